What follows belongs to an exercise in optimizing a design on an open flow for small area, a short achievable clock period and few clock cycles per item; a production flow would make more cautious choices. RTL that was checked went through simulation tests only; none was proved equivalent to the original. The runs stand in the order in which they began. Some may have run side by side, so a run need not build on the results above it, and the first need not be the original design. Some runs may be left out. An edit can pass the tests and still lose a function that they never use. The RTL of runs 1 and 3 to 5 was laid out without a check of its function.

**design/flow/run.sh**
```bash
#!/bin/bash
# synth_recipe.tcl (not shown) runs the flow's synth.tcl, then flattens the netlist and writes it again
# the make line also repeats each setting of config.mk as NAME=value (left out here)
make -C /OpenROAD-flow-scripts/flow DESIGN_CONFIG=/design/flow/config.mk WORK_HOME=/design/flow/orfs CLKGATE_MAP_FILE= SYNTH_SCRIPT=/design/flow/synth_recipe.tcl finish
```
**design/flow/config.mk**
```make
export PLATFORM = sky130hd
export DESIGN_NAME = pxc_color
export DESIGN_NICKNAME = pxc_color
export VERILOG_FILES = /design/flow/design.v
export SDC_FILE = /design/flow/constraint.sdc
export NUM_CORES = 4
export LEC_CHECK = 0
export CAP_MARGIN = 20
export CORE_MARGIN = 2
export CORE_UTILIZATION = 40
export SLEW_MARGIN = 20
```
**design/flow/constraint.sdc**
```tcl
create_clock -name core_clock -period 60.0 [get_ports {clk}]
set_input_delay 12.0000 -clock core_clock [delete_from_list [all_inputs] [get_ports {clk}]]
set_output_delay 12.0000 -clock core_clock [all_outputs]
set_load 0.01 [all_outputs]
```
**design/flow/design.v**
```verilog
module pxc_rgb2hsv (
    input  wire [7:0] a,
    input  wire [7:0] b,
    input  wire [7:0] c,
    output wire [7:0] hue,
    output wire [7:0] sat,
    output wire [7:0] val
);
    wire [7:0] max_ab = (a >= b) ? a : b;
    wire [7:0] min_ab = (a <= b) ? a : b;
    wire [7:0] vmax   = (max_ab >= c) ? max_ab : c;
    wire [7:0] vmin   = (min_ab <= c) ? min_ab : c;
    wire [7:0] delta  = vmax - vmin;
    reg  [7:0]  pos, neg;    
    reg  [10:0] offset;
    always @(*) begin
        if (a == vmax) begin
            pos = b; neg = c; offset = 11'd0;
        end else if (b == vmax) begin
            pos = c; neg = a; offset = 11'd510;
        end else begin
            pos = a; neg = b; offset = 11'd1020;
        end
    end
    wire        d_neg = (pos < neg);
    wire [7:0]  d_abs = d_neg ? (neg - pos) : (pos - neg);
    wire [15:0] num      = d_abs * 8'd255;
    wire [7:0]  divisor  = (delta == 8'd0) ? 8'd1 : delta;
    wire [15:0] quot     = num / divisor;
    wire signed [12:0] h6   = $signed({2'b00, offset}) +
                              (d_neg ? -$signed({5'b0, quot[7:0]}) : $signed({5'b0, quot[7:0]}));
    wire signed [12:0] h6m  = (h6 < 0) ? (h6 + 13'sd1530) : h6;
    wire [12:0]        hq   = $unsigned(h6m) / 13'd6;
    assign hue = (delta == 8'd0) ? 8'd0 : hq[7:0];
    wire [15:0] snum  = delta * 8'd255;
    wire [7:0]  sdiv  = (vmax == 8'd0) ? 8'd1 : vmax;
    wire [15:0] squot = snum / sdiv;
    assign sat = (vmax == 8'd0) ? 8'd0 : squot[7:0];
    assign val = vmax;
endmodule
module pxc_hsv2rgb (
    input  wire [7:0] h,
    input  wire [7:0] s,
    input  wire [7:0] v,
    output reg  [7:0] r,
    output reg  [7:0] g,
    output reg  [7:0] b
);
    wire [15:0] sv     = s * v;
    wire [15:0] chroma_w = sv / 16'd255;
    wire [7:0]  chroma = chroma_w[7:0];
    wire [10:0] h6   = h * 11'd6;
    wire [10:0] t    = h6 % 11'd510;
    wire [7:0]  ramp = (t >= 11'd255) ? (11'd510 - t) : t[7:0];
    wire [15:0] cx   = chroma * ramp;
    wire [15:0] x_w  = cx / 16'd255;
    wire [7:0]  x    = x_w[7:0];
    wire [7:0]  m    = v - chroma;
    wire [7:0]  mc   = m + chroma;
    wire [7:0]  mx   = m + x;
    always @(*) begin
        if (h <= 8'd42) begin
            r = mc; g = mx; b = m;
        end else if (h <= 8'd85) begin
            r = mx; g = mc; b = m;
        end else if (h <= 8'd127) begin
            r = m;  g = mc; b = mx;
        end else if (h <= 8'd170) begin
            r = m;  g = mx; b = mc;
        end else if (h <= 8'd212) begin
            r = mx; g = m;  b = mc;
        end else begin
            r = mc; g = m;  b = mx;
        end
    end
endmodule
module pxc_color (
    input  wire        clk,
    input  wire        rst,         
    input  wire        in_valid,
    output wire        in_ready,
    input  wire        in_dir,      
    input  wire [31:0] in_pixel,
    output reg         out_valid,
    input  wire        out_ready,
    output reg  [31:0] out_pixel
);
    reg        s1_valid;
    reg        s1_dir;
    reg [31:0] s1_pixel;
    wire s2_free  = !out_valid || out_ready;
    wire s1_move  = s1_valid && s2_free;
    assign in_ready = !s1_valid || s2_free;
    always @(posedge clk) begin
        if (rst) begin
            s1_valid <= 1'b0;
        end else if (in_ready) begin
            s1_valid <= in_valid;
        end
        if (in_ready && in_valid) begin
            s1_dir   <= in_dir;
            s1_pixel <= in_pixel;
        end
    end
    wire [7:0] hv_h, hv_s, hv_v;
    wire [7:0] rg_r, rg_g, rg_b;
    pxc_rgb2hsv u_rgb2hsv (
        .a   (s1_pixel[31:24]),
        .b   (s1_pixel[23:16]),
        .c   (s1_pixel[15:8]),
        .hue (hv_h),
        .sat (hv_s),
        .val (hv_v)
    );
    pxc_hsv2rgb u_hsv2rgb (
        .h (s1_pixel[31:24]),
        .s (s1_pixel[23:16]),
        .v (s1_pixel[15:8]),
        .r (rg_r),
        .g (rg_g),
        .b (rg_b)
    );
    wire [31:0] conv = s1_dir ? {rg_r, rg_g, rg_b, s1_pixel[7:0]}
                              : {hv_h, hv_s, hv_v, s1_pixel[7:0]};
    always @(posedge clk) begin
        if (rst) begin
            out_valid <= 1'b0;
        end else if (s2_free) begin
            out_valid <= s1_valid;
        end
        if (s1_move) begin
            out_pixel <= conv;
        end
    end
endmodule
```
==> results of run 1 <==
-- logic make-up (layout without fill, tap and decap cells) --
group | Yosys count | after routing | synth area share, %
DFF | 67 | 67 | 7.11
buffers and inverters | 443 | 480 | 6.17
adders and majority gates | 593 | 593 | 30.0
and+or+nand+nor | 1175 | 1175 | 20.4
muxes | 143 | 143 | 5.58
xor gates and xnor gates | 224 | 224 | 7.08
AOI/OAI and AO/OA | 979 | 979 | 23.7
-- how the worst max path moves through the flow --
stage	slack, ns	endpoint
final	5.87	out_pixel[24]
after global routing	1.05	out_pixel[24]
after CTS	6.40	out_pixel[24]
after detailed placement	6.55	out_pixel[24]
after global placement	7.86	out_pixel[24]
after floorplan	12.34	out_pixel[24]
-- critical path: cells and delay by family (launching register included) --
kind                     cells  cell delay, ns
AO/OA/AOI/OAI              132           26.60
XOR/XNOR                     4            1.32
adder cells (fa/ha/maj)     27            9.50
buffers and inverters       11            1.47
flip-flops                   1            0.58
multiplexers                10            3.11
AND/OR/NAND/NOR             51           11.15
-- per-layer routing --
metal / global-route usage (%) / routed length [um] / vias to the layer above
met3: 3.50 / 4840 / 96
met1: 30.5 / 38300 / 12200
met4: 4.34 / 1480 / 4
met5: 0 / 30 / -
met2: 35.7 / 35400 / 667
li1: - / - / 13100
-- registers in the layout (all words and copies together), names as in the netlist --
| signal | cells |
|---|---|
| out_valid | 1 |
| s1_valid | 1 |
| s1_pixel | 32 |
| s1_dir | 1 |
| out_pixel | 32 |
-- metrics by stage --
stage	utilization [%]	hold WS, ns	area [um2]	instances	worst slack [ns]
floorplan	-	0.400	28000	3624	12.34
global placement	42.8	0.404	29800	4585	7.86
detailed placement	42.8	0.405	29800	4585	6.55
CTS	43.2	0.420	30100	4601	6.40
global route	43.2	0.425	30100	4601	1.05
finish	43.2	0.419	30100	4601	5.87
-- final cells by class --
| type | instances | area (um2) |
|---|---|---|
| inverters | 366 | 1380 |
| clock inverters | 7 | 82.6 |
| clock buffers | 9 | 225 |
| fillers | 7146 | 39500 |
| repair buffers | 98 | 911 |
| flip-flops and latches | 67 | 1990 |
| multi-input cells | 3114 | 24400 |
| well taps | 940 | 1180 |
-- Yosys cell counts (9+ instances only) --
cell type,instances
sky130_fd_sc_hd__ha_1,458
sky130_fd_sc_hd__inv_1,358
sky130_fd_sc_hd__nor2_1,315
sky130_fd_sc_hd__nand2_1,312
sky130_fd_sc_hd__a21oi_1,218
sky130_fd_sc_hd__o21ai_0,192
sky130_fd_sc_hd__nor3_1,162
sky130_fd_sc_hd__xnor2_1,157
sky130_fd_sc_hd__o21a_1,137
sky130_fd_sc_hd__fa_1,132
sky130_fd_sc_hd__mux2i_1,71
sky130_fd_sc_hd__mux2_2,66
sky130_fd_sc_hd__a21o_1,65
sky130_fd_sc_hd__edfxtp_1,65
sky130_fd_sc_hd__xor2_1,64
sky130_fd_sc_hd__clkbuf_1,59
sky130_fd_sc_hd__nand3_1,58
sky130_fd_sc_hd__nand4_1,47
sky130_fd_sc_hd__o31ai_1,41
sky130_fd_sc_hd__o21bai_1,38
sky130_fd_sc_hd__nand2b_1,36
sky130_fd_sc_hd__nor2b_1,36
sky130_fd_sc_hd__and2_1,35
sky130_fd_sc_hd__a31oi_1,33
sky130_fd_sc_hd__nor4_1,31
sky130_fd_sc_hd__or2_2,26
sky130_fd_sc_hd__o211ai_1,25
sky130_fd_sc_hd__or3_1,25
sky130_fd_sc_hd__and3_1,20
sky130_fd_sc_hd__o22ai_1,18
sky130_fd_sc_hd__a211oi_1,16
sky130_fd_sc_hd__o21ai_1,14
sky130_fd_sc_hd__a21boi_0,11
sky130_fd_sc_hd__o31a_1,11
sky130_fd_sc_hd__a22o_1,9
sky130_fd_sc_hd__a22oi_1,9
==> metrics.md, run 1 <==
| Metric | Value |
|---|---|
| Class of the tightest hold or removal check | `reg2reg` |
| Launching element of the worst setup path | `s1_pixel[17]` |
| Mean instance size in the synthesized netlist | `between 7 and 8 um2` |
| Critical R2R Launch | `s1_pixel[17]` |
| Hold Vio Cnt, Final | `0` |
| Summed instance area of the synthesized netlist | `roughly 28,000 um2` |
| Max stage delay cell, worst path | `sky130_fd_sc_hd__nor2_2` |
| Ratio of routed vias to standard cells | `~5.7` |
| Die X-Extent | `269 um` |
| Post-Synthesis Cells | `3,624` |
| Share of the clock period used by the worst path | `90.2%` |
| Clock buffers created by TritonCTS | `9` |
| Number of global-route vias before repair | `24,500` |
| Number of post-CTS setup repair buffers | `0` |
| Share of synthesized registers carrying an async set or reset | `0%` |
| Leading cell type in the layout, fill and taps excluded | `sky130_fd_sc_hd__ha_1` |
| Post-cts repair resize count | `0` |
| Number of search-and-repair iterations in the first detailed-routing pass | `6` |
| Final setup vio count | `0` |
| Ports | `71` |
| Slowest Stage Delay on Critical Path | `0.79 ns` |
| Number of sinks handled by clock tree synthesis | `67` |
| Final WL | `around 80 mm` |
| Post-detailed-route DRC marker count | `0` |
| Final Net Count | `~4,300` |
| Status | `timing/DRC/antenna clean` |
| Required time of the worst setup path | `between 60 and 70 ns` |
| Fmax | `18.5 MHz` |
| Diode count | `0` |
| Routed Antenna Nets | `0` |
| Post-Route Setup TNS | `0 ns` |
| Antenna violations before repair | `2` |
| Area growth from synthesis to layout | `7.46%` |
| Deepest level of the CTS H-tree | `3` |
| Count of cell types in the netlist | `between 100 and 150` |
| Most common cell type on the critical path | `sky130_fd_sc_hd__o21a_1` |
| Worst Reg-to-Reg Cells | `235` |
| Max-capacitance violation count | `0` |
| Die Y | `269 um` |
| Hold endpoint | `out_pixel[5]` |
| Area leader, netlist | `sky130_fd_sc_hd__ha_1` |
| Number of pins exceeding their max-slew limit in the final report | `0` |
| Worst-path fanout max | `19` |
| Top post-synthesis cells by area | `sky130_fd_sc_hd__ha_1 (20%), sky130_fd_sc_hd__fa_1 (9.4%), sky130_fd_sc_hd__edfxtp_1 (7.0%)` |
| HP Start | `s1_pixel[5]` |
| RSZ-0062 raised after global routing | `no` |
| Clock period minus worst slack | `54.13 ns` |
| Worst max-slew margin expressed relative to the limit | `29.3%` |
| Critical path type | `reg2reg` |
| Floorplan die area | `72,200 um2` |
| Number of hold-repair buffers added at the cts stage | `0` |
| Number of enable-type register cells in the synthesized netlist | `65` |
| Std-Cell Core Area | `69,700 um2` |
| Clk pin slew, worst setup/hold paths | `approximately 0.06 ns` |
| Worst-margin pin slew | `1.06 ns` |
| Post-synth top flop | `sky130_fd_sc_hd__edfxtp_1` |
| Rows | `a little under 100` |
| DR vias | `26,100` |
| Clock insertion delay at the later pin of the skew report | `about 0.35 ns` |
| Deepest clock path buffer count | `2` |
| Proportion of layout cells with a drive suffix above 1 | `6.20%` |
| Aggregate global-route resource usage | `21.9%` |
| Critical path launch point type | `flip-flop` |
| Synth Warn # | `3` |
| Setup crit end kind | `flip-flop` |
| Wire length of the first global-routing pass | `approximately 130 mm` |
| End of the worst register-to-register path | `out_pixel[24]` |
| Minimum setup slack among reg-to-reg paths | `about 6 ns` |
| Clock root buffer | `sky130_fd_sc_hd__clkbuf_16` |
| Highest-count cells in the layout ignoring fill and taps | `sky130_fd_sc_hd__ha_1 (458), sky130_fd_sc_hd__inv_1 (358), sky130_fd_sc_hd__nor2_1 (314)` |
| Cell depth of the worst min-delay path | `0` |
| Clock skew | `0.0103 ns` |
| Avg WL per Cell | `17.4 um` |
| Final HPWL from detailed placement | `65.7 mm` |
| IO Port Bufs | `70` |
| Area share of the largest cell type after synthesis | `between 20% and 30%` |
| CTS tree | `done` |
| Starting utilization of the core area | `40.2%` |
| Sequential share of the synthesized area | `between 7 and 8%` |
| Placer Congestion | `between 0.9 and 1` |
| Number of nets in the synthesized netlist | `between 4,000 and 5,000` |
| Initial detailed-routing violation count | `roughly 1,900` |
| Flops & latches, synth | `67` |
| Critical Path AT | `approximately 54 ns` |
| Overflow after GRT | `0` |
| Pin count of the biggest net entering global routing | `37` |
Power of run 1 is left out: the tool's default activity adds up to more than one toggle a clock period on the data nets, which glitch-free logic cannot reach.
==> run 2: changes to the inputs <==
==> design/flow/design.v (replaced) <==
module pxc_rgb_pre (
    input  wire [7:0] a,
    input  wire [7:0] b,
    input  wire [7:0] c,
    output wire [7:0] vmax,
    output wire [7:0] hs,
    output wire [7:0] hh,
    output wire [1:0] k,
    output wire       d_neg
);
    wire a_ge_b, a_ge_c, b_ge_c;
    pxc_ge8 u_ab (.x(a), .y(b), .ge(a_ge_b));
    pxc_ge8 u_ac (.x(a), .y(c), .ge(a_ge_c));
    pxc_ge8 u_bc (.x(b), .y(c), .ge(b_ge_c));
    wire amax = a_ge_b & a_ge_c;
    wire bmax = !amax & b_ge_c;
    reg [7:0] mx, md, mn;
    reg       dn;
    always @(*) begin
        if (amax) begin
            mx = a;
            md = b_ge_c ? b : c;
            mn = b_ge_c ? c : b;
            dn = !b_ge_c;             
        end else if (bmax) begin
            mx = b;
            md = a_ge_c ? a : c;
            mn = a_ge_c ? c : a;
            dn = a_ge_c;              
        end else begin
            mx = c;
            md = a_ge_b ? a : b;
            mn = a_ge_b ? b : a;
            dn = !a_ge_b;             
        end
    end
    assign vmax  = mx;
    assign k     = amax ? 2'd0 : (bmax ? 2'd1 : 2'd2);
    assign d_neg = dn;
    pxc_addn8 u_hs (.x(mx), .y(mn), .s(hs));
    pxc_addn8 u_hh (.x(md), .y(mn), .s(hh));
endmodule
module pxc_ge8 (
    input  wire [7:0] x,
    input  wire [7:0] y,
    output wire       ge
);
    wire [8:0] cy;
    assign cy[0] = 1'b1;
    genvar j;
    generate
        for (j = 0; j < 8; j = j + 1) begin : g_bit
            assign cy[j + 1] = (x[j] & ~y[j]) | (x[j] & cy[j]) | (~y[j] & cy[j]);
        end
    endgenerate
    assign ge = cy[8];
endmodule
module pxc_addn8 (
    input  wire [7:0] x,
    input  wire [7:0] y,
    output wire [7:0] s
);
    wire [7:0] yn = ~y;
    wire [8:0] cy;
    assign cy[0] = 1'b0;
    genvar j;
    generate
        for (j = 0; j < 8; j = j + 1) begin : g_bit
            assign s[j]      = x[j] ^ yn[j] ^ cy[j];
            assign cy[j + 1] = (x[j] & yn[j]) | (x[j] & cy[j]) | (yn[j] & cy[j]);
        end
    endgenerate
endmodule
module pxc_nrstep (
    input  wire [8:0] n,
    input  wire       nb,
    input  wire [7:0] yn,
    input  wire       yc,
    output wire [8:0] nn,
    output wire       q
);
    wire       sub = !n[8];
    wire [8:0] t   = {n[7:0], nb};
    wire [8:0] op  = sub ? {1'b1, yn} : {1'b0, ~yn};
    wire [9:0] cy;
    assign cy[0] = sub ? yc : !yc;
    genvar j;
    generate
        for (j = 0; j < 9; j = j + 1) begin : g_bit
            assign nn[j]     = t[j] ^ op[j] ^ cy[j];
            assign cy[j + 1] = (t[j] & op[j]) | (t[j] & cy[j]) | (op[j] & cy[j]);
        end
    endgenerate
    assign q = !nn[8];
endmodule
module pxc_rgb_post (
    input  wire [7:0] qh,
    input  wire [7:0] qs,
    input  wire       delta_zero,
    input  wire       d_zero,
    input  wire [1:0] k,
    input  wire       d_neg,
    output wire [7:0] hue,
    output wire [7:0] sat
);
    wire [1:0] rm [0:7];
    wire [6:0] f;
    assign rm[7] = 2'd0;
    genvar i;
    generate
        for (i = 6; i >= 0; i = i - 1) begin : g_d3
            wire [2:0] t = {rm[i + 1], qh[i + 1]};    
            assign f[i]  = (t >= 3'd3);
            assign rm[i] = (t >= 3'd3) ? (t - 3'd3) : t[1:0];
        end
    endgenerate
    wire       inexact = (rm[0] != 2'd0) | qh[0];
    wire [7:0] g  = d_zero ? 8'd0 : {1'b0, f};
    wire       neg = d_neg & !d_zero;
    wire [7:0] base = (k == 2'd0) ? (neg ? 8'd255 : 8'd0) : ((k == 2'd1) ? 8'd85 : 8'd170);
    wire [7:0] opd  = neg ? ~g : g;
    wire       ci   = neg & !inexact;
    assign hue = base + opd + {7'd0, ci};
    assign sat = delta_zero ? 8'd0 : qs;
endmodule
module pxc_hsv_hue (
    input  wire [7:0] h,
    output wire [2:0] sec,
    output wire [6:0] u3        
);
    wire ge43  = (h >= 8'd43);
    wire ge86  = (h >= 8'd86);
    wire ge128 = h[7];
    wire ge171 = (h >= 8'd171);
    wire ge213 = (h >= 8'd213);
    assign sec = ge213 ? 3'd5 : ge171 ? 3'd4 : ge128 ? 3'd3 : ge86 ? 3'd2 : ge43 ? 3'd1 : 3'd0;
    wire       fall = ge43 ^ ge86 ^ ge128 ^ ge171 ^ ge213;
    wire [5:0] hx   = fall ? ~h[5:0] : h[5:0];
    wire [5:0] c    = (ge43 & !ge86) | (ge171 & !ge213) ? 6'd22
                    : (ge86 & !ge171) ? 6'd43 : 6'd0;
    wire [5:0] w    = hx + c;
    assign u3 = {1'b0, w} + {w, 1'b0};
endmodule
module pxc_muldiv255 #(parameter WB = 8) (
    input  wire [7:0]    a,
    input  wire [WB-1:0] b,
    output wire [7:0]    q
);
    localparam W = 8 + WB;
    wire [W-1:0] ss [0:WB];
    wire [W-1:0] cc [0:WB];
    assign ss[0] = {W{1'b0}};
    assign cc[0] = {W{1'b0}};
    genvar i, j;
    generate
        for (i = 0; i < WB; i = i + 1) begin : g_row
            wire [W-1:0] pp = {{WB{1'b0}}, a & {8{b[i]}}} << i;
            assign ss[i + 1] = ss[i] ^ cc[i] ^ pp;
            assign cc[i + 1] = ((ss[i] & cc[i]) | (ss[i] & pp) | (cc[i] & pp)) << 1;
        end
    endgenerate
    wire [W:0] cy;
    wire [W-1:0] p;
    assign cy[0] = 1'b0;
    generate
        for (j = 0; j < W; j = j + 1) begin : g_fin
            assign p[j]      = ss[WB][j] ^ cc[WB][j] ^ cy[j];
            assign cy[j + 1] = (ss[WB][j] & cc[WB][j]) | (ss[WB][j] & cy[j]) | (cc[WB][j] & cy[j]);
        end
    endgenerate
    wire [15:0] p16 = p;
    wire [8:0] c2;
    assign c2[0] = 1'b1;
    generate
        for (j = 0; j < 8; j = j + 1) begin : g_c2
            assign c2[j + 1] = (p16[j] & p16[8 + j]) | (p16[j] & c2[j]) | (p16[8 + j] & c2[j]);
        end
    endgenerate
    wire [8:0] c3;
    assign c3[0] = c2[8];
    generate
        for (j = 0; j < 8; j = j + 1) begin : g_inc
            assign q[j]      = p16[8 + j] ^ c3[j];
            assign c3[j + 1] = p16[8 + j] & c3[j];
        end
    endgenerate
endmodule
module pxc_hsv_post (
    input  wire [2:0] sec,
    input  wire [7:0] v,
    input  wire [7:0] m,
    input  wire [7:0] x,
    output reg  [7:0] r,
    output reg  [7:0] g,
    output reg  [7:0] b
);
    wire [8:0] cy;
    wire [7:0] mx;
    assign cy[0] = 1'b0;
    genvar j;
    generate
        for (j = 0; j < 8; j = j + 1) begin : g_bit
            assign mx[j]     = m[j] ^ x[j] ^ cy[j];
            assign cy[j + 1] = (m[j] & x[j]) | (m[j] & cy[j]) | (x[j] & cy[j]);
        end
    endgenerate
    always @(*) begin
        case (sec)
            3'd0:    begin r = v;  g = mx; b = m;  end
            3'd1:    begin r = mx; g = v;  b = m;  end
            3'd2:    begin r = m;  g = v;  b = mx; end
            3'd3:    begin r = m;  g = mx; b = v;  end
            3'd4:    begin r = mx; g = m;  b = v;  end
            default: begin r = v;  g = m;  b = mx; end
        endcase
    end
endmodule
module pxc_sub8 (
    input  wire [7:0] x,
    input  wire [7:0] y,
    output wire [7:0] s
);
    wire [7:0] yn = ~y;
    wire [8:0] cy;
    assign cy[0] = 1'b1;
    genvar j;
    generate
        for (j = 0; j < 8; j = j + 1) begin : g_bit
            assign s[j]      = x[j] ^ yn[j] ^ cy[j];
            assign cy[j + 1] = (x[j] & yn[j]) | (x[j] & cy[j]) | (yn[j] & cy[j]);
        end
    endgenerate
endmodule
module pxc_color (
    input  wire        clk,
    input  wire        rst,         
    input  wire        in_valid,
    output wire        in_ready,
    input  wire        in_dir,      
    input  wire [31:0] in_pixel,
    output reg         out_valid,
    input  wire        out_ready,
    output reg  [31:0] out_pixel
);
    localparam integer K1 = 2;
    localparam integer K2 = 5;
    localparam integer WA = 38 + (8 - K1) + 2 * K1;
    localparam integer WB = 38 + (8 - K2) + 2 * K2;
    reg        sk_v, s0_v, a_v, b_v;
    reg        sk_dir;
    reg [31:0] sk_pix;
    wire acc_o = !out_valid | out_ready;
    wire acc_b = !b_v  | acc_o;
    wire acc_a = !a_v  | acc_b;
    wire acc_0 = !s0_v | acc_a;
    assign in_ready = !sk_v;
    wire fire = in_valid & !sk_v;
    always @(posedge clk) begin
        if (rst) begin
            sk_v      <= 1'b0;
            s0_v      <= 1'b0;
            a_v       <= 1'b0;
            b_v       <= 1'b0;
            out_valid <= 1'b0;
        end else begin
            if (acc_0) begin
                s0_v <= sk_v | in_valid;
                sk_v <= 1'b0;
            end else if (fire) begin
                sk_v <= 1'b1;
            end
            if (acc_a) a_v <= s0_v;
            if (acc_b) b_v <= a_v;
            if (acc_o) out_valid <= b_v;
        end
    end
    always @(posedge clk) begin
        if (fire & !acc_0) begin
            sk_dir <= in_dir;
            sk_pix <= in_pixel;
        end
    end
    reg        s0_dir;
    reg [31:0] s0_pix;
    always @(posedge clk) begin
        if (acc_0) begin
            s0_dir <= sk_v ? sk_dir : in_dir;
            s0_pix <= sk_v ? sk_pix : in_pixel;
        end
    end
    wire [8:0] sn [0:8];
    wire [8:0] hn [0:8];
    wire [7:0] sq, hq;
    wire [7:0] p_vmax, p_hs, p_hh;
    wire [1:0] p_k;
    wire       p_dneg;
    pxc_rgb_pre u_pre (
        .a(s0_pix[31:24]), .b(s0_pix[23:16]), .c(s0_pix[15:8]),
        .vmax(p_vmax), .hs(p_hs), .hh(p_hh), .k(p_k), .d_neg(p_dneg)
    );
    wire p_dz = &p_hh;
    wire [7:0] h1_chroma;
    wire [2:0] h1_sec;
    wire [6:0] h1_u3;
    pxc_muldiv255 #(.WB(8)) u_chroma (.a(s0_pix[23:16]), .b(s0_pix[15:8]), .q(h1_chroma));
    pxc_hsv_hue u_hue (.h(s0_pix[31:24]), .sec(h1_sec), .u3(h1_u3));
    wire [WA-1:0] a_rgb = {p_k, p_dneg, p_dz, p_vmax, p_hs,
                           hn[K1], sn[K1], hq[7:8-K1], sq[7:8-K1], p_hh[7-K1:0]};
    wire [25:0]   a_hsv = {h1_sec, h1_u3, s0_pix[15:8], h1_chroma};
    reg           a_dir;
    reg [7:0]     a_mask;
    reg [WA-1:0]  a_st;
    always @(posedge clk) begin
        if (acc_a) begin
            a_dir  <= s0_dir;
            a_mask <= s0_pix[7:0];
            a_st   <= s0_dir ? {a_rgb[WA-1:26], a_hsv} : a_rgb;
        end
    end
    wire [1:0]    a_k    = a_st[WA-1:WA-2];
    wire          a_dneg = a_st[WA-3];
    wire          a_dz   = a_st[WA-4];
    wire [7:0]    a_vmax = a_st[WA-5:WA-12];
    wire [7:0]    a_hs   = a_st[WA-13:WA-20];
    wire [8:0]    a_hn   = a_st[WA-21:WA-29];
    wire [8:0]    a_sn   = a_st[WA-30:WA-38];
    wire [K1-1:0] a_hq   = a_st[(8-K1)+2*K1-1:(8-K1)+K1];
    wire [K1-1:0] a_sq   = a_st[(8-K1)+K1-1:(8-K1)];
    wire [7-K1:0] a_hh   = a_st[7-K1:0];
    wire [7:0] h2_chroma = a_st[7:0];
    wire [7:0] h2_v      = a_st[15:8];
    wire [6:0] h2_u3     = a_st[22:16];
    wire [2:0] h2_sec    = a_st[25:23];
    wire [7:0] h2_x, h2_m;
    pxc_muldiv255 #(.WB(8)) u_x (.a(h2_chroma), .b({h2_u3, 1'b0}), .q(h2_x));
    pxc_sub8 u_m (.x(h2_v), .y(h2_chroma), .s(h2_m));
    wire [WB-1:0] b_rgb = {a_k, a_dneg, a_dz, a_vmax, a_hs,
                           hn[K2], sn[K2], a_hq, hq[7-K1:8-K2], a_sq, sq[7-K1:8-K2], a_hh[7-K2:0]};
    wire [26:0]   b_hsv = {h2_sec, h2_v, h2_m, h2_x};
    reg           b_dir;
    reg [7:0]     b_mask;
    reg [WB-1:0]  b_st;
    always @(posedge clk) begin
        if (acc_b) begin
            b_dir  <= a_dir;
            b_mask <= a_mask;
            b_st   <= a_dir ? {b_rgb[WB-1:27], b_hsv} : b_rgb;
        end
    end
    wire [1:0]    b_k    = b_st[WB-1:WB-2];
    wire          b_dneg = b_st[WB-3];
    wire          b_dz   = b_st[WB-4];
    wire [7:0]    b_vmax = b_st[WB-5:WB-12];
    wire [7:0]    b_hs   = b_st[WB-13:WB-20];
    wire [8:0]    b_hn   = b_st[WB-21:WB-29];
    wire [8:0]    b_sn   = b_st[WB-30:WB-38];
    wire [K2-1:0] b_hq   = b_st[(8-K2)+2*K2-1:(8-K2)+K2];
    wire [K2-1:0] b_sq   = b_st[(8-K2)+K2-1:(8-K2)];
    wire [7-K2:0] b_hh   = b_st[7-K2:0];
    assign sn[0] = {1'b0, p_hs};
    assign hn[0] = {1'b0, p_hh};
    genvar i;
    generate
        for (i = 0; i < 8; i = i + 1) begin : g_div
            wire [8:0] s_in = (i == K1) ? a_sn : (i == K2) ? b_sn : sn[i];
            wire [8:0] h_in = (i == K1) ? a_hn : (i == K2) ? b_hn : hn[i];
            wire [7:0] vmax = (i < K1) ? p_vmax : (i < K2) ? a_vmax : b_vmax;
            wire [7:0] hs   = (i < K1) ? p_hs   : (i < K2) ? a_hs   : b_hs;
            wire       hnb  = (i < K1) ? ~p_hh[7-i] : (i < K2) ? ~a_hh[7-i] : ~b_hh[7-i];
            wire       qs_b, qh_b;
            pxc_nrstep u_s (.n(s_in), .nb(~hs[7-i]), .yn(~vmax), .yc(1'b1), .nn(sn[i + 1]), .q(qs_b));
            pxc_nrstep u_h (.n(h_in), .nb(hnb),      .yn(~hs),   .yc(1'b0), .nn(hn[i + 1]), .q(qh_b));
            assign sq[7-i] = qs_b;
            assign hq[7-i] = qh_b;
        end
    endgenerate
    wire [7:0] qs_all = {b_sq, sq[7-K2:0]};
    wire [7:0] qh_all = {b_hq, hq[7-K2:0]};
    wire [7:0] hue, sat;
    pxc_rgb_post u_post (
        .qh(qh_all), .qs(qs_all), .delta_zero(&b_hs), .d_zero(b_dz), .k(b_k), .d_neg(b_dneg),
        .hue(hue), .sat(sat)
    );
    wire [7:0] rr, gg, bb;
    pxc_hsv_post u_hpost (
        .sec(b_st[26:24]), .v(b_st[23:16]), .m(b_st[15:8]), .x(b_st[7:0]),
        .r(rr), .g(gg), .b(bb)
    );
    always @(posedge clk) begin
        if (acc_o) begin
            out_pixel <= b_dir ? {rr, gg, bb, b_mask} : {hue, sat, b_vmax, b_mask};
        end
    end
endmodule
==> metrics.md, run 2 <==
| Metric | Value |
|---|---|
| Std-Cell Core Area | `46,600 um2 (-33%)` |
| Fill cell instance count of the final layout | `4,341 (-39%)` |
| Final WL | `44.3 mm (-45%)` |
| Antenna violations before repair | `0 (-2)` |
| Area leader, netlist | `sky130_fd_sc_hd__edfxtp_1` |
| Ratio of routed vias to standard cells | `5.22 (-8.2%)` |
| Starting utilization of the core area | `40.6% (+0.36 points)` |
| Number of global-route vias before repair | `12,900 (-47%)` |
| Required time of the worst setup path | `60.29 ns (+0.20 ns)` |
| Avg WL per Cell | `18.9 um (+8.4%)` |
| Post-Synthesis Cells | `1,702 (-53%)` |
| Diode count | `0 (unchanged)` |
| Number of search-and-repair iterations in the first detailed-routing pass | `5 (-1)` |
| IO Port Bufs | `70 (unchanged)` |
| Clk pin slew, worst setup/hold paths | `0.06 ns (about the same)` |
| Worst-case hold slack | `0.419 ns (-0.000691 ns)` |
| Aggregate global-route resource usage | `18.4% (-3.5 points)` |
| Register with the highest flop count | `b_st` |
| Max-capacitance violation count | `0 (unchanged)` |
| Clock root buffer | `sky130_fd_sc_hd__clkbuf_16` |
| Share of the clock period used by the worst path | `24.1% (-66 points)` |
| Top post-synthesis cells by area | `sky130_fd_sc_hd__edfxtp_1 (34%), sky130_fd_sc_hd__fa_1 (23%), sky130_fd_sc_hd__xnor2_1 (5.1%)` |
| Clock buffers created by TritonCTS | `25 (+16)` |
| Highest-count cells in the layout ignoring fill and taps | `sky130_fd_sc_hd__fa_1 (215), sky130_fd_sc_hd__edfxtp_1 (215), sky130_fd_sc_hd__inv_1 (201)` |
| Area growth from synthesis to layout | `10.9%` |
| Fmax | `69.0 MHz (+270%)` |
| DR vias | `12,300 (-53%)` |
| Rows | `79 (-19%)` |
| Summed instance area of the synthesized netlist | `18,900 um2 (-33%)` |
| Share of synthesized registers carrying an async set or reset | `0% (unchanged)` |
| Floorplan die area | `49,000 um2 (-32%)` |
| Class of the tightest hold or removal check | `reg2reg` |
| Synth cell count leaders | `sky130_fd_sc_hd__edfxtp_1 (215), sky130_fd_sc_hd__fa_1 (215), sky130_fd_sc_hd__inv_1 (201)` |
| Clock period minus worst slack | `14.49 ns (-39.64 ns)` |
| Worst max-slew margin expressed relative to the limit | `38.9% (+9.6 points)` |
| Ports | `71 (unchanged)` |
| Critical path launch point type | `flip-flop` |
| Number of enable-type register cells in the synthesized netlist | `215 (+230%)` |
| Flops & latches, synth | `220 (+230%)` |
| Proportion of layout cells with a drive suffix above 1 | `8.72% (+2.5 points)` |
| Deepest clock path buffer count | `3 (+1)` |
| Number of hold-repair buffers added at the cts stage | `0 (unchanged)` |
| Post-Route Setup TNS | `0 ns (unchanged)` |
| Final setup vio count | `0 (unchanged)` |
| Placer Congestion | `0.900 (-3.0%)` |
| Count of cell types in the netlist | `81 (-38%)` |
| Area share of the largest cell type after synthesis | `34.2% (+14 points)` |
| CTS tree | `done` |
| Overflow after GRT | `0 (unchanged)` |
| Slowest Stage Delay on Critical Path | `0.68 ns (-0.11 ns)` |
| Number of sinks handled by clock tree synthesis | `220 (+230%)` |
| Hold Vio Cnt, Final | `0 (unchanged)` |
| Status | `timing/DRC/antenna clean` |
| Deepest level of the CTS H-tree | `1 (-2)` |
| Wire length of the first global-routing pass | `71.5 mm (-44%)` |
| Number of nets in the synthesized netlist | `2,011 (-53%)` |
| Largest registers | `b_st (51), a_st (48)` |
| Number of pins exceeding their max-slew limit in the final report | `0 (unchanged)` |
| Most common cell type on the critical path | `sky130_fd_sc_hd__fa_1` |
| Clock skew | `0.0127 ns (+0.00238 ns)` |
| Worst-path fanout max | `15 (-4)` |
| Pin count of the biggest net entering global routing | `61 (+65%)` |
| Mean instance size in the synthesized netlist | `11.1 um2 (+44%)` |
| Post-detailed-route DRC marker count | `0 (unchanged)` |
| Die Y | `221 um (-18%)` |
| Number of flip-flops in the largest register | `51` |
| Setup crit end kind | `flip-flop` |
| Number of post-CTS setup repair buffers | `0 (unchanged)` |
| RSZ-0062 raised after global routing | `no` |
| Final Net Count | `2,035 (-52%)` |
| Max stage delay cell, worst path | `sky130_fd_sc_hd__a221oi_4` |
| Post-cts repair resize count | `0 (unchanged)` |
| Final HPWL from detailed placement | `34.6 mm (-47%)` |
| Die X-Extent | `221 um (-18%)` |
| Post-synth top flop | `sky130_fd_sc_hd__edfxtp_1` |
| Critical path type | `reg2reg` |
| Clock insertion delay at the later pin of the skew report | `0.54 ns (+0.19 ns)` |
| Sequential share of the synthesized area | `34.7% (+28 points)` |
| Critical Path AT | `14.77 ns (-39.45 ns)` |
| Worst-margin pin slew | `0.910 ns (-0.147 ns)` |
| Routed Antenna Nets | `0 (unchanged)` |
| Synth Warn # | `5 (+2)` |
| Initial detailed-routing violation count | `982 (-48%)` |
==> run 2: changes by cell type in the layout (fill, tap and decap cells not counted), moves of 122 or more <==
| cell | change |
|---|---|
| sky130_fd_sc_hd__o21ai_0 | -122 |
| sky130_fd_sc_hd__nor2_1 | -193 |
| sky130_fd_sc_hd__ha_1 | -401 |
| sky130_fd_sc_hd__edfxtp_1 | +150 |
| sky130_fd_sc_hd__a21oi_1 | -144 |
| sky130_fd_sc_hd__o21a_1 | -132 |
| sky130_fd_sc_hd__inv_1 | -157 |
| sky130_fd_sc_hd__nand2_1 | -166 |
| sky130_fd_sc_hd__nor3_1 | -151 |
==> run 2: worst max-delay path, delay by kind of cell, from the launching register on <==
family                     cells  cell delay, ns
buffers and inverters          2            0.11
AOI/OAI and AO/OA              4            1.23
adders and majority gates     22            8.86
and+or+nand+nor                6            1.53
DFF                            1            0.56
muxes                          2            0.79
xor gates and xnor gates       4            1.13
==> run 2: area by class of cell <==
cell class	instances	area, um2	area share (%)
tap	607	759	3.62
multi-input combinational	1187	11200	53.5
clock buffer	26	629	3.00
inverter	206	773	3.69
timing repair buffer	86	821	3.92
clock inverter	19	203	0.967
sequential	220	6560	31.3
==> run 2: final timing paths <==
kind	startpoint	end	slack [ns]	cells after the start
max reg2reg	s0_pix[8]	a_st[6]	45.52	40
max	s0_pix[8]	a_st[6]	45.52	40
min reg2reg	s0_pix[4]	a_mask[4]	0.42	0
min	s0_pix[4]	a_mask[4]	0.42	0
==> run 2: cell families after synthesis <==
kind of cell               Yosys count  synth area share [%]
AOI/OAI and AO/OA                  258                  8.59
and+or+nand+nor                    376                  8.88
buffers and inverters              295                  6.10
muxes                               88                  5.26
DFF                                220                  34.7
xor gates and xnor gates           175                  8.92
adders and majority gates          290                  27.6
==> run 2: metal layers <==
layer / vias up / track usage [%] / part of all wire, %
met5: - / 0 / 0
met4: 0 / 5.85 / 3.2
met3: 85 / 2.31 / 4.2
met2: 306 / 33.0 / 51
met1: 6151 / 23.1 / 41
li1: 5724 / - / -
==> run 2: metrics by stage <==
stage | worst slack [ns] | area (um2) | util (%) | instances
2_1_floorplan | 43.33 | 18900 | - | 1702
3_3_place_gp | 45.82 | 20100 | 43.2 | 2306
3_5_place_dp | 45.63 | 20100 | 43.2 | 2306
4_1_cts | 45.62 | 20900 | 45.0 | 2351
5_1_grt | 44.82 | 21000 | 45.0 | 2351
6_report | 45.52 | 21000 | 45.0 | 2351
Testbench counts for the RTL of run 2, summed over its fixed seeds: cycles 12,032, items 12,000.
Power of run 2 is left out for the same reason.
==> run 3: changes to the inputs <==
--- a/design/flow/design.v
+++ b/design/flow/design.v
@@ -71,27 +71,83 @@
         end
     endgenerate
 endmodule
-module pxc_nrstep (
-    input  wire [8:0] n,
-    input  wire       nb,
-    input  wire [7:0] yn,
-    input  wire       yc,
-    output wire [8:0] nn,
-    output wire       q
+module pxc_nrpart #(parameter LO = 0, parameter HI = 9) (
+    input  wire [HI-1:LO] t,
+    input  wire           sub,
+    input  wire [7:0]     yn,
+    input  wire           ci,
+    output wire [HI-1:LO] s,
+    output wire           co
 );
-    wire       sub = !n[8];
-    wire [8:0] t   = {n[7:0], nb};
-    wire [8:0] op  = sub ? {1'b1, yn} : {1'b0, ~yn};
-    wire [9:0] cy;
-    assign cy[0] = sub ? yc : !yc;
+    wire [8:0] opf = sub ? {1'b1, yn} : {1'b0, ~yn};
+    wire [HI:LO] cy;
+    assign cy[LO] = ci;
     genvar j;
     generate
-        for (j = 0; j < 9; j = j + 1) begin : g_bit
-            assign nn[j]     = t[j] ^ op[j] ^ cy[j];
-            assign cy[j + 1] = (t[j] & op[j]) | (t[j] & cy[j]) | (op[j] & cy[j]);
+        for (j = LO; j < HI; j = j + 1) begin : g_bit
+            assign s[j]      = t[j] ^ opf[j] ^ cy[j];
+            assign cy[j + 1] = (t[j] & opf[j]) | (t[j] & cy[j]) | (opf[j] & cy[j]);
+        end
+    endgenerate
+    assign co = cy[HI];
+endmodule
+module pxc_divseg #(parameter K = 0, parameter M = 0, parameter KE = 8, parameter ME = 0) (
+    input  wire [10:0] st,
+    input  wire [7:0]  nbv,
+    input  wire [7:0]  yn,
+    input  wire        yc,
+    output wire [10:0] sto,
+    output wire [7:0]  q
+);
+    wire [8:0] n [K:KE];
+    genvar i;
+    generate
+        for (i = K; i <= KE && i < 8; i = i + 1) begin : g_step
+            localparam integer LO = (i == K) ? M : 0;
+            localparam integer HI = (i == KE) ? ME : 9;
+            wire [8:0] t;
+            wire       sub;
+            wire       ci;
+            if (i == K) begin : g_first
+                assign t   = st[8:0];
+                assign sub = st[10];
+                assign ci  = st[9];
+            end else begin : g_next
+                assign t   = {n[i - 1][7:0], nbv[7 - i]};
+                assign sub = !n[i - 1][8];
+                assign ci  = sub ? yc : !yc;
+            end
+            if (HI > LO) begin : g_bits
+                wire [HI-1:LO] s;
+                wire           co;
+                pxc_nrpart #(.LO(LO), .HI(HI)) u_p (
+                    .t(t[HI-1:LO]), .sub(sub), .yn(yn), .ci(ci), .s(s), .co(co)
+                );
+                if (i < KE) begin : g_done
+                    if (LO > 0) begin : g_lo
+                        assign n[i] = {s, t[LO-1:0]};
+                    end else begin : g_all
+                        assign n[i] = s;
+                    end
+                    assign q[7 - i] = !n[i][8];
+                end else begin : g_out
+                    assign sto = {sub, co, t[8:HI], s};
+                end
+            end else begin : g_none
+                assign sto = {sub, ci, t};
+            end
+        end
+    endgenerate
+    generate
+        if (KE == 8) begin : g_end
+            assign sto = 11'd0;
+        end
+        for (i = 0; i < 8; i = i + 1) begin : g_q
+            if (i < K || i >= KE) begin : g_unused
+                assign q[7 - i] = 1'b0;
+            end
         end
     endgenerate
-    assign q = !nn[8];
 endmodule
 module pxc_rgb_post (
     input  wire [7:0] qh,
@@ -115,12 +171,14 @@
         end
     endgenerate
     wire       inexact = (rm[0] != 2'd0) | qh[0];
-    wire [7:0] g  = d_zero ? 8'd0 : {1'b0, f};
-    wire       neg = d_neg & !d_zero;
-    wire [7:0] base = (k == 2'd0) ? (neg ? 8'd255 : 8'd0) : ((k == 2'd1) ? 8'd85 : 8'd170);
-    wire [7:0] opd  = neg ? ~g : g;
-    wire       ci   = neg & !inexact;
-    assign hue = base + opd + {7'd0, ci};
+    wire [7:0] a     = d_zero ? 8'd0 : {2'b00, f[5:0]};
+    wire       neg   = d_neg & !d_zero;
+    wire [7:0] base  = (k == 2'd0) ? 8'd0 : ((k == 2'd1) ? 8'd85 : 8'd170);
+    wire [7:0] nbase = (k == 2'd0) ? 8'd255 : base;
+    wire [7:0] hp    = base + a;             
+    wire [7:0] hn1   = nbase + ~a;           
+    wire [7:0] hn0   = nbase - a;            
+    assign hue = !neg ? hp : (inexact ? hn1 : hn0);
     assign sat = delta_zero ? 8'd0 : qs;
 endmodule
 module pxc_hsv_hue (
@@ -185,14 +243,29 @@
         end
     endgenerate
 endmodule
-module pxc_hsv_post (
+module pxc_hsv_sel (
     input  wire [2:0] sec,
+    output reg  [8:0] sel
+);
+    always @(*) begin
+        case (sec)
+            3'd0:    sel = {3'b100, 3'b001, 3'b010};
+            3'd1:    sel = {3'b001, 3'b100, 3'b010};
+            3'd2:    sel = {3'b010, 3'b100, 3'b001};
+            3'd3:    sel = {3'b010, 3'b001, 3'b100};
+            3'd4:    sel = {3'b001, 3'b010, 3'b100};
+            default: sel = {3'b100, 3'b010, 3'b001};
+        endcase
+    end
+endmodule
+module pxc_hsv_post (
+    input  wire [8:0] sel,
     input  wire [7:0] v,
     input  wire [7:0] m,
     input  wire [7:0] x,
-    output reg  [7:0] r,
-    output reg  [7:0] g,
-    output reg  [7:0] b
+    output wire [7:0] r,
+    output wire [7:0] g,
+    output wire [7:0] b
 );
     wire [8:0] cy;
     wire [7:0] mx;
@@ -204,16 +277,9 @@
             assign cy[j + 1] = (m[j] & x[j]) | (m[j] & cy[j]) | (x[j] & cy[j]);
         end
     endgenerate
-    always @(*) begin
-        case (sec)
-            3'd0:    begin r = v;  g = mx; b = m;  end
-            3'd1:    begin r = mx; g = v;  b = m;  end
-            3'd2:    begin r = m;  g = v;  b = mx; end
-            3'd3:    begin r = m;  g = mx; b = v;  end
-            3'd4:    begin r = mx; g = m;  b = v;  end
-            default: begin r = v;  g = m;  b = mx; end
-        endcase
-    end
+    assign r = ({8{sel[8]}} & v) | ({8{sel[7]}} & m) | ({8{sel[6]}} & mx);
+    assign g = ({8{sel[5]}} & v) | ({8{sel[4]}} & m) | ({8{sel[3]}} & mx);
+    assign b = ({8{sel[2]}} & v) | ({8{sel[1]}} & m) | ({8{sel[0]}} & mx);
 endmodule
 module pxc_sub8 (
     input  wire [7:0] x,
@@ -242,32 +308,34 @@
     input  wire        out_ready,
     output reg  [31:0] out_pixel
 );
-    localparam integer K1 = 2;
-    localparam integer K2 = 5;
-    localparam integer WA = 38 + (8 - K1) + 2 * K1;
-    localparam integer WB = 38 + (8 - K2) + 2 * K2;
-    reg        sk_v, s0_v, a_v, b_v;
+    localparam integer K1 = 1;
+    localparam integer M1 = 6;
+    localparam integer K2 = 4;
+    localparam integer M2 = 6;
+    localparam integer WA = 29 + 20 + K1;
+    localparam integer WB = 29 + 20 + K2;
+    reg        rdy;                     
+    reg        s0_v, a_v, b_v;
     reg        sk_dir;
     reg [31:0] sk_pix;
     wire acc_o = !out_valid | out_ready;
     wire acc_b = !b_v  | acc_o;
     wire acc_a = !a_v  | acc_b;
     wire acc_0 = !s0_v | acc_a;
-    assign in_ready = !sk_v;
-    wire fire = in_valid & !sk_v;
+    assign in_ready = rdy;
     always @(posedge clk) begin
         if (rst) begin
-            sk_v      <= 1'b0;
+            rdy       <= 1'b1;
             s0_v      <= 1'b0;
             a_v       <= 1'b0;
             b_v       <= 1'b0;
             out_valid <= 1'b0;
         end else begin
             if (acc_0) begin
-                s0_v <= sk_v | in_valid;
-                sk_v <= 1'b0;
-            end else if (fire) begin
-                sk_v <= 1'b1;
+                s0_v <= !rdy | in_valid;
+                rdy  <= 1'b1;
+            end else if (in_valid) begin
+                rdy  <= 1'b0;
             end
             if (acc_a) a_v <= s0_v;
             if (acc_b) b_v <= a_v;
@@ -275,7 +343,7 @@
         end
     end
     always @(posedge clk) begin
-        if (fire & !acc_0) begin
+        if (rdy) begin
             sk_dir <= in_dir;
             sk_pix <= in_pixel;
         end
@@ -284,13 +352,10 @@
     reg [31:0] s0_pix;
     always @(posedge clk) begin
         if (acc_0) begin
-            s0_dir <= sk_v ? sk_dir : in_dir;
-            s0_pix <= sk_v ? sk_pix : in_pixel;
+            s0_dir <= rdy ? in_dir : sk_dir;
+            s0_pix <= rdy ? in_pixel : sk_pix;
         end
     end
-    wire [8:0] sn [0:8];
-    wire [8:0] hn [0:8];
-    wire [7:0] sq, hq;
     wire [7:0] p_vmax, p_hs, p_hh;
     wire [1:0] p_k;
     wire       p_dneg;
@@ -299,13 +364,23 @@
         .vmax(p_vmax), .hs(p_hs), .hh(p_hh), .k(p_k), .d_neg(p_dneg)
     );
     wire p_dz = &p_hh;
+    wire [10:0] s1_ss, s1_hs;
+    wire [7:0]  s1_sq, s1_hq;
+    pxc_divseg #(.K(0), .M(0), .KE(K1), .ME(M1)) u_s1s (
+        .st({1'b1, 1'b1, p_hs[7:0], ~p_hs[7]}), .nbv(~p_hs), .yn(~p_vmax), .yc(1'b1),
+        .sto(s1_ss), .q(s1_sq)
+    );
+    pxc_divseg #(.K(0), .M(0), .KE(K1), .ME(M1)) u_s1h (
+        .st({1'b1, 1'b0, p_hh[7:0], ~p_hh[7]}), .nbv(~p_hh), .yn(~p_hs), .yc(1'b0),
+        .sto(s1_hs), .q(s1_hq)
+    );
     wire [7:0] h1_chroma;
     wire [2:0] h1_sec;
     wire [6:0] h1_u3;
     pxc_muldiv255 #(.WB(8)) u_chroma (.a(s0_pix[23:16]), .b(s0_pix[15:8]), .q(h1_chroma));
     pxc_hsv_hue u_hue (.h(s0_pix[31:24]), .sec(h1_sec), .u3(h1_u3));
-    wire [WA-1:0] a_rgb = {p_k, p_dneg, p_dz, p_vmax, p_hs,
-                           hn[K1], sn[K1], hq[7:8-K1], sq[7:8-K1], p_hh[7-K1:0]};
+    wire [WA-1:0] a_rgb = {p_k, p_dneg, p_dz, p_vmax, p_hs, s1_hs, s1_ss,
+                           s1_hq[7:8-K1], s1_sq[7:8-K1], p_hh[6-K1:0]};
     wire [25:0]   a_hsv = {h1_sec, h1_u3, s0_pix[15:8], h1_chroma};
     reg           a_dir;
     reg [7:0]     a_mask;
@@ -322,21 +397,31 @@
     wire          a_dz   = a_st[WA-4];
     wire [7:0]    a_vmax = a_st[WA-5:WA-12];
     wire [7:0]    a_hs   = a_st[WA-13:WA-20];
-    wire [8:0]    a_hn   = a_st[WA-21:WA-29];
-    wire [8:0]    a_sn   = a_st[WA-30:WA-38];
-    wire [K1-1:0] a_hq   = a_st[(8-K1)+2*K1-1:(8-K1)+K1];
-    wire [K1-1:0] a_sq   = a_st[(8-K1)+K1-1:(8-K1)];
-    wire [7-K1:0] a_hh   = a_st[7-K1:0];
+    wire [10:0]   a_hst  = a_st[WA-21:WA-31];
+    wire [10:0]   a_sst  = a_st[WA-32:WA-42];
+    wire [K1-1:0] a_hq   = a_st[(7-K1)+2*K1-1:(7-K1)+K1];
+    wire [K1-1:0] a_sq   = a_st[(7-K1)+K1-1:(7-K1)];
+    wire [6-K1:0] a_hh   = a_st[6-K1:0];
+    wire [10:0] s2_ss, s2_hs;
+    wire [7:0]  s2_sq, s2_hq;
+    pxc_divseg #(.K(K1), .M(M1), .KE(K2), .ME(M2)) u_s2s (
+        .st(a_sst), .nbv(~a_hs), .yn(~a_vmax), .yc(1'b1), .sto(s2_ss), .q(s2_sq)
+    );
+    pxc_divseg #(.K(K1), .M(M1), .KE(K2), .ME(M2)) u_s2h (
+        .st(a_hst), .nbv({{(K1+1){1'b1}}, ~a_hh}), .yn(~a_hs), .yc(1'b0), .sto(s2_hs), .q(s2_hq)
+    );
     wire [7:0] h2_chroma = a_st[7:0];
     wire [7:0] h2_v      = a_st[15:8];
     wire [6:0] h2_u3     = a_st[22:16];
     wire [2:0] h2_sec    = a_st[25:23];
     wire [7:0] h2_x, h2_m;
+    wire [8:0] h2_sel;
     pxc_muldiv255 #(.WB(8)) u_x (.a(h2_chroma), .b({h2_u3, 1'b0}), .q(h2_x));
     pxc_sub8 u_m (.x(h2_v), .y(h2_chroma), .s(h2_m));
-    wire [WB-1:0] b_rgb = {a_k, a_dneg, a_dz, a_vmax, a_hs,
-                           hn[K2], sn[K2], a_hq, hq[7-K1:8-K2], a_sq, sq[7-K1:8-K2], a_hh[7-K2:0]};
-    wire [26:0]   b_hsv = {h2_sec, h2_v, h2_m, h2_x};
+    pxc_hsv_sel u_sel (.sec(h2_sec), .sel(h2_sel));
+    wire [WB-1:0] b_rgb = {a_k, a_dneg, a_dz, a_vmax, a_hs, s2_hs, s2_ss,
+                           a_hq, s2_hq[7-K1:8-K2], a_sq, s2_sq[7-K1:8-K2], a_hh[6-K2:0]};
+    wire [32:0]   b_hsv = {h2_sel, h2_v, h2_m, h2_x};
     reg           b_dir;
     reg [7:0]     b_mask;
     reg [WB-1:0]  b_st;
@@ -344,7 +429,7 @@
         if (acc_b) begin
             b_dir  <= a_dir;
             b_mask <= a_mask;
-            b_st   <= a_dir ? {b_rgb[WB-1:27], b_hsv} : b_rgb;
+            b_st   <= a_dir ? {b_rgb[WB-1:33], b_hsv} : b_rgb;
         end
     end
     wire [1:0]    b_k    = b_st[WB-1:WB-2];
@@ -352,38 +437,28 @@
     wire          b_dz   = b_st[WB-4];
     wire [7:0]    b_vmax = b_st[WB-5:WB-12];
     wire [7:0]    b_hs   = b_st[WB-13:WB-20];
-    wire [8:0]    b_hn   = b_st[WB-21:WB-29];
-    wire [8:0]    b_sn   = b_st[WB-30:WB-38];
-    wire [K2-1:0] b_hq   = b_st[(8-K2)+2*K2-1:(8-K2)+K2];
-    wire [K2-1:0] b_sq   = b_st[(8-K2)+K2-1:(8-K2)];
-    wire [7-K2:0] b_hh   = b_st[7-K2:0];
-    assign sn[0] = {1'b0, p_hs};
-    assign hn[0] = {1'b0, p_hh};
-    genvar i;
-    generate
-        for (i = 0; i < 8; i = i + 1) begin : g_div
-            wire [8:0] s_in = (i == K1) ? a_sn : (i == K2) ? b_sn : sn[i];
-            wire [8:0] h_in = (i == K1) ? a_hn : (i == K2) ? b_hn : hn[i];
-            wire [7:0] vmax = (i < K1) ? p_vmax : (i < K2) ? a_vmax : b_vmax;
-            wire [7:0] hs   = (i < K1) ? p_hs   : (i < K2) ? a_hs   : b_hs;
-            wire       hnb  = (i < K1) ? ~p_hh[7-i] : (i < K2) ? ~a_hh[7-i] : ~b_hh[7-i];
-            wire       qs_b, qh_b;
-            pxc_nrstep u_s (.n(s_in), .nb(~hs[7-i]), .yn(~vmax), .yc(1'b1), .nn(sn[i + 1]), .q(qs_b));
-            pxc_nrstep u_h (.n(h_in), .nb(hnb),      .yn(~hs),   .yc(1'b0), .nn(hn[i + 1]), .q(qh_b));
-            assign sq[7-i] = qs_b;
-            assign hq[7-i] = qh_b;
-        end
-    endgenerate
-    wire [7:0] qs_all = {b_sq, sq[7-K2:0]};
-    wire [7:0] qh_all = {b_hq, hq[7-K2:0]};
+    wire [10:0]   b_hst  = b_st[WB-21:WB-31];
+    wire [10:0]   b_sst  = b_st[WB-32:WB-42];
+    wire [K2-1:0] b_hq   = b_st[(7-K2)+2*K2-1:(7-K2)+K2];
+    wire [K2-1:0] b_sq   = b_st[(7-K2)+K2-1:(7-K2)];
+    wire [6-K2:0] b_hh   = b_st[6-K2:0];
+    wire [10:0] s3_ss, s3_hs;
+    wire [7:0]  s3_sq, s3_hq;
+    pxc_divseg #(.K(K2), .M(M2), .KE(8), .ME(0)) u_s3s (
+        .st(b_sst), .nbv(~b_hs), .yn(~b_vmax), .yc(1'b1), .sto(s3_ss), .q(s3_sq)
+    );
+    pxc_divseg #(.K(K2), .M(M2), .KE(8), .ME(0)) u_s3h (
+        .st(b_hst), .nbv({{(K2+1){1'b1}}, ~b_hh}), .yn(~b_hs), .yc(1'b0), .sto(s3_hs), .q(s3_hq)
+    );
     wire [7:0] hue, sat;
     pxc_rgb_post u_post (
-        .qh(qh_all), .qs(qs_all), .delta_zero(&b_hs), .d_zero(b_dz), .k(b_k), .d_neg(b_dneg),
+        .qh({b_hq, s3_hq[7-K2:0]}), .qs({b_sq, s3_sq[7-K2:0]}),
+        .delta_zero(&b_hs), .d_zero(b_dz), .k(b_k), .d_neg(b_dneg),
         .hue(hue), .sat(sat)
     );
     wire [7:0] rr, gg, bb;
     pxc_hsv_post u_hpost (
-        .sec(b_st[26:24]), .v(b_st[23:16]), .m(b_st[15:8]), .x(b_st[7:0]),
+        .sel(b_st[32:24]), .v(b_st[23:16]), .m(b_st[15:8]), .x(b_st[7:0]),
         .r(rr), .g(gg), .b(bb)
     );
     always @(posedge clk) begin
==> metrics.md, run 3 <==
| Metric | Value |
|---|---|
| Max-capacitance violation count | `0 (unchanged)` |
| Post-synth top flop | `sky130_fd_sc_hd__edfxtp_1` |
| Multi-input gate area in the final layout | `11,200 um2 (-0.49%)` |
| Rows | `79 (unchanged)` |
| Setup crit end kind | `flip-flop` |
| Avg WL per Cell | `17.9 um (-5.1%)` |
| Sequential share of the synthesized area | `34.0% (-0.71 points)` |
| Routed Antenna Nets | `0 (unchanged)` |
| Die Y | `220 um (-0.59%)` |
| Deepest clock path buffer count | `3 (unchanged)` |
| Number of global-route vias before repair | `12,500 (-3.2%)` |
| Worst max-slew margin expressed relative to the limit | `29.5% (-9.4 points)` |
| Std-Cell Core Area | `46,400 um2 (-0.42%)` |
| Antenna violations before repair | `0 (unchanged)` |
| Number of search-and-repair iterations in the first detailed-routing pass | `8 (+3)` |
| Wire length of the first global-routing pass | `66.8 mm (-6.7%)` |
| Count of cell types in the netlist | `79 (-2.5%)` |
| Fill cell instance count of the final layout | `4,281 (-1.4%)` |
| Overflow after GRT | `0 (unchanged)` |
| Highest-count cells in the layout ignoring fill and taps | `sky130_fd_sc_hd__fa_1 (215), sky130_fd_sc_hd__inv_1 (205), sky130_fd_sc_hd__edfxtp_1 (186)` |
| Proportion of layout cells with a drive suffix above 1 | `8.08% (-0.63 points)` |
| Aggregate global-route resource usage | `17.6% (-0.82 points)` |
| Largest registers | `b_st (53), a_st (50)` |
| Final WL | `41.4 mm (-6.6%)` |
| Mean instance size in the synthesized netlist | `11.2 um2 (+0.94%)` |
| Synth Warn # | `8 (+3)` |
| Hold Vio Cnt, Final | `0 (unchanged)` |
| Summed instance area of the synthesized netlist | `18,700 um2 (-1.2%)` |
| Number of flip-flops in the largest register | `53 (+3.9%)` |
| Ports | `71 (unchanged)` |
| Diode count | `0 (unchanged)` |
| Ratio of routed vias to standard cells | `5.18 (-0.78%)` |
| Most common cell type on the critical path | `sky130_fd_sc_hd__fa_1` |
| Placer Congestion | `0.884 (-1.7%)` |
| Final HPWL from detailed placement | `32.3 mm (-6.7%)` |
| Class of the tightest hold or removal check | `reg2reg` |
| Area leader, netlist | `sky130_fd_sc_hd__edfxtp_1` |
| Pin count of the biggest net entering global routing | `63 (+3.3%)` |
| Final setup vio count | `0 (unchanged)` |
| Post-Synthesis Cells | `1,666 (-2.1%)` |
| Number of post-CTS setup repair buffers | `0 (unchanged)` |
| Worst-path fanout max | `14 (-1)` |
| Number of enable-type register cells in the synthesized netlist | `186 (-13%)` |
| Fmax | `73.4 MHz (+6.4%)` |
| Post-detailed-route DRC marker count | `0 (unchanged)` |
| Final Net Count | `2,007 (-1.4%)` |
| Cell with the most instances after synthesis | `sky130_fd_sc_hd__fa_1` |
| Number of nets in the synthesized netlist | `1,984 (-1.3%)` |
| Slowest Stage Delay on Critical Path | `0.73 ns (+0.05 ns)` |
| Minimum setup slack among reg-to-reg paths | `46.38 ns (+0.87 ns)` |
| Post-Route Setup TNS | `0 ns (unchanged)` |
| Area share of the largest cell type after synthesis | `29.9% (-4.3 points)` |
| IO Port Bufs | `70 (unchanged)` |
| Clock period minus worst slack | `13.62 ns (-0.866 ns)` |
| Starting utilization of the core area | `40.3% (-0.31 points)` |
| Number of hold-repair buffers added at the cts stage | `0 (unchanged)` |
| Clock buffers created by TritonCTS | `24 (-4.0%)` |
| CTS tree | `done` |
| Number of sinks handled by clock tree synthesis | `224 (+1.8%)` |
| RSZ-0062 raised after global routing | `no` |
| Clock skew | `0.0237 ns (+0.0111 ns)` |
| Clk pin slew, worst setup/hold paths | `0.07 ns (about the same)` |
| Worst-margin pin slew | `1.05 ns (+0.144 ns)` |
| Critical path type | `reg2reg` |
| Post-cts repair resize count | `0 (unchanged)` |
| Critical Path AT | `13.90 ns (-0.87 ns)` |
| Share of the clock period used by the worst path | `22.7% (-1.4 points)` |
| Initial detailed-routing violation count | `855 (-13%)` |
| Max stage delay cell, worst path | `sky130_fd_sc_hd__edfxtp_1` |
| Number of pins exceeding their max-slew limit in the final report | `0 (unchanged)` |
| Area taken by flip-flops and latches | `6350 um2 (-3.2%)` |
| Die X-Extent | `220 um (-0.59%)` |
| Synth cell count leaders | `sky130_fd_sc_hd__fa_1 (215), sky130_fd_sc_hd__inv_1 (205), sky130_fd_sc_hd__edfxtp_1 (186)` |
| Register with the highest flop count | `b_st` |
| Required time of the worst setup path | `60.28 ns (about the same)` |
| Status | `timing/DRC/antenna clean` |
| Clock root buffer | `sky130_fd_sc_hd__clkbuf_16` |
| Top post-synthesis cells by area | `sky130_fd_sc_hd__edfxtp_1 (30%), sky130_fd_sc_hd__fa_1 (23%), sky130_fd_sc_hd__xnor2_1 (6.0%)` |
| Clock insertion delay at the later pin of the skew report | `0.55 ns (about the same)` |
| DR vias | `12,000 (-2.3%)` |
| Critical path launch point type | `flip-flop` |
| Area growth from synthesis to layout | `10.4%` |
| Flops & latches, synth | `224 (+1.8%)` |
| Leading cell type in the layout, fill and taps excluded | `sky130_fd_sc_hd__fa_1` |
| Floorplan die area | `48,400 um2 (-1.2%)` |
| Share of synthesized registers carrying an async set or reset | `0% (unchanged)` |
| Deepest level of the CTS H-tree | `1 (unchanged)` |
run 3: cell types whose count changed after synthesis, sizes merged, moves of 14 or more:
cell,previous run,this run
xnor2,111,131
a222oi,1,24
nand2,147,126
nor2,121,93
dfxtp,5,38
o21ai,75,43
and2,27,41
edfxtp,215,186
run 3: critical path: cells and delay by family, from the launching register on:
family / cells / cell delay (ns)
fa+ha+maj: 17 / 6.20
simple gates: 5 / 0.85
xor+xnor: 10 / 2.62
buf+inv: 7 / 1.00
compound gates: 9 / 1.53
mux: 1 / 0.44
flops: 1 / 0.73
run 3: final cells by class:
cell class                      instances  area share [%]
Inverter                              209            3.82
Tap cell                              607            3.68
Timing Repair Buffer                   84            3.91
Clock inverter                         15           0.637
Multi-Input combinational cell       1146            54.1
Sequential cell                       224            30.8
Clock buffer                           29            3.05
run 3: per-stage QoR:
stage / instance area (um2) / std cells / worst slack, ns / hold WS [ns] / util [%]
global route: 20600 / 2314 / 45.62 / 0.425 / 44.5
CTS: 20600 / 2314 / 46.37 / 0.421 / 44.5
global placement: 19900 / 2270 / 46.29 / 0.404 / 42.8
detailed placement: 19900 / 2270 / 46.23 / 0.406 / 42.8
floorplan: 18700 / 1666 / 45.53 / 0.400 / -
finish: 20600 / 2314 / 46.38 / 0.419 / 44.5
run 3: cells by family after synthesis:
family | after synthesis | share of synthesized area (%)
xor+xnor | 184 | 9.12
fa+ha+maj | 297 | 28.3
mux | 91 | 5.38
flops | 224 | 34.0
buf+inv | 296 | 6.32
simple gates | 342 | 8.68
compound gates | 232 | 8.19
run 3: final timing paths:
kind         startpoint             to  depth (start not counted)
max            b_st[39]  out_pixel[31]                         49
min           s0_pix[0]      a_mask[0]                          0
max reg2reg    b_st[39]  out_pixel[31]                         49
min reg2reg   s0_pix[0]      a_mask[0]                          0
run 3: per-layer routing:
layer  vias up  track usage (%)  share of wire [%]
met5         -                0                  0
met4         0             5.10                2.9
met3        68             1.88                3.4
met2       276             31.4                 51
met1      6010             22.5                 43
li1       5625                -                  -
Power of run 3 is left out for the same reason.
==> run 4: changes to the inputs <==
--- a/design/flow/design.v
+++ b/design/flow/design.v
@@ -309,9 +309,9 @@
     output reg  [31:0] out_pixel
 );
     localparam integer K1 = 1;
-    localparam integer M1 = 6;
+    localparam integer M1 = 7;
     localparam integer K2 = 4;
-    localparam integer M2 = 6;
+    localparam integer M2 = 7;
     localparam integer WA = 29 + 20 + K1;
     localparam integer WB = 29 + 20 + K2;
     reg        rdy;                     
==> metrics.md, run 4 <==
| Metric | Value |
|---|---|
| DR vias | `12,300 (+2.9%)` |
| Synth cell count leaders | `sky130_fd_sc_hd__fa_1 (213), sky130_fd_sc_hd__inv_1 (205), sky130_fd_sc_hd__edfxtp_1 (186)` |
| Post-detailed-route DRC marker count | `0 (unchanged)` |
| Routed Antenna Nets | `0 (unchanged)` |
| Clock root buffer | `sky130_fd_sc_hd__clkbuf_16` |
| Starting utilization of the core area | `40.4% (+0.15 points)` |
| Ratio of routed vias to standard cells | `5.29 (+2.1%)` |
| Top post-synthesis cells by area | `sky130_fd_sc_hd__edfxtp_1 (30%), sky130_fd_sc_hd__fa_1 (23%), sky130_fd_sc_hd__xnor2_1 (6.6%)` |
| Required time of the worst setup path | `60.27 ns (about the same)` |
| Sequential share of the synthesized area | `33.9% (-0.12 points)` |
| Register with the highest flop count | `b_st` |
| Hold Vio Cnt, Final | `0 (unchanged)` |
| Number of post-CTS setup repair buffers | `0 (unchanged)` |
| Diode count | `0 (unchanged)` |
| Minimum setup slack among reg-to-reg paths | `46.12 ns (-0.26 ns)` |
| Worst max-slew margin expressed relative to the limit | `27.1% (-2.4 points)` |
| Count of cell types in the netlist | `74 (-6.3%)` |
| Post-synth top flop | `sky130_fd_sc_hd__edfxtp_1` |
| Worst-margin pin slew | `1.09 ns (+0.0381 ns)` |
| Std-Cell Core Area | `46,400 um2 (unchanged)` |
| Clock insertion delay at the later pin of the skew report | `0.52 ns (-0.03 ns)` |
| Largest registers | `b_st (53), a_st (50)` |
| Final WL | `43.1 mm (+4.0%)` |
| Post-Route Setup TNS | `0 ns (unchanged)` |
| Deepest level of the CTS H-tree | `1 (unchanged)` |
| HP Start | `a_mask[5]` |
| Die Y | `220 um (+0.18%)` |
| Post-cts repair resize count | `0 (unchanged)` |
| Ports | `71 (unchanged)` |
| Final HPWL from detailed placement | `33.6 mm (+4.1%)` |
| Critical path type | `reg2reg` |
| Critical Path AT | `14.15 ns (+0.25 ns)` |
| Synth Warn # | `8 (unchanged)` |
| Cell with the most instances after synthesis | `sky130_fd_sc_hd__fa_1` |
| Wire length of the first global-routing pass | `69.2 mm (+3.7%)` |
| Leading cell type in the layout, fill and taps excluded | `sky130_fd_sc_hd__fa_1` |
| Kind of cell adding the most delay to the critical path | `adder cells` |
| Area share of the largest cell type after synthesis | `29.8% (-0.11 points)` |
| Class of the tightest hold or removal check | `reg2reg` |
| Most common cell type on the critical path | `sky130_fd_sc_hd__fa_1` |
| Post-route design area | `20,800 um2 (+1.0%)` |
| CTS tree | `done` |
| RSZ-0062 raised after global routing | `no` |
| Number of flip-flops in the largest register | `53 (unchanged)` |
| Number of global-route vias before repair | `12,800 (+2.6%)` |
| IO Port Bufs | `70 (unchanged)` |
| Deepest clock path buffer count | `3 (unchanged)` |
| Highest-count cells in the layout ignoring fill and taps | `sky130_fd_sc_hd__fa_1 (213), sky130_fd_sc_hd__inv_1 (205), sky130_fd_sc_hd__edfxtp_1 (186)` |
| Number of nets in the synthesized netlist | `2,001 (+0.86%)` |
| Die X-Extent | `220 um (+0.18%)` |
| Critical path launch point type | `flip-flop` |
| Number of pins exceeding their max-slew limit in the final report | `0 (unchanged)` |
| Clock period minus worst slack | `13.88 ns (+0.262 ns)` |
| Number of sinks handled by clock tree synthesis | `224 (unchanged)` |
| Proportion of layout cells with a drive suffix above 1 | `8.40% (+0.32 points)` |
| Pin count of the biggest net entering global routing | `63 (unchanged)` |
| Critical R2R Launch | `b_st[32]` |
| Rows | `79 (unchanged)` |
| Final Net Count | `2,025 (+0.90%)` |
| Number of search-and-repair iterations in the first detailed-routing pass | `9 (+1)` |
| Cell depth of the worst min-delay path | `0 (unchanged)` |
| Floorplan die area | `48,600 um2 (+0.36%)` |
| Share of the clock period used by the worst path | `23.1% (+0.44 points)` |
| Max stage delay cell, worst path | `sky130_fd_sc_hd__edfxtp_1` |
| Clk pin slew, worst setup/hold paths | `0.06 ns (about the same)` |
| Initial detailed-routing violation count | `910 (+6.4%)` |
| Hold endpoint | `b_mask[5]` |
| Number of enable-type register cells in the synthesized netlist | `186 (unchanged)` |
| Setup crit end kind | `flip-flop` |
| Placer Congestion | `0.884 (about the same)` |
| Placed instance area | `20,000 um2 (+0.66%)` |
| Summed instance area of the synthesized netlist | `18,700 um2 (+0.37%)` |
| Area growth from synthesis to layout | `11.1%` |
| Status | `timing/DRC/antenna clean` |
| Share of synthesized registers carrying an async set or reset | `0% (unchanged)` |
| Fmax | `72.0 MHz (-1.9%)` |
| Max-capacitance violation count | `0 (unchanged)` |
| Worst-path fanout max | `16 (+2)` |
| Clock skew | `0.0166 ns (-0.00716 ns)` |
| Aggregate global-route resource usage | `18.2% (+0.58 points)` |
| Slowest Stage Delay on Critical Path | `0.57 ns (-0.16 ns)` |
| Overflow after GRT | `0 (unchanged)` |
| Mean instance size in the synthesized netlist | `11.1 um2 (-0.70%)` |
| Clock buffers created by TritonCTS | `24 (unchanged)` |
| Post-place setup slack | `46.20 ns (-0.0340 ns)` |
| Final setup vio count | `0 (unchanged)` |
| Number of hold-repair buffers added at the cts stage | `0 (unchanged)` |
| Flops & latches, synth | `224 (unchanged)` |
| Least setup slack across all paths after layout | `46.12 ns (-0.262 ns)` |
| Post-Synthesis Cells | `1,684 (+1.1%)` |
| Antenna violations before repair | `0 (unchanged)` |
| End of the worst register-to-register path | `out_pixel[31]` |
| Area leader, netlist | `sky130_fd_sc_hd__edfxtp_1` |
| Number of buffers and inverters on the critical path | `5 (-2)` |
| Worst Reg-to-Reg Cells | `45 (-8.2%)` |
| Avg WL per Cell | `18.5 um (+3.2%)` |
## run 4: changes by cell type after synthesis, moves of 9 or more
| cell | previous run | this run |
|---|---|---|
| sky130_fd_sc_hd__a21oi_1 | 75 | 66 |
| sky130_fd_sc_hd__nand2b_1 | 9 | 18 |
| sky130_fd_sc_hd__nand4_1 | 4 | 17 |
| sky130_fd_sc_hd__nor2_1 | 93 | 84 |
| sky130_fd_sc_hd__xnor2_1 | 128 | 142 |
| sky130_fd_sc_hd__xor2_1 | 49 | 34 |
## run 4: layout make-up
class,instances,area [um2]
clock inverter,9,111
multi-input combinational,1165,11300
timing repair buffer,85,813
clock buffer,35,724
inverter,208,781
sequential,224,6350
fill,4317,25500
tap,607,759
## run 4: cell families (layout without fill, tap and decap cells)
family          count (synthesis)  count (layout)  synth area share (%)
simple gates                  358             358                  9.17
fa+ha+maj                     296             296                  28.1
buf+inv                       295             337                  5.98
compound gates                238             238                  8.63
xor+xnor                      183             183                  9.02
flops                         224             224                  33.9
mux                            90              90                  5.27
## run 4: stage by stage
stage                     cells  util [%]  hold WS [ns]
after detailed placement   2289      43.1         0.405
after global placement     2289      43.1         0.404
after CTS                  2333      44.9         0.404
after global routing       2333      44.9         0.400
after floorplan            1684         -         0.400
final                      2333      44.9         0.413
## run 4: how the worst max path moves through the flow
stage / start / endpoint / slack (ns) / cells after the start
after detailed placement: b_st[32] / out_pixel[31] / 46.20 / 45
after global routing: b_st[32] / out_pixel[31] / 45.40 / 45
final: b_st[32] / out_pixel[31] / 46.12 / 45
after floorplan: out_ready / a_dir / 45.53 / 2
after CTS: rdy / in_ready / 46.13 / 2
after global placement: out_ready / rdy / 46.29 / 5
## run 4: worst reg2reg max path: cells and delay by family, from the launching register on
| kind | cells | cell delay (ns) |
|---|---|---|
| multiplexers | 3 | 0.75 |
| adder cells (fa/ha/maj) | 17 | 6.46 |
| AO/OA/AOI/OAI | 9 | 1.86 |
| XOR/XNOR | 7 | 2.40 |
| AND/OR/NAND/NOR | 4 | 0.93 |
| flip-flops | 1 | 0.57 |
| buffers and inverters | 5 | 0.65 |
## run 4: routing by layer
metal  share of wire, %  track usage (%)  routed length [um]  up-vias
met5                  0                0                   0        -
met4                2.6             4.85                1120        0
met3                3.3             1.66                1420       77
met2                 51             32.9               22100      312
met1                 43             23.3               18400     6207
li1                   -                -                   -     5734
Power of run 4 is left out for the same reason.
==> run 5: changes to the inputs <==
--- a/design/flow/config.mk
+++ b/design/flow/config.mk
@@ -8,4 +8,5 @@
 export CAP_MARGIN = 20
 export CORE_MARGIN = 2
 export CORE_UTILIZATION = 40
+export CTS_BUF_LIST = sky130_fd_sc_hd__clkbuf_4 sky130_fd_sc_hd__clkbuf_8
 export SLEW_MARGIN = 20
==> metrics.md, run 5 <==
| Metric | Value |
|---|---|
| Mean instance size in the synthesized netlist | `11.1 um2 (unchanged)` |
| Class of the tightest hold or removal check | `reg2reg` |
| Rows | `79 (unchanged)` |
| Die X-Extent | `220 um (unchanged)` |
| Worst-margin pin slew | `1.08 ns (-0.00839 ns)` |
| Synth Warn # | `8 (unchanged)` |
| Clock skew | `0.0445 ns (+0.0279 ns)` |
| Routed Antenna Nets | `0 (unchanged)` |
| Complex-gate fraction of the synthesized area | `8.63% (unchanged)` |
| Fmax | `72.1 MHz (about the same)` |
| Highest-count cells in the layout ignoring fill and taps | `sky130_fd_sc_hd__fa_1 (213), sky130_fd_sc_hd__inv_1 (205), sky130_fd_sc_hd__edfxtp_1 (186)` |
| Setup crit end kind | `flip-flop` |
| Std-Cell Core Area | `46,400 um2 (unchanged)` |
| Post-Synthesis Cells | `1,684 (unchanged)` |
| Largest registers | `b_st (53), a_st (50)` |
| Top post-synthesis cells by area | `sky130_fd_sc_hd__edfxtp_1 (30%), sky130_fd_sc_hd__fa_1 (23%), sky130_fd_sc_hd__xnor2_1 (6.6%)` |
| CTS tree | `done` |
| Post-synth top flop | `sky130_fd_sc_hd__edfxtp_1` |
| Final HPWL from detailed placement | `33.6 mm (unchanged)` |
| Area leader, netlist | `sky130_fd_sc_hd__edfxtp_1` |
| Diode count | `0 (unchanged)` |
| Post-Route Setup TNS | `0 ns (unchanged)` |
| Number of enable-type register cells in the synthesized netlist | `186 (unchanged)` |
| Summed instance area of the synthesized netlist | `18,700 um2 (unchanged)` |
| Adder and majority gate portion of the synthesized area | `28.1% (unchanged)` |
| Slowest Stage Delay on Critical Path | `0.57 ns (about the same)` |
| Simple logic cell fraction of the synthesized area | `9.17% (unchanged)` |
| Most common cell type on the critical path | `sky130_fd_sc_hd__fa_1` |
| Dominant combinational cell family by area after synthesis | `adder cells` |
| Max-capacitance violation count | `0 (unchanged)` |
| Clock insertion delay at the later pin of the skew report | `0.55 ns (+0.03 ns)` |
| Multi-input gate area in the final layout | `11,300 um2 (unchanged)` |
| Final WL | `43.1 mm (+0.11%)` |
| Count of cell types in the netlist | `74 (unchanged)` |
| Post-Place Cells | `2,289 (unchanged)` |
| Placed instance area | `20,000 um2 (unchanged)` |
| Worst-path fanout max | `16 (unchanged)` |
| Post-cts repair resize count | `0 (unchanged)` |
| Ports | `71 (unchanged)` |
| Post-detailed-route DRC marker count | `0 (unchanged)` |
| Required time of the worst setup path | `60.30 ns (+0.03 ns)` |
| Leading cell type in the layout, fill and taps excluded | `sky130_fd_sc_hd__fa_1` |
| Share of the clock period used by the worst path | `23.1% (about the same)` |
| Number of pins exceeding their max-slew limit in the final report | `0 (unchanged)` |
| Sequential share of the synthesized area | `33.9% (unchanged)` |
| DR vias | `12,400 (+0.47%)` |
| Critical path launch point type | `flip-flop` |
| Starting utilization of the core area | `40.4% (unchanged)` |
| Flops & latches, synth | `224 (unchanged)` |
| Area share of the largest cell type after synthesis | `29.8% (unchanged)` |
| Area taken by flip-flops and latches | `6350 um2 (unchanged)` |
| Synth cell count leaders | `sky130_fd_sc_hd__fa_1 (213), sky130_fd_sc_hd__inv_1 (205), sky130_fd_sc_hd__edfxtp_1 (186)` |
| Post-place setup slack | `46.20 ns (unchanged)` |
| Fill cell instance count of the final layout | `4,332 (+0.35%)` |
| Max stage delay cell, worst path | `sky130_fd_sc_hd__edfxtp_1` |
| Worst max-slew margin expressed relative to the limit | `27.7% (+0.56 points)` |
| Overflow after GRT | `0 (unchanged)` |
| Area growth from synthesis to layout | `10.9%` |
| Number of sinks handled by clock tree synthesis | `224 (unchanged)` |
| Antenna violations before repair | `0 (unchanged)` |
| Placer Congestion | `0.884 (unchanged)` |
| Number of nets in the synthesized netlist | `2,001 (unchanged)` |
| Critical path type | `reg2reg` |
| Fraction of synthesized area in multiplexers | `5.27% (unchanged)` |
| Least setup slack across all paths after layout | `46.12 ns (+0.00590 ns)` |
| Xor and xnor fraction of the mapped netlist area | `9.02% (unchanged)` |
| Post-layout instance count excluding filler cells | `2,357 (+1.0%)` |
| Number of post-CTS setup repair buffers | `0 (unchanged)` |
| Number of buffers and inverters on the critical path | `5 (unchanged)` |
| IO Port Bufs | `70 (unchanged)` |
| Floorplan die area | `48,600 um2 (unchanged)` |
| Clock buffers created by TritonCTS | `38 (+58%)` |
| Clock root buffer | `sky130_fd_sc_hd__clkbuf_8` |
| Number of global-route vias before repair | `13,000 (+0.95%)` |
| Share of synthesized registers carrying an async set or reset | `0% (unchanged)` |
| Kind of cell adding the most delay to the critical path | `adder cells` |
| Cell with the most instances after synthesis | `sky130_fd_sc_hd__fa_1` |
| Clk pin slew, worst setup/hold paths | `0.06 ns (about the same)` |
| Post-route design area | `20,800 um2 (-0.17%)` |
| Final setup vio count | `0 (unchanged)` |
| Number of search-and-repair iterations in the first detailed-routing pass | `8 (-1)` |
| Die Y | `220 um (unchanged)` |
| Clock period minus worst slack | `13.88 ns (-0.00590 ns)` |
| Number of hold-repair buffers added at the cts stage | `0 (unchanged)` |
| Pin count of the biggest net entering global routing | `63 (unchanged)` |
| Deepest level of the CTS H-tree | `2 (+1)` |
| Wire length of the first global-routing pass | `69.4 mm (+0.23%)` |
| RSZ-0062 raised after global routing | `no` |
| Ratio of routed vias to standard cells | `5.26 (-0.55%)` |
| Avg WL per Cell | `18.3 um (-0.91%)` |
| Proportion of layout cells with a drive suffix above 1 | `9.71% (+1.3 points)` |
| Number of flip-flops in the largest register | `53 (unchanged)` |
| Status | `timing/DRC/antenna clean` |
| Critical Path AT | `14.17 ns (+0.02 ns)` |
| Register with the highest flop count | `b_st` |
| Deepest clock path buffer count | `3 (unchanged)` |
| Initial detailed-routing violation count | `914 (+0.44%)` |
| Minimum setup slack among reg-to-reg paths | `46.12 ns (about the same)` |
| Final Net Count | `2,039 (+0.69%)` |
| Hold Vio Cnt, Final | `0 (unchanged)` |
| Aggregate global-route resource usage | `18.2% (+0.058 points)` |
[run 5: path summary, 6_finish.rpt]
kind                            cells after the start       from       endpoint
worst max register to register                     45   b_st[32]  out_pixel[31]
worst min-delay path                                0  s0_pix[0]      a_mask[0]
worst max-delay path                               45   b_st[32]  out_pixel[31]
worst min register to register                      0  s0_pix[0]      a_mask[0]
[run 5: worst reg2reg max path: cells and delay by family, from the launching register on]
kind	cells	cell delay (ns)
AND/OR/NAND/NOR	4	0.93
flip-flops	1	0.57
multiplexers	3	0.75
buffers and inverters	5	0.66
AO/OA/AOI/OAI	9	1.86
XOR/XNOR	7	2.40
adder cells (fa/ha/maj)	17	6.45
[run 5: stage by stage]
stage | hold WS [ns] | util (%)
CTS | 0.383 | 44.8
finish | 0.398 | 44.8
detailed placement | 0.405 | 43.1
global route | 0.393 | 44.8
floorplan | 0.400 | -
global placement | 0.404 | 43.1
[run 5: layer usage]
layer	up-vias	GRT usage [%]	part of all wire [%]
met4	0	5.39	2.6
met5	-	0	0
met2	304	32.7	51
met3	78	1.87	3.8
li1	5769	-	-
met1	6237	23.3	42
[run 5: cell type report]
cell class | instances | share of cell area, %
Timing Repair Buffer | 85 | 3.91
Sequential cell | 224 | 30.5
Tap cell | 607 | 3.65
Clock buffer | 53 | 3.18
Inverter | 208 | 3.76
Clock inverter | 15 | 0.668
Multi-Input combinational cell | 1165 | 54.3
[run 5: kinds of logic after synthesis]
group,after synthesis
adder cells (fa/ha/maj),296
buffers and inverters,295
AND/OR/NAND/NOR,358
flip-flops,224
AO/OA/AOI/OAI,238
XOR/XNOR,183
multiplexers,90
Power of run 5 is left out for the same reason.
==> run 6: changes to the inputs <==
--- a/design/flow/design.v
+++ b/design/flow/design.v
@@ -159,26 +159,33 @@
     output wire [7:0] hue,
     output wire [7:0] sat
 );
-    wire [1:0] rm [0:7];
-    wire [6:0] f;
-    assign rm[7] = 2'd0;
+    wire [1:0] rm [2:8];
+    wire [7:2] f;
+    assign rm[8] = 2'd0;
     genvar i;
     generate
-        for (i = 6; i >= 0; i = i - 1) begin : g_d3
-            wire [2:0] t = {rm[i + 1], qh[i + 1]};    
+        for (i = 7; i >= 2; i = i - 1) begin : g_d3
+            wire [2:0] t = {rm[i + 1], qh[i]};        
             assign f[i]  = (t >= 3'd3);
             assign rm[i] = (t >= 3'd3) ? (t - 3'd3) : t[1:0];
         end
     endgenerate
-    wire       inexact = (rm[0] != 2'd0) | qh[0];
-    wire [7:0] a     = d_zero ? 8'd0 : {2'b00, f[5:0]};
+    wire [7:0] a2x2 = d_zero ? 8'd0 : {1'b0, f[6:2], 1'b0};    
+    wire [2:0] t0   = {rm[2], qh[1]};
+    wire       f0   = !d_zero & (t0 >= 3'd3);
+    wire [1:0] r0   = (t0 >= 3'd3) ? (t0 - 3'd3) : t0[1:0];
+    wire       inexact = (r0 != 2'd0) | qh[0];
     wire       neg   = d_neg & !d_zero;
     wire [7:0] base  = (k == 2'd0) ? 8'd0 : ((k == 2'd1) ? 8'd85 : 8'd170);
     wire [7:0] nbase = (k == 2'd0) ? 8'd255 : base;
-    wire [7:0] hp    = base + a;             
-    wire [7:0] hn1   = nbase + ~a;           
-    wire [7:0] hn0   = nbase - a;            
-    assign hue = !neg ? hp : (inexact ? hn1 : hn0);
+    wire [7:0] hp0 = base + a2x2;
+    wire [7:0] hp1 = base + a2x2 + 8'd1;
+    wire [7:0] hn0 = nbase - a2x2;
+    wire [7:0] hn1 = nbase + ~a2x2;
+    wire [7:0] hn2 = nbase + ~a2x2 - 8'd1;
+    wire [7:0] hpos = f0 ? hp1 : hp0;
+    wire [7:0] hneg = f0 ? (inexact ? hn2 : hn1) : (inexact ? hn1 : hn0);
+    assign hue = neg ? hneg : hpos;
     assign sat = delta_zero ? 8'd0 : qs;
 endmodule
 module pxc_hsv_hue (
@@ -322,10 +329,12 @@
     wire acc_b = !b_v  | acc_o;
     wire acc_a = !a_v  | acc_b;
     wire acc_0 = !s0_v | acc_a;
-    assign in_ready = rdy;
+    reg rdy_o;
+    assign in_ready = rdy_o;
     always @(posedge clk) begin
         if (rst) begin
             rdy       <= 1'b1;
+            rdy_o     <= 1'b1;
             s0_v      <= 1'b0;
             a_v       <= 1'b0;
             b_v       <= 1'b0;
@@ -337,6 +346,7 @@
             end else if (in_valid) begin
                 rdy  <= 1'b0;
             end
+            rdy_o <= acc_0 | (rdy_o & !in_valid);
             if (acc_a) a_v <= s0_v;
             if (acc_b) b_v <= a_v;
             if (acc_o) out_valid <= b_v;
==> design/flow/flow/run.sh (new file) <==
#!/bin/bash
cp standard.sh standard_sh.txt
export BUFFER_PORTS_ARGS="-buffer_cell sky130_fd_sc_hd__buf_2"
bash standard.sh > standard.log 2>&1
==> design/flow/standard.sh (new file) <==
#!/bin/bash
# synth_recipe.tcl (not shown) runs the flow's synth.tcl, then flattens the netlist and writes it again
# the make line also repeats each setting of config.mk as NAME=value (left out here)
make -C /OpenROAD-flow-scripts/flow DESIGN_CONFIG=/design/flow/config.mk WORK_HOME=/design/flow/orfs CLKGATE_MAP_FILE= SYNTH_SCRIPT=/design/flow/synth_recipe.tcl "${@:-finish}"
--- a/design/flow/config.mk
+++ b/design/flow/config.mk
@@ -8,5 +8,4 @@
 export CAP_MARGIN = 20
 export CORE_MARGIN = 2
 export CORE_UTILIZATION = 40
-export CTS_BUF_LIST = sky130_fd_sc_hd__clkbuf_4 sky130_fd_sc_hd__clkbuf_8
 export SLEW_MARGIN = 20
removed: design/flow/run.sh
==> metrics.md, run 6 <==
| Metric | Value |
|---|---|
| Status | `timing/DRC/antenna clean` |
| Number of global-route vias before repair | `13,100 (+1.2%)` |
| DR vias | `12,400 (+0.46%)` |
| Worst max-slew margin expressed relative to the limit | `33.3% (+5.7 points)` |
| Area share of the largest cell type after synthesis | `29.4% (-0.37 points)` |
| Pin count of the biggest net entering global routing | `63 (unchanged)` |
| Final Net Count | `2,063 (+1.2%)` |
| Rows | `79 (unchanged)` |
| Final setup vio count | `0 (unchanged)` |
| Clock skew | `0.0177 ns (-0.0268 ns)` |
| Complex-gate fraction of the synthesized area | `8.84% (+0.20 points)` |
| Worst Reg-to-Reg Cells | `34 (-24%)` |
| Post-synth top flop | `sky130_fd_sc_hd__edfxtp_1` |
| Cell depth of the worst min-delay path | `0 (unchanged)` |
| Flops & latches, synth | `225 (+0.45%)` |
| Cell with the most instances after synthesis | `sky130_fd_sc_hd__fa_1` |
| Adder and majority gate portion of the synthesized area | `28.2% (+0.071 points)` |
| Mean instance size in the synthesized netlist | `11.0 um2 (-1.1%)` |
| HP Start | `a_st[47]` |
| Worst-margin pin slew | `0.993 ns (-0.0897 ns)` |
| Hold Vio Cnt, Final | `0 (unchanged)` |
| Final HPWL from detailed placement | `34.1 mm (+1.4%)` |
| Critical R2R Launch | `a_st[18]` |
| Clock buffers created by TritonCTS | `25 (-34%)` |
| Placer Congestion | `0.913 (+3.2%)` |
| Synth Warn # | `8 (unchanged)` |
| Register with the highest flop count | `b_st` |
| Area growth from synthesis to layout | `8.92%` |
| Die Y | `222 um (+0.61%)` |
| Deepest level of the CTS H-tree | `1 (-1)` |
| CTS tree | `done` |
| Routed Antenna Nets | `0 (unchanged)` |
| Largest registers | `b_st (53), a_st (50)` |
| Initial detailed-routing violation count | `1,007 (+10%)` |
| Number of hold-repair buffers added at the cts stage | `0 (unchanged)` |
| Max stage delay cell, worst path | `sky130_fd_sc_hd__edfxtp_1` |
| Deepest clock path buffer count | `3 (unchanged)` |
| Antenna violations before repair | `0 (unchanged)` |
| Ports | `71 (unchanged)` |
| Number of sinks handled by clock tree synthesis | `225 (+0.45%)` |
| Highest-count cells in the layout ignoring fill and taps | `sky130_fd_sc_hd__fa_1 (214), sky130_fd_sc_hd__inv_1 (211), sky130_fd_sc_hd__edfxtp_1 (186)` |
| Fill cell instance count of the final layout | `4,350 (+0.42%)` |
| Proportion of layout cells with a drive suffix above 1 | `12.0% (+2.3 points)` |
| Starting utilization of the core area | `40.7% (+0.24 points)` |
| Slowest Stage Delay on Critical Path | `0.39 ns (-0.18 ns)` |
| End of the worst register-to-register path | `b_st[17]` |
| Fraction of synthesized area in multiplexers | `4.97% (-0.30 points)` |
| Post-Place Cells | `2,326 (+1.6%)` |
| Max-capacitance violation count | `0 (unchanged)` |
| Number of post-CTS setup repair buffers | `0 (unchanged)` |
| Avg WL per Cell | `18.3 um (-0.13%)` |
| Summed instance area of the synthesized netlist | `19,000 um2 (+1.2%)` |
| Clock root buffer | `sky130_fd_sc_hd__clkbuf_16` |
| Post-cts repair resize count | `0 (unchanged)` |
| Simple logic cell fraction of the synthesized area | `9.07% (-0.093 points)` |
| Kind of cell adding the most delay to the critical path | `flip-flops` |
| Std-Cell Core Area | `46,700 um2 (+0.64%)` |
| Clock period minus worst slack | `13.08 ns (-0.791 ns)` |
| Area leader, netlist | `sky130_fd_sc_hd__edfxtp_1` |
| Final WL | `43.3 mm (+0.47%)` |
| Required time of the worst setup path | `48.00 ns (-12.30 ns)` |
| Sequence of cells on the critical path | `buf_2` |
| Sequential share of the synthesized area | `33.6% (-0.31 points)` |
| Critical Path AT | `1.08 ns (-13.09 ns)` |
| Critical path type | `reg2out` |
| Overflow after GRT | `0 (unchanged)` |
| Number of buffers and inverters on the critical path | `1 (-4)` |
| Share of the clock period used by the worst path | `21.8% (-1.3 points)` |
| Worst-path fanout max | `1 (-15)` |
| Leading cell type in the layout, fill and taps excluded | `sky130_fd_sc_hd__fa_1` |
| Die X-Extent | `222 um (+0.61%)` |
| Fmax | `76.4 MHz (+6.0%)` |
| Clock insertion delay at the later pin of the skew report | `0.55 ns (about the same)` |
| Minimum setup slack among reg-to-reg paths | `46.98 ns (+0.86 ns)` |
| RSZ-0062 raised after global routing | `no` |
| Floorplan die area | `49,200 um2 (+1.2%)` |
| Post-Synthesis Cells | `1,724 (+2.4%)` |
| Aggregate global-route resource usage | `18.0% (-0.25 points)` |
| Synth cell count leaders | `sky130_fd_sc_hd__fa_1 (214), sky130_fd_sc_hd__inv_1 (211), sky130_fd_sc_hd__edfxtp_1 (186)` |
| Hold endpoint | `b_st[50]` |
| Post-Route Setup TNS | `0 ns (unchanged)` |
| Wire length of the first global-routing pass | `71.0 mm (+2.3%)` |
| Number of search-and-repair iterations in the first detailed-routing pass | `18 (+10)` |
| Ratio of routed vias to standard cells | `5.25 (-0.13%)` |
| Setup crit end kind | `output port` |
| Clk pin slew, worst setup/hold paths | `0.06 ns (about the same)` |
| Post-detailed-route DRC marker count | `0 (unchanged)` |
| Top post-synthesis cells by area | `sky130_fd_sc_hd__edfxtp_1 (29%), sky130_fd_sc_hd__fa_1 (23%), sky130_fd_sc_hd__xnor2_1 (6.0%)` |
| IO Port Bufs | `70 (unchanged)` |
| Class of the tightest hold or removal check | `reg2reg` |
| Number of nets in the synthesized netlist | `2,041 (+2.0%)` |
| Post-layout instance count excluding filler cells | `2,371 (+0.59%)` |
| Count of cell types in the netlist | `75 (+1.4%)` |
| Critical path launch point type | `flip-flop` |
| Number of flip-flops in the largest register | `53 (unchanged)` |
| Dominant combinational cell family by area after synthesis | `adder cells` |
| Number of pins exceeding their max-slew limit in the final report | `0 (unchanged)` |
| Diode count | `0 (unchanged)` |
| Xor and xnor fraction of the mapped netlist area | `9.28% (+0.26 points)` |
| Share of synthesized registers carrying an async set or reset | `0% (unchanged)` |
| Number of enable-type register cells in the synthesized netlist | `186 (unchanged)` |
run 6: changes by cell type after synthesis, moves of 6 or more:
cell | previous run | this run
sky130_fd_sc_hd__inv_1 | 205 | 211
sky130_fd_sc_hd__a211oi_1 | 11 | 1
sky130_fd_sc_hd__o21ai_1 | 2 | 10
sky130_fd_sc_hd__clkbuf_1 | 77 | 71
sky130_fd_sc_hd__nand2_1 | 123 | 137
sky130_fd_sc_hd__xor2_1 | 34 | 53
sky130_fd_sc_hd__nor2_1 | 84 | 99
sky130_fd_sc_hd__a21oi_1 | 66 | 72
sky130_fd_sc_hd__maj3_1 | 16 | 22
sky130_fd_sc_hd__nand4_1 | 17 | 11
sky130_fd_sc_hd__o22ai_1 | 16 | 24
sky130_fd_sc_hd__o21ai_0 | 37 | 31
sky130_fd_sc_hd__xnor2_1 | 142 | 129
sky130_fd_sc_hd__nand2b_1 | 18 | 10
run 6: logic make-up (layout without fill, tap and decap cells):
kind of cell / Yosys count / count (layout)
AO/OA/AOI/OAI: 250 / 250
XOR/XNOR: 189 / 189
adder cells (fa/ha/maj): 303 / 303
buffers and inverters: 300 / 340
flip-flops: 225 / 225
multiplexers: 86 / 86
AND/OR/NAND/NOR: 371 / 371
run 6: metal layers:
layer  up-vias  global-route usage [%]  wire, um  part of all wire (%)
met2       291                    31.9     21900                    50
li1       5831                       -         -                     -
met3        89                    1.92      1490                   3.4
met5         -                       0         0                     0
met4         0                    5.38      1350                   3.1
met1      6234                    23.3     18600                    43
run 6: worst max path at each step:
| stage | endpoint | slack [ns] | start | cells past startpoint |
|---|---|---|---|---|
| 2_1_floorplan | a_dir | 45.53 | out_ready | 2 |
| 3_3_place_gp | rdy | 46.56 | out_ready | 5 |
| 3_5_place_dp | rdy | 46.53 | out_ready | 5 |
| 4_1_cts | b_st[17] | 46.89 | a_st[18] | 34 |
| 5_1_grt | b_st[17] | 46.15 | a_st[18] | 34 |
| 6_report | out_pixel[19] | 46.92 | out_pixel[19] | 1 |
run 6: area by class of cell:
class                           count  area [um2]  area share [%]
Multi-Input combinational cell   1199       11500            55.4
Sequential cell                   225        6370            30.8
Inverter                          212         796            3.85
Tap cell                          607         759            3.67
Clock buffer                       32         692            3.35
Timing Repair Buffer               83         448            2.17
Clock inverter                     13         154           0.745
run 6: through the flow:
stage          cell area [um2]  hold slack [ns]  setup slack [ns]  utilization [%]
6_report                 20700            0.412             46.92             44.3
3_3_place_gp             19800            0.404             46.56             42.5
2_1_floorplan            19000            0.400             45.53                -
5_1_grt                  20700            0.430             46.15             44.3
4_1_cts                  20700            0.418             46.89             44.3
3_5_place_dp             19800            0.405             46.53             42.5
Testbench counts for the RTL of run 6, summed over its fixed seeds: cycles 12,032, items 12,000.
Power of run 6 is left out for the same reason.
==> run 7: changes to the inputs <==
--- a/design/flow/design.v
+++ b/design/flow/design.v
@@ -159,33 +159,25 @@
     output wire [7:0] hue,
     output wire [7:0] sat
 );
-    wire [1:0] rm [2:8];
-    wire [7:2] f;
+    wire [1:0] rm [1:8];
+    wire [7:1] f;
     assign rm[8] = 2'd0;
     genvar i;
     generate
-        for (i = 7; i >= 2; i = i - 1) begin : g_d3
+        for (i = 7; i >= 1; i = i - 1) begin : g_d3
             wire [2:0] t = {rm[i + 1], qh[i]};        
             assign f[i]  = (t >= 3'd3);
             assign rm[i] = (t >= 3'd3) ? (t - 3'd3) : t[1:0];
         end
     endgenerate
-    wire [7:0] a2x2 = d_zero ? 8'd0 : {1'b0, f[6:2], 1'b0};    
-    wire [2:0] t0   = {rm[2], qh[1]};
-    wire       f0   = !d_zero & (t0 >= 3'd3);
-    wire [1:0] r0   = (t0 >= 3'd3) ? (t0 - 3'd3) : t0[1:0];
-    wire       inexact = (r0 != 2'd0) | qh[0];
-    wire       neg   = d_neg & !d_zero;
-    wire [7:0] base  = (k == 2'd0) ? 8'd0 : ((k == 2'd1) ? 8'd85 : 8'd170);
-    wire [7:0] nbase = (k == 2'd0) ? 8'd255 : base;
-    wire [7:0] hp0 = base + a2x2;
-    wire [7:0] hp1 = base + a2x2 + 8'd1;
-    wire [7:0] hn0 = nbase - a2x2;
-    wire [7:0] hn1 = nbase + ~a2x2;
-    wire [7:0] hn2 = nbase + ~a2x2 - 8'd1;
-    wire [7:0] hpos = f0 ? hp1 : hp0;
-    wire [7:0] hneg = f0 ? (inexact ? hn2 : hn1) : (inexact ? hn1 : hn0);
-    assign hue = neg ? hneg : hpos;
+    wire [7:0] a       = d_zero ? 8'd0 : {2'b00, f[6:1]};
+    wire       inexact = (rm[1] != 2'd0) | qh[0];
+    wire       neg     = d_neg & !d_zero;
+    wire [7:0] base    = (k == 2'd0) ? (neg ? 8'd255 : 8'd0) : ((k == 2'd1) ? 8'd85 : 8'd170);
+    wire [7:0] opd     = neg ? ~a : a;
+    wire [7:0] s0      = base + opd;
+    wire [7:0] s1      = base + opd + 8'd1;
+    assign hue = (neg & !inexact) ? s1 : s0;
     assign sat = delta_zero ? 8'd0 : qs;
 endmodule
 module pxc_hsv_hue (
==> metrics.md, run 7 <==
| Metric | Value |
|---|---|
| Synth Warn # | `8 (unchanged)` |
| Minimum setup slack among reg-to-reg paths | `46.92 ns (-0.06 ns)` |
| Critical path depth in cells | `1 (unchanged)` |
| Setup crit end kind | `output port` |
| Launching element of the worst setup path | `out_pixel[15]` |
| Mean instance size in the synthesized netlist | `11.3 um2 (+2.8%)` |
| Cell with the most instances after synthesis | `sky130_fd_sc_hd__fa_1` |
| Std-Cell Core Area | `45,200 um2 (-3.1%)` |
| Leading cell type in the layout, fill and taps excluded | `sky130_fd_sc_hd__fa_1` |
| Post-detailed-route DRC marker count | `0 (unchanged)` |
| Top post-synthesis cells by area | `sky130_fd_sc_hd__edfxtp_1 (31%), sky130_fd_sc_hd__fa_1 (23%), sky130_fd_sc_hd__xnor2_1 (6.8%)` |
| Number of global-route vias before repair | `12,100 (-7.7%)` |
| Wire length of the first global-routing pass | `65.1 mm (-8.3%)` |
| Critical path type | `reg2out` |
| Final HPWL from detailed placement | `31.5 mm (-7.6%)` |
| Pin count of the biggest net entering global routing | `63 (unchanged)` |
| Starting utilization of the core area | `40.4% (-0.25 points)` |
| Die X-Extent | `218 um (-1.9%)` |
| Critical R2R Launch | `b_st[32]` |
| Worst max-slew margin expressed relative to the limit | `35.6% (+2.3 points)` |
| Kind of cell adding the most delay to the critical path | `flip-flops` |
| Sequential share of the synthesized area | `34.9% (+1.3 points)` |
| Ratio of routed vias to standard cells | `5.20 (-1.0%)` |
| Required time of the worst setup path | `48.00 ns (about the same)` |
| Floorplan die area | `47,400 um2 (-3.7%)` |
| Aggregate global-route resource usage | `17.3% (-0.70 points)` |
| Clock insertion delay at the later pin of the skew report | `0.54 ns (about the same)` |
| Flops & latches, synth | `225 (unchanged)` |
| Worst-path fanout max | `1 (unchanged)` |
| Final Net Count | `1,954 (-5.3%)` |
| Avg WL per Cell | `17.7 um (-3.3%)` |
| Post-layout instance count excluding filler cells | `2,258 (-4.8%)` |
| Worst-margin pin slew | `0.963 ns (-0.0300 ns)` |
| Post-Place Cells | `2,218 (-4.6%)` |
| Post-Synthesis Cells | `1,615 (-6.3%)` |
| Highest-count cells in the layout ignoring fill and taps | `sky130_fd_sc_hd__fa_1 (212), sky130_fd_sc_hd__inv_1 (199), sky130_fd_sc_hd__edfxtp_1 (186)` |
| Number of post-CTS setup repair buffers | `0 (unchanged)` |
| Synth cell count leaders | `sky130_fd_sc_hd__fa_1 (212), sky130_fd_sc_hd__inv_1 (199), sky130_fd_sc_hd__edfxtp_1 (186)` |
| Share of the clock period used by the worst path | `21.8% (about the same)` |
| Class of the tightest hold or removal check | `reg2reg` |
| Register with the highest flop count | `b_st` |
| Fmax | `76.4 MHz (about the same)` |
| Number of buffers and inverters on the critical path | `1 (unchanged)` |
| Hold Vio Cnt, Final | `0 (unchanged)` |
| Number of nets in the synthesized netlist | `1,926 (-5.6%)` |
| Routed Antenna Nets | `0 (unchanged)` |
| Proportion of layout cells with a drive suffix above 1 | `12.2% (+0.17 points)` |
| Post-Route Setup TNS | `0 ns (unchanged)` |
| Diode count | `0 (unchanged)` |
| Number of hold-repair buffers added at the cts stage | `0 (unchanged)` |
| Clk pin slew, worst setup/hold paths | `0.06 ns (about the same)` |
| Deepest clock path buffer count | `3 (unchanged)` |
| Cell depth of the worst min-delay path | `0 (unchanged)` |
| Slowest Stage Delay on Critical Path | `0.40 ns (about the same)` |
| Post-cts repair resize count | `0 (unchanged)` |
| Critical Path AT | `1.08 ns (about the same)` |
| Initial detailed-routing violation count | `1,131 (+12%)` |
| CTS tree | `done` |
| Max-capacitance violation count | `0 (unchanged)` |
| Antenna violations before repair | `0 (unchanged)` |
| Rows | `78 (-1.3%)` |
| DR vias | `11,700 (-5.7%)` |
| Max stage delay cell, worst path | `sky130_fd_sc_hd__edfxtp_1` |
| Number of pins exceeding their max-slew limit in the final report | `0 (unchanged)` |
| Largest registers | `b_st (53), a_st (50)` |
| Post-synth top flop | `sky130_fd_sc_hd__edfxtp_1` |
| Clock root buffer | `sky130_fd_sc_hd__clkbuf_16` |
| Die Y | `218 um (-1.9%)` |
| Count of cell types in the netlist | `71 (-5.3%)` |
| Area share of the largest cell type after synthesis | `30.6% (+1.1 points)` |
| Sequence of cells on the critical path | `buf_2` |
| Worst Reg-to-Reg Cells | `42 (+24%)` |
| Number of enable-type register cells in the synthesized netlist | `186 (unchanged)` |
| Summed instance area of the synthesized netlist | `18,300 um2 (-3.7%)` |
| Area leader, netlist | `sky130_fd_sc_hd__edfxtp_1` |
| Overflow after GRT | `0 (unchanged)` |
| Number of sinks handled by clock tree synthesis | `225 (unchanged)` |
| Area growth from synthesis to layout | `9.08%` |
| Final setup vio count | `0 (unchanged)` |
| Deepest level of the CTS H-tree | `1 (unchanged)` |
| Placer Congestion | `0.895 (-2.0%)` |
| Clock buffers created by TritonCTS | `23 (-8.0%)` |
| Critical path launch point type | `flip-flop` |
| Clock skew | `0.0229 ns (+0.00522 ns)` |
| HP Start | `a_mask[0]` |
| Final WL | `39.9 mm (-7.9%)` |
| Number of flip-flops in the largest register | `53 (unchanged)` |
| Clock period minus worst slack | `13.08 ns (-0.000100 ns)` |
| Status | `timing/DRC/antenna clean` |
| IO Port Bufs | `70 (unchanged)` |
| Number of search-and-repair iterations in the first detailed-routing pass | `8 (-10)` |
| Ports | `71 (unchanged)` |
| Share of synthesized registers carrying an async set or reset | `0% (unchanged)` |
| RSZ-0062 raised after global routing | `no` |
==> run 7: cell types whose count changed after synthesis, sizes merged, moves of 6 or more <==
cell	before	now
maj3	23	15
inv	211	200
xor2	54	36
nor3	18	6
nand2	138	124
a21o	17	10
mux2i	20	14
xnor2	132	141
nor2	99	77
==> run 7: final timing paths <==
kind                                       to
worst max-delay path            out_pixel[15]
worst min-delay path                b_mask[0]
worst max register to register  out_pixel[31]
worst min register to register      b_mask[0]
==> run 7: cell families (layout without fill, tap and decap cells) <==
logic type	count (synthesis)	count (layout)	share of synthesized area, %
compound gates	236	236	8.81
xor+xnor	181	181	8.99
fa+ha+maj	289	289	28.3
flops	225	225	34.9
buf+inv	281	324	5.88
mux	82	82	4.96
simple gates	321	321	8.20
==> run 7: area by class of cell <==
class / instances / area [um2]
fillers: 4193 / 25300
multi-input cells: 1109 / 10800
flip-flops and latches: 225 / 6370
inverters: 201 / 757
well taps: 600 / 751
clock buffers: 25 / 583
repair buffers: 83 / 448
clock inverters: 15 / 186
==> run 7: worst reg2reg max path, delay by kind of cell, from the launching register on <==
kind                       cells  cell delay, ns
adders and majority gates     18            6.85
xor gates and xnor gates       8            2.19
AOI/OAI and AO/OA              2            0.56
muxes                          3            0.63
and+or+nand+nor                7            1.35
buffers and inverters          4            0.66
DFF                            1            0.58
==> run 7: routing by layer <==
metal | up-vias | wire [um] | track usage [%]
met1 | 5825 | 17100 | 22.6
met5 | - | 0 | 0
met2 | 328 | 19800 | 30.4
met4 | 0 | 1040 | 4.32
met3 | 71 | 1910 | 2.30
li1 | 5509 | - | -
==> run 7: through the flow <==
step / instance area (um2) / hold WS, ns / worst slack (ns) / utilization [%]
after floorplan: 18300 / 0.400 / 45.53 / -
after global placement: 19200 / 0.404 / 46.58 / 42.4
after detailed placement: 19200 / 0.410 / 46.56 / 42.4
after CTS: 19900 / 0.419 / 46.89 / 44.1
after global routing: 19900 / 0.437 / 46.22 / 44.1
final: 19900 / 0.419 / 46.92 / 44.1
Testbench counts for the RTL of run 7, summed over its fixed seeds: cycles 12,032, items 12,000.
Power of run 7 is left out for the same reason.
==> run 8: changes to the inputs <==
--- a/design/flow/design.v
+++ b/design/flow/design.v
@@ -175,9 +175,13 @@
     wire       neg     = d_neg & !d_zero;
     wire [7:0] base    = (k == 2'd0) ? (neg ? 8'd255 : 8'd0) : ((k == 2'd1) ? 8'd85 : 8'd170);
     wire [7:0] opd     = neg ? ~a : a;
-    wire [7:0] s0      = base + opd;
-    wire [7:0] s1      = base + opd + 8'd1;
-    assign hue = (neg & !inexact) ? s1 : s0;
+    wire [7:0] tb      = base + {opd[7:1], 1'b0};
+    wire [7:0] tb1     = tb + 8'd1;
+    wire [7:0] tb2     = tb + 8'd2;
+    wire       ci      = neg & !inexact;
+    wire [7:0] hsel0   = opd[0] ? tb1 : tb;
+    wire [7:0] hsel1   = opd[0] ? tb2 : tb1;
+    assign hue = ci ? hsel1 : hsel0;
     assign sat = delta_zero ? 8'd0 : qs;
 endmodule
 module pxc_hsv_hue (
--- a/design/flow/config.mk
+++ b/design/flow/config.mk
@@ -8,4 +8,6 @@
 export CAP_MARGIN = 20
 export CORE_MARGIN = 2
 export CORE_UTILIZATION = 40
+export CTS_CLUSTER_DIAMETER = 100
+export CTS_CLUSTER_SIZE = 22
 export SLEW_MARGIN = 20
==> metrics.md, run 8 <==
| Metric | Value |
|---|---|
| Floorplan die area | `47,800 um2 (+0.89%)` |
| Max-capacitance violation count | `0 (unchanged)` |
| Number of flip-flops in the largest register | `53 (unchanged)` |
| Critical path depth in cells | `1 (unchanged)` |
| Area growth from synthesis to layout | `7.27%` |
| Initial detailed-routing violation count | `946 (-16%)` |
| Ports | `71 (unchanged)` |
| Rows | `78 (unchanged)` |
| Placer Congestion | `0.948 (+5.9%)` |
| Leading cell type in the layout, fill and taps excluded | `sky130_fd_sc_hd__fa_1` |
| DR vias | `11,800 (+0.21%)` |
| Number of search-and-repair iterations in the first detailed-routing pass | `9 (+1)` |
| Post-Place Cells | `2,228 (+0.45%)` |
| Post-synth top flop | `sky130_fd_sc_hd__edfxtp_1` |
| Sequential share of the synthesized area | `34.5% (-0.31 points)` |
| Synth cell count leaders | `sky130_fd_sc_hd__fa_1 (212), sky130_fd_sc_hd__inv_1 (205), sky130_fd_sc_hd__edfxtp_1 (186)` |
| Launching element of the worst setup path | `out_pixel[21]` |
| Deepest level of the CTS H-tree | `1 (unchanged)` |
| Worst-case hold slack | `0.426 ns (+0.00662 ns)` |
| Multi-input gate area in the final layout | `11,000 um2 (+1.4%)` |
| Slowest Stage Delay on Critical Path | `0.42 ns (+0.02 ns)` |
| Aggregate global-route resource usage | `17.7% (+0.39 points)` |
| Routed Antenna Nets | `0 (unchanged)` |
| Flops & latches, synth | `225 (unchanged)` |
| Number of sinks handled by clock tree synthesis | `225 (unchanged)` |
| Clk pin slew, worst setup/hold paths | `0.09 ns (+0.03 ns)` |
| Overflow after GRT | `0 (unchanged)` |
| Area leader, netlist | `sky130_fd_sc_hd__edfxtp_1` |
| End of the worst register-to-register path | `b_st[17]` |
| Post-Route Setup TNS | `0 ns (unchanged)` |
| Number of buffers and inverters on the critical path | `1 (unchanged)` |
| Summed instance area of the synthesized netlist | `18,400 um2 (+0.91%)` |
| Share of the clock period used by the worst path | `21.8% (about the same)` |
| Die X-Extent | `219 um (+0.45%)` |
| Largest registers | `b_st (53), a_st (50)` |
| Post-layout instance count excluding filler cells | `2,252 (-0.27%)` |
| Clock root buffer | `sky130_fd_sc_hd__clkbuf_16` |
| Final setup vio count | `0 (unchanged)` |
| Post-place setup slack | `46.51 ns (-0.0500 ns)` |
| Class of the tightest hold or removal check | `reg2reg` |
| Diode count | `0 (unchanged)` |
| Final HPWL from detailed placement | `32.7 mm (+3.6%)` |
| Least setup slack across all paths after layout | `46.92 ns (+0.00760 ns)` |
| CTS tree | `done` |
| IO Port Bufs | `70 (unchanged)` |
| Worst Reg-to-Reg Cells | `34 (-19%)` |
| Number of enable-type register cells in the synthesized netlist | `186 (unchanged)` |
| Fmax | `76.5 MHz (about the same)` |
| Top post-synthesis cells by area | `sky130_fd_sc_hd__edfxtp_1 (30%), sky130_fd_sc_hd__fa_1 (23%), sky130_fd_sc_hd__xnor2_1 (6.6%)` |
| Final WL | `41.2 mm (+3.4%)` |
| Number of hold-repair buffers added at the cts stage | `0 (unchanged)` |
| Mean instance size in the synthesized netlist | `11.4 um2 (+0.48%)` |
| Hold Vio Cnt, Final | `0 (unchanged)` |
| Wire length of the first global-routing pass | `66.7 mm (+2.4%)` |
| Number of post-CTS setup repair buffers | `0 (unchanged)` |
| Cell with the most instances after synthesis | `sky130_fd_sc_hd__fa_1` |
| Worst setup path end | `out_pixel[21]` |
| RSZ-0062 raised after global routing | `no` |
| Synth Warn # | `8 (unchanged)` |
| Final Net Count | `1,955 (+0.051%)` |
| Number of nets in the synthesized netlist | `1,933 (+0.36%)` |
| Pin count of the biggest net entering global routing | `63 (unchanged)` |
| Area share of the largest cell type after synthesis | `30.3% (-0.28 points)` |
| Critical path launch point type | `flip-flop` |
| Highest-count cells in the layout ignoring fill and taps | `sky130_fd_sc_hd__fa_1 (212), sky130_fd_sc_hd__inv_1 (204), sky130_fd_sc_hd__edfxtp_1 (186)` |
| Max stage delay cell, worst path | `sky130_fd_sc_hd__edfxtp_1` |
| Deepest clock path buffer count | `3 (unchanged)` |
| Worst-path fanout max | `1 (unchanged)` |
| Fill cell instance count of the final layout | `4,290 (+2.3%)` |
| Sequence of cells on the critical path | `buf_2` |
| Count of cell types in the netlist | `81 (+14%)` |
| Setup crit end kind | `output port` |
| Kind of cell adding the most delay to the critical path | `flip-flops` |
| Post-cts repair resize count | `0 (unchanged)` |
| Avg WL per Cell | `18.3 um (+3.7%)` |
| Area taken by flip-flops and latches | `6370 um2 (unchanged)` |
| Antenna violations before repair | `0 (unchanged)` |
| Status | `timing/DRC/antenna clean` |
| Number of global-route vias before repair | `12,200 (+0.88%)` |
| Critical path type | `reg2out` |
| Starting utilization of the core area | `40.6% (+0.19 points)` |
| Std-Cell Core Area | `45,400 um2 (+0.43%)` |
| Share of synthesized registers carrying an async set or reset | `0% (unchanged)` |
| Die Y | `219 um (+0.45%)` |
| Clock skew | `0.0202 ns (-0.00268 ns)` |
| Critical Path AT | `1.08 ns (about the same)` |
| Critical R2R Launch | `a_st[18]` |
| Post-Synthesis Cells | `1,622 (+0.43%)` |
| Number of pins exceeding their max-slew limit in the final report | `0 (unchanged)` |
| Worst max-slew margin expressed relative to the limit | `37.6% (+2.0 points)` |
| Clock buffers created by TritonCTS | `14 (-39%)` |
| Register with the highest flop count | `b_st` |
| Post-detailed-route DRC marker count | `0 (unchanged)` |
| Clock period minus worst slack | `13.08 ns (-0.00760 ns)` |
| Proportion of layout cells with a drive suffix above 1 | `12.2% (+0.044 points)` |
| Required time of the worst setup path | `48.00 ns (about the same)` |
| Ratio of routed vias to standard cells | `5.22 (+0.48%)` |
| Worst-margin pin slew | `0.933 ns (-0.0305 ns)` |
| Minimum setup slack among reg-to-reg paths | `46.96 ns (+0.04 ns)` |
| Clock insertion delay at the later pin of the skew report | `0.50 ns (-0.04 ns)` |
[run 8: changes by cell type after synthesis, moves of 7 or more]
cell                       change
sky130_fd_sc_hd__nand2b_1      -8
sky130_fd_sc_hd__maj3_2       +11
sky130_fd_sc_hd__o21ai_0      -12
sky130_fd_sc_hd__o21ai_1       +8
sky130_fd_sc_hd__clkbuf_1      -7
sky130_fd_sc_hd__mux2i_1      +12
sky130_fd_sc_hd__o221ai_1      -9
[run 8: worst min path at each step]
| stage | startpoint | end | cells past startpoint |
|---|---|---|---|
| 2_1_floorplan | s0_pix[0] | a_mask[0] | 0 |
| 3_3_place_gp | b_mask[1] | out_pixel[1] | 0 |
| 3_5_place_dp | s0_pix[1] | a_mask[1] | 0 |
| 4_1_cts | s0_pix[1] | a_mask[1] | 0 |
| 5_1_grt | s0_pix[1] | a_mask[1] | 0 |
| 6_report | s0_pix[1] | a_mask[1] | 0 |
[run 8: area by class of cell]
cell class / count / share of cell area, %
Multi-Input combinational cell: 1112 / 55.5
Sequential cell: 225 / 32.2
Inverter: 209 / 3.97
Tap cell: 600 / 3.80
Timing Repair Buffer: 82 / 2.23
Clock buffer: 22 / 2.03
Clock inverter: 2 / 0.234
[run 8: cells by family after synthesis]
logic type      count (synthesis)  share of synthesized area (%)
mux                            94                           5.58
fa+ha+maj                     303                           28.9
flops                         225                           34.5
simple gates                  304                           7.58
compound gates                226                           8.26
xor+xnor                      185                           9.21
buf+inv                       285                           5.92
[run 8: metal layers]
metal	wire length (um)	track usage [%]
met1	17900	23.4
met2	20600	30.9
met3	1430	1.89
met4	1280	4.91
met5	0	0
[run 8: stage by stage]
step | instance area (um2) | utilization (%)
after floorplan | 18400 | -
after global placement | 19300 | 42.6
after detailed placement | 19300 | 42.6
after CTS | 19800 | 43.6
after global routing | 19800 | 43.6
final | 19800 | 43.6
Testbench counts for the RTL of run 8, summed over its fixed seeds: cycles 12,032, items 12,000.
Power of run 8 is left out for the same reason.
==> run 9: changes to the inputs <==
--- a/design/flow/design.v
+++ b/design/flow/design.v
@@ -314,7 +314,7 @@
     localparam integer K1 = 1;
     localparam integer M1 = 7;
     localparam integer K2 = 4;
-    localparam integer M2 = 7;
+    localparam integer M2 = 6;
     localparam integer WA = 29 + 20 + K1;
     localparam integer WB = 29 + 20 + K2;
     reg        rdy;                     
--- a/design/flow/config.mk
+++ b/design/flow/config.mk
@@ -9,5 +9,5 @@
 export CORE_MARGIN = 2
 export CORE_UTILIZATION = 40
 export CTS_CLUSTER_DIAMETER = 100
-export CTS_CLUSTER_SIZE = 22
+export CTS_CLUSTER_SIZE = 30
 export SLEW_MARGIN = 20
==> metrics.md, run 9 <==
| Metric | Value |
|---|---|
| Worst max-slew margin expressed relative to the limit | `33.6% (-4.0 points)` |
| Number of post-CTS setup repair buffers | `0 (unchanged)` |
| Rows | `79 (+1.3%)` |
| Critical Path AT | `1.03 ns (-0.05 ns)` |
| Clock buffers created by TritonCTS | `11 (-3)` |
| Class of the tightest hold or removal check | `reg2reg` |
| Deepest level of the CTS H-tree | `1 (unchanged)` |
| Fmax | `76.8 MHz (+0.38%)` |
| Die Y | `220 um (+0.68%)` |
| Share of synthesized registers carrying an async set or reset | `0% (unchanged)` |
| Register with the highest flop count | `b_st` |
| Initial detailed-routing violation count | `806 (-15%)` |
| Number of pins exceeding their max-slew limit in the final report | `0 (unchanged)` |
| Diode count | `0 (unchanged)` |
| Number of nets in the synthesized netlist | `1,958 (+1.3%)` |
| Worst-margin pin slew | `0.992 ns (+0.0592 ns)` |
| Overflow after GRT | `0 (unchanged)` |
| Synth Warn # | `8 (unchanged)` |
| Sequential share of the synthesized area | `34.1% (-0.47 points)` |
| Clock skew | `0.0197 ns (-0.000490 ns)` |
| Cell with the most instances after synthesis | `sky130_fd_sc_hd__fa_1` |
| Number of enable-type register cells in the synthesized netlist | `186 (unchanged)` |
| Worst Reg-to-Reg Cells | `39 (+15%)` |
| Post-detailed-route DRC marker count | `0 (unchanged)` |
| Number of sinks handled by clock tree synthesis | `225 (unchanged)` |
| Setup crit end kind | `output port` |
| Largest registers | `b_st (53), a_st (50)` |
| Clk pin slew, worst setup/hold paths | `0.12 ns (+0.03 ns)` |
| Antenna violations before repair | `0 (unchanged)` |
| Max stage delay cell, worst path | `sky130_fd_sc_hd__edfxtp_1` |
| Fill cell instance count of the final layout | `4,320 (+0.70%)` |
| Pin count of the biggest net entering global routing | `63 (unchanged)` |
| Synth cell count leaders | `sky130_fd_sc_hd__fa_1 (212), sky130_fd_sc_hd__inv_1 (204), sky130_fd_sc_hd__edfxtp_1 (186)` |
| Final setup vio count | `0 (unchanged)` |
| Area share of the largest cell type after synthesis | `29.9% (-0.41 points)` |
| Aggregate global-route resource usage | `17.4% (-0.26 points)` |
| Post-cts repair resize count | `0 (unchanged)` |
| Flops & latches, synth | `225 (unchanged)` |
| Mean instance size in the synthesized netlist | `11.3 um2 (-0.15%)` |
| Minimum setup slack among reg-to-reg paths | `47.33 ns (+0.37 ns)` |
| Post-Route Setup TNS | `0 ns (unchanged)` |
| Final HPWL from detailed placement | `32.2 mm (-1.5%)` |
| Wire length of the first global-routing pass | `66.4 mm (-0.49%)` |
| Number of flip-flops in the largest register | `53 (unchanged)` |
| Post-Synthesis Cells | `1,647 (+1.5%)` |
| Hold endpoint | `b_st[51]` |
| Summed instance area of the synthesized netlist | `18,700 um2 (+1.4%)` |
| RSZ-0062 raised after global routing | `no` |
| HP Start | `a_st[48]` |
| IO Port Bufs | `70 (unchanged)` |
| Critical path depth in cells | `1 (unchanged)` |
| Cell depth of the worst min-delay path | `0 (unchanged)` |
| Status | `timing/DRC/antenna clean` |
| Proportion of layout cells with a drive suffix above 1 | `12.7% (+0.48 points)` |
| Max-capacitance violation count | `0 (unchanged)` |
| Ports | `71 (unchanged)` |
| Sequence of cells on the critical path | `buf_2` |
| Final WL | `41.4 mm (+0.41%)` |
| Critical path type | `reg2out` |
| Clock insertion delay at the later pin of the skew report | `0.48 ns (-0.02 ns)` |
| Worst-path fanout max | `1 (unchanged)` |
| Area leader, netlist | `sky130_fd_sc_hd__edfxtp_1` |
| Post-synth top flop | `sky130_fd_sc_hd__edfxtp_1` |
| Std-Cell Core Area | `46,400 um2 (+2.2%)` |
| Top post-synthesis cells by area | `sky130_fd_sc_hd__edfxtp_1 (30%), sky130_fd_sc_hd__fa_1 (23%), sky130_fd_sc_hd__xnor2_1 (6.0%)` |
| Floorplan die area | `48,500 um2 (+1.4%)` |
| Clock root buffer | `sky130_fd_sc_hd__clkbuf_16` |
| Leading cell type in the layout, fill and taps excluded | `sky130_fd_sc_hd__fa_1` |
| Area taken by flip-flops and latches | `6370 um2 (unchanged)` |
| Ratio of routed vias to standard cells | `5.19 (-0.67%)` |
| Number of search-and-repair iterations in the first detailed-routing pass | `7 (-2)` |
| Number of global-route vias before repair | `12,200 (+0.25%)` |
| Starting utilization of the core area | `40.3% (-0.31 points)` |
| Routed Antenna Nets | `0 (unchanged)` |
| Final Net Count | `1,968 (+0.66%)` |
| DR vias | `11,800 (-0.0085%)` |
| Multi-input gate area in the final layout | `11,200 um2 (+2.0%)` |
| Placer Congestion | `0.874 (-7.8%)` |
| End of the worst register-to-register path | `a_st[14]` |
| CTS tree | `done` |
| Number of hold-repair buffers added at the cts stage | `0 (unchanged)` |
| Share of the clock period used by the worst path | `21.7% (-0.083 points)` |
| Highest-count cells in the layout ignoring fill and taps | `sky130_fd_sc_hd__fa_1 (212), sky130_fd_sc_hd__inv_1 (203), sky130_fd_sc_hd__edfxtp_1 (186)` |
| Deepest clock path buffer count | `3 (unchanged)` |
| Die X-Extent | `220 um (+0.68%)` |
| Kind of cell adding the most delay to the critical path | `flip-flops` |
| Avg WL per Cell | `18.3 um (-0.26%)` |
| Clock period minus worst slack | `13.03 ns (-0.0500 ns)` |
| Count of cell types in the netlist | `84 (+3.7%)` |
| Critical R2R Launch | `s0_pix[17]` |
| Critical path launch point type | `flip-flop` |
| Hold Vio Cnt, Final | `0 (unchanged)` |
| Required time of the worst setup path | `48.00 ns (about the same)` |
| Slowest Stage Delay on Critical Path | `0.40 ns (-0.02 ns)` |
| Number of buffers and inverters on the critical path | `1 (unchanged)` |
| Area growth from synthesis to layout | `6.09%` |
[run 9: cell count changes in the layout (fill, tap and decap cells not counted), moves of 5 or more]
| cell | change |
|---|---|
| sky130_fd_sc_hd__nor2_1 | +21 |
| sky130_fd_sc_hd__a21oi_1 | -14 |
| sky130_fd_sc_hd__xnor2_1 | -11 |
| sky130_fd_sc_hd__o221ai_1 | +10 |
| sky130_fd_sc_hd__and2_1 | +7 |
| sky130_fd_sc_hd__nand2_1 | -6 |
| sky130_fd_sc_hd__o21ai_0 | +6 |
| sky130_fd_sc_hd__xnor2_2 | +6 |
| sky130_fd_sc_hd__clkbuf_1 | -5 |
| sky130_fd_sc_hd__nand2b_1 | +5 |
| sky130_fd_sc_hd__nor2b_1 | +5 |
| sky130_fd_sc_hd__o21ai_1 | -5 |
| sky130_fd_sc_hd__o22ai_1 | -5 |
[run 9: worst max-delay path by stage]
stage / start / end / slack (ns)
after floorplan: out_ready / a_dir / 45.53
after CTS: out_pixel[3] / out_pixel[3] / 46.95
final: out_pixel[15] / out_pixel[15] / 46.97
after global placement: out_ready / out_pixel[21] / 46.41
after detailed placement: out_ready / rdy / 46.55
after global routing: s0_pix[17] / a_st[17] / 46.76
[run 9: cell type report]
cell class / count / area share [%]
Clock inverter: 3 / 0.101
Timing Repair Buffer: 80 / 2.15
Multi-Input combinational cell: 1133 / 56.5
Tap cell: 607 / 3.83
Sequential cell: 225 / 32.1
Inverter: 206 / 3.90
Clock buffer: 13 / 1.43
[run 9: cell families after synthesis]
kind of cell               after synthesis  synth area share [%]
and+or+nand+nor                        341                  8.60
adders and majority gates              294                  28.0
buffers and inverters                  289                  6.05
DFF                                    225                  34.1
AOI/OAI and AO/OA                      223                  8.52
xor gates and xnor gates               184                  9.37
muxes                                   91                  5.40
[run 9: through the flow]
stage | utilization, % | cells | setup WS (ns) | hold slack (ns) | instance area [um2]
floorplan | - | 1647 | 45.53 | 0.400 | 18700
global placement | 42.1 | 2251 | 46.41 | 0.402 | 19500
detailed placement | 42.1 | 2251 | 46.55 | 0.407 | 19500
CTS | 42.8 | 2267 | 46.95 | 0.430 | 19800
global route | 42.8 | 2267 | 46.76 | 0.437 | 19800
finish | 42.8 | 2267 | 46.97 | 0.418 | 19800
[run 9: routing by layer]
metal / track usage [%] / part of all wire [%]
met5: 0 / 0
met4: 5.21 / 3.0
met3: 1.43 / 3.5
met2: 31.1 / 51
met1: 22.6 / 43
Testbench counts for the RTL of run 9, summed over its fixed seeds: cycles 12,032, items 12,000.
Power of run 9 is left out for the same reason.
==> run 10: changes to the inputs <==
--- a/design/flow/config.mk
+++ b/design/flow/config.mk
@@ -9,5 +9,5 @@
 export CORE_MARGIN = 2
 export CORE_UTILIZATION = 40
 export CTS_CLUSTER_DIAMETER = 100
-export CTS_CLUSTER_SIZE = 30
+export CTS_CLUSTER_SIZE = 22
 export SLEW_MARGIN = 20
==> metrics.md, run 10 <==
| Metric | Value |
|---|---|
| Post-layout instance count excluding filler cells | `2,270 (+0.13%)` |
| RSZ-0062 raised after global routing | `no` |
| Number of hold-repair buffers added at the cts stage | `0 (unchanged)` |
| Number of search-and-repair iterations in the first detailed-routing pass | `6 (-1)` |
| Synth Warn # | `8 (unchanged)` |
| Placer Congestion | `0.874 (unchanged)` |
| Post-Synthesis Cells | `1,647 (unchanged)` |
| Post-place setup slack | `46.55 ns (unchanged)` |
| Die X-Extent | `220 um (unchanged)` |
| Clock skew | `0.0223 ns (+0.00250 ns)` |
| Sequence of cells on the critical path | `buf_2` |
| Number of pins exceeding their max-slew limit in the final report | `0 (unchanged)` |
| Clock insertion delay at the later pin of the skew report | `0.50 ns (+0.02 ns)` |
| Number of flip-flops in the largest register | `53 (unchanged)` |
| Share of the clock period used by the worst path | `21.7% (about the same)` |
| Final WL | `41.7 mm (+0.72%)` |
| Post-Place Cells | `2,251 (unchanged)` |
| Clk pin slew, worst setup/hold paths | `0.09 ns (-0.03 ns)` |
| Sequential share of the synthesized area | `34.1% (unchanged)` |
| Synth cell count leaders | `sky130_fd_sc_hd__fa_1 (212), sky130_fd_sc_hd__inv_1 (204), sky130_fd_sc_hd__edfxtp_1 (186)` |
| Count of cell types in the netlist | `84 (unchanged)` |
| Floorplan die area | `48,500 um2 (unchanged)` |
| Status | `timing/DRC/antenna clean` |
| Proportion of layout cells with a drive suffix above 1 | `12.9% (+0.16 points)` |
| Starting utilization of the core area | `40.3% (unchanged)` |
| Rows | `79 (unchanged)` |
| Setup crit end kind | `output port` |
| Cell with the most instances after synthesis | `sky130_fd_sc_hd__fa_1` |
| Number of buffers and inverters on the critical path | `1 (unchanged)` |
| Post-detailed-route DRC marker count | `0 (unchanged)` |
| Slowest Stage Delay on Critical Path | `0.38 ns (-0.02 ns)` |
| CTS tree | `done` |
| Pin count of the biggest net entering global routing | `63 (unchanged)` |
| Mean instance size in the synthesized netlist | `11.3 um2 (unchanged)` |
| IO Port Bufs | `70 (unchanged)` |
| Routed Antenna Nets | `0 (unchanged)` |
| Initial detailed-routing violation count | `849 (+5.3%)` |
| Worst-margin pin slew | `1.00 ns (+0.00857 ns)` |
| Post-Route Setup TNS | `0 ns (unchanged)` |
| Deepest clock path buffer count | `3 (unchanged)` |
| Overflow after GRT | `0 (unchanged)` |
| Fmax | `76.7 MHz (about the same)` |
| Critical path launch point type | `flip-flop` |
| Ratio of routed vias to standard cells | `5.18 (about the same)` |
| Number of global-route vias before repair | `12,300 (+0.39%)` |
| Final HPWL from detailed placement | `32.2 mm (unchanged)` |
| Number of post-CTS setup repair buffers | `0 (unchanged)` |
| Aggregate global-route resource usage | `17.6% (+0.17 points)` |
| Final setup vio count | `0 (unchanged)` |
| Wire length of the first global-routing pass | `66.6 mm (+0.45%)` |
| Kind of cell adding the most delay to the critical path | `flip-flops` |
| Std-Cell Core Area | `46,400 um2 (unchanged)` |
| Max-capacitance violation count | `0 (unchanged)` |
| Least setup slack across all paths after layout | `46.96 ns (-0.00860 ns)` |
| Number of sinks handled by clock tree synthesis | `225 (unchanged)` |
| Final Net Count | `1,971 (+0.15%)` |
| Summed instance area of the synthesized netlist | `18,700 um2 (unchanged)` |
| Hold Vio Cnt, Final | `0 (unchanged)` |
| Ports | `71 (unchanged)` |
| Clock buffers created by TritonCTS | `14 (+3)` |
| Top post-synthesis cells by area | `sky130_fd_sc_hd__edfxtp_1 (30%), sky130_fd_sc_hd__fa_1 (23%), sky130_fd_sc_hd__xnor2_1 (6.0%)` |
| Share of synthesized registers carrying an async set or reset | `0% (unchanged)` |
| Leading cell type in the layout, fill and taps excluded | `sky130_fd_sc_hd__fa_1` |
| Avg WL per Cell | `18.4 um (+0.58%)` |
| Area growth from synthesis to layout | `6.63%` |
| DR vias | `11,800 (+0.10%)` |
| Clock root buffer | `sky130_fd_sc_hd__clkbuf_16` |
| Largest registers | `b_st (53), a_st (50)` |
| Number of nets in the synthesized netlist | `1,958 (unchanged)` |
| Flops & latches, synth | `225 (unchanged)` |
| Post-synth top flop | `sky130_fd_sc_hd__edfxtp_1` |
| Worst max-slew margin expressed relative to the limit | `33.1% (-0.57 points)` |
| Antenna violations before repair | `0 (unchanged)` |
| Required time of the worst setup path | `48.00 ns (about the same)` |
| Critical Path AT | `1.04 ns (about the same)` |
| Number of enable-type register cells in the synthesized netlist | `186 (unchanged)` |
| Worst-path fanout max | `1 (unchanged)` |
| Die Y | `220 um (unchanged)` |
| Post-cts repair resize count | `0 (unchanged)` |
| Area share of the largest cell type after synthesis | `29.9% (unchanged)` |
| Deepest level of the CTS H-tree | `1 (unchanged)` |
| Class of the tightest hold or removal check | `reg2reg` |
| Minimum setup slack among reg-to-reg paths | `47.30 ns (-0.03 ns)` |
| Register with the highest flop count | `b_st` |
| Clock period minus worst slack | `13.04 ns (+0.00860 ns)` |
| Area leader, netlist | `sky130_fd_sc_hd__edfxtp_1` |
| Critical path type | `reg2out` |
| Max stage delay cell, worst path | `sky130_fd_sc_hd__edfxtp_1` |
| Diode count | `0 (unchanged)` |
| Highest-count cells in the layout ignoring fill and taps | `sky130_fd_sc_hd__fa_1 (212), sky130_fd_sc_hd__inv_1 (203), sky130_fd_sc_hd__edfxtp_1 (186)` |
run 10: final timing paths:
kind | endpoint | start | depth (start not counted)
max | out_pixel[3] | out_pixel[3] | 1
min | b_mask[1] | a_mask[1] | 0
max reg2reg | a_st[14] | s0_pix[17] | 39
min reg2reg | b_mask[1] | a_mask[1] | 0
run 10: through the flow:
step | hold slack (ns) | instance area, um2 | utilization, %
after floorplan | 0.400 | 18700 | -
after global placement | 0.402 | 19500 | 42.1
after detailed placement | 0.407 | 19500 | 42.1
after CTS | 0.429 | 19900 | 43.0
after global routing | 0.435 | 19900 | 43.0
final | 0.426 | 19900 | 43.0
run 10: final cells by class:
type	instances	area [um2]
clock inverters	1	16.3
inverters	206	773
clock buffers	18	387
flip-flops and latches	225	6370
fillers	4310	26400
multi-input cells	1133	11200
repair buffers	80	425
well taps	607	759
run 10: kinds of logic after synthesis:
family	count (synthesis)	synth area share, %
AO/OA/AOI/OAI	223	8.52
AND/OR/NAND/NOR	341	8.60
XOR/XNOR	184	9.37
multiplexers	91	5.40
buffers and inverters	289	6.05
flip-flops	225	34.1
adder cells (fa/ha/maj)	294	28.0
run 10: metal layers:
layer,track usage [%],part of all wire (%),vias up
met5,0,0,-
met4,5.73,3.3,0
met3,2.10,3.9,84
met2,31.1,50,273
met1,22.5,42,5875
li1,-,-,5537
Power of run 10 is left out for the same reason.

-- port drivers added, routing unchanged --
The results above use ideal ports. As a check the final layouts listed here were re-extracted and re-timed, cells and wires unchanged.
Step 1 (the two cells are an assumption about what drives the block):
set clk [get_ports {clk}]
set_driving_cell -lib_cell sky130_fd_sc_hd__clkbuf_16 $clk
set_driving_cell -lib_cell sky130_fd_sc_hd__buf_2 [delete_from_list [all_inputs] $clk]
Step 2, shift: input delay + t, output delay - t, t = (earliest + latest rising clock arrival at the registers) / 2. This alone moves slack from input paths to output paths.
Three values: ideal, step 1, step 2; two values: the first two.
| run | t, ns | slack for setup (ns) | latest minus earliest clock arrival (ns) | slew at the worst register clock pin (ns) | worst slew at a driven data input, ns |
|---|---|---|---|---|---|
| run 1 | 0.394 | 5.873 / 5.873 / 5.873 | 0.011 / 0.010 | 0.06 / 0.06 | 0.04 |
| run 2 | 0.587 | 45.515 / 45.515 / 45.515 | 0.013 / 0.013 | 0.07 / 0.07 | 0.04 |
| run 3 | 0.583 | 46.381 / 46.381 / 46.251 | 0.029 / 0.029 | 0.07 / 0.07 | 0.04 |
| run 4 | 0.566 | 46.119 / 46.117 / 46.119 | 0.018 / 0.017 | 0.06 / 0.06 | 0.04 |
| run 5 | 0.577 | 46.125 / 46.119 / 46.125 | 0.045 / 0.045 | 0.07 / 0.07 | 0.04 |
| run 6 | 0.589 | 46.916 / 46.865 / 46.532 | 0.019 / 0.019 | 0.06 / 0.06 | 0.06 |
| run 7 | 0.577 | 46.916 / 46.867 / 46.589 | 0.025 / 0.025 | 0.07 / 0.07 | 0.05 |
| run 8 | 0.540 | 46.923 / 46.873 / 46.519 | 0.020 / 0.021 | 0.09 / 0.09 | 0.04 |
| run 9 | 0.518 | 46.973 / 46.925 / 46.572 | 0.020 / 0.019 | 0.12 / 0.12 | 0.04 |
| run 10 | 0.545 | 46.965 / 46.913 / 46.560 | 0.023 / 0.022 | 0.09 / 0.09 | 0.04 |
After both steps every run listed still meets setup and hold. For run 10, which loses most, drivers alone change the setup slack by -0.052 ns; drivers and shift together by -0.405 ns.
